This design comes from an exercise in tuning for small area, a short achievable clock period and few clock cycles per item on the open sky130 flow, not from production work.
At most, simulation tests tie the RTL to the original design; equivalence was not proved.
The runs stand in the order in which they began. Some may have run side by side, so a run need not build on the results above it, and the first need not be the original design.
Some runs may be left out. An edit can pass the tests and still lose a function that they never use.
The RTL of runs 2 and 5 was laid out without a check of its function.
No activity file was given, so power comes from the tool's default toggle rates.

==> flow/design.v <==
module crsf_crc8_step (
  input  wire [7:0] acc,
  input  wire [7:0] data,
  output reg  [7:0] out
);
  integer k;
  always @* begin
    out = acc ^ data;
    for (k = 0; k < 8; k = k + 1)
      out = out[7] ? ((out << 1) ^ 8'hD5) : (out << 1);
  end
endmodule
module crsf_core (
  input  wire        clk,
  input  wire        rst,
  input  wire        req_valid,
  input  wire        req_write,
  input  wire [1:0]  req_space,
  input  wire [6:0]  req_addr,
  input  wire [23:0] req_wdata,
  output reg         rsp_valid,
  output reg  [23:0] rsp_rdata
);
  localparam [1:0] SP_FB = 2'd0;
  localparam [1:0] SP_CH = 2'd1;
  localparam [1:0] SP_CR = 2'd2;
  localparam [7:0] TYPE_RC = 8'h16;
  localparam [2:0] S_IDLE      = 3'd0;
  localparam [2:0] S_CRC       = 3'd1;
  localparam [2:0] S_VAL       = 3'd2;
  localparam [2:0] S_PACK      = 3'd3;
  localparam [2:0] S_UNPACK    = 3'd4;
  localparam [2:0] S_UNPACK_WR = 3'd5;
  localparam [2:0] S_BUILD     = 3'd6;
  reg [8*66-1:0] fb;       
  reg [15:0] ch [0:15];
  reg [6:0]  fblen;
  reg [7:0]  crcres;
  reg        cls_valid;
  reg [7:0]  cls_type;
  reg        val_ok;
  reg [2:0]  val_cause;
  reg [2:0]  err;           
  reg [2:0]   state;
  reg [6:0]   ptr;          
  reg [6:0]   cnt;          
  reg [7:0]   acc;          
  reg [175:0] unpack_buf;   
  integer i;
  wire       accept  = (state == S_IDLE) && req_valid;
  wire [7:0] cmd_op  = req_wdata[23:16];
  wire [7:0] cmd_a   = req_wdata[15:8];
  wire [7:0] cmd_b   = req_wdata[7:0];
  wire [8:0] crc_end = {1'b0, cmd_a} + {1'b0, cmd_b};
  wire is_crc8     = (cmd_op == 8'h01);
  wire is_classify = (cmd_op == 8'h02) && (cmd_a == 8'h00) && (cmd_b == 8'h00);
  wire is_validate = (cmd_op == 8'h03) && (cmd_a == 8'h00) && (cmd_b == 8'h00);
  wire is_pack     = (cmd_op == 8'h04) && (cmd_b == 8'h00);
  wire is_unpack   = (cmd_op == 8'h05) && (cmd_b == 8'h00);
  wire is_build    = (cmd_op == 8'h06) && (cmd_a == 8'h00) && (cmd_b == 8'h00);
  wire [7:0] hdr_sync = fb[7:0];
  wire [7:0] hdr_len  = fb[15:8];
  wire [7:0] hdr_type = fb[23:16];
  wire       hdr_ok   = ((hdr_sync == 8'hC8) || (hdr_sync == 8'hEE)) &&
                        (hdr_len >= 8'd2) && (hdr_len <= 8'd64);
  wire [7:0] host_fb_rd = (req_addr < 7'd66) ? fb[8*req_addr +: 8] : 8'h00;
  wire [7:0] cmd_fb_rd  = fb[8*ptr +: 8];
  wire [175:0] packed_ch;
  genvar g;
  generate
    for (g = 0; g < 16; g = g + 1) begin : g_pack
      assign packed_ch[11*g +: 11] = ch[g][10:0];
    end
  endgenerate
  wire [7:0] pack_byte = packed_ch[8*cnt +: 8];
  wire [6:0] build_pidx = cnt - 7'd3;
  reg [7:0] build_byte;
  always @* begin
    case (cnt)
      7'd0:    build_byte = 8'hC8;
      7'd1:    build_byte = 8'd24;
      7'd2:    build_byte = TYPE_RC;
      7'd25:   build_byte = acc;
      default: build_byte = packed_ch[8*build_pidx +: 8];
    endcase
  end
  wire [7:0] crc_data = (state == S_BUILD) ? build_byte : cmd_fb_rd;
  wire [7:0] crc_next;
  crsf_crc8_step u_crc (
    .acc  (acc),
    .data (crc_data),
    .out  (crc_next)
  );
  reg       fb_we;
  reg [6:0] fb_wa;
  reg [7:0] fb_wd;
  always @* begin
    fb_we = 1'b0;
    fb_wa = ptr;
    fb_wd = pack_byte;
    case (state)
      S_IDLE: begin
        fb_we = accept && req_write && (req_space == SP_FB) && (req_addr < 7'd66);
        fb_wa = req_addr;
        fb_wd = req_wdata[7:0];
      end
      S_PACK: begin
        fb_we = 1'b1;
        fb_wa = ptr;
        fb_wd = pack_byte;
      end
      S_BUILD: begin
        fb_we = 1'b1;
        fb_wa = cnt;
        fb_wd = build_byte;
      end
      default: ;
    endcase
  end
  always @(posedge clk) begin
    if (rst)
      fb <= {8*66{1'b0}};
    else if (fb_we)
      fb[8*fb_wa +: 8] <= fb_wd;
  end
  reg [23:0] cr_rd;
  always @* begin
    case (req_addr[2:0])
      3'd0:    cr_rd = {17'd0, fblen};
      3'd2:    cr_rd = {16'd0, crcres};
      3'd3:    cr_rd = {15'd0, cls_valid, cls_type};
      3'd4:    cr_rd = {20'd0, val_cause, val_ok};
      3'd5:    cr_rd = {21'd0, err};
      default: cr_rd = 24'd0;
    endcase
  end
  always @(posedge clk) begin
    if (rst) begin
      state      <= S_IDLE;
      ptr        <= 7'd0;
      cnt        <= 7'd0;
      acc        <= 8'h00;
      unpack_buf <= 176'd0;
      fblen      <= 7'd0;
      crcres     <= 8'h00;
      cls_valid  <= 1'b0;
      cls_type   <= 8'h00;
      val_ok     <= 1'b0;
      val_cause  <= 3'd0;
      err        <= 3'b000;
      rsp_valid  <= 1'b0;
      rsp_rdata  <= 24'd0;
      for (i = 0; i < 16; i = i + 1)
        ch[i] <= 16'h0000;
    end else begin
      rsp_valid <= 1'b0;
      case (state)
        S_IDLE: begin
          if (req_valid) begin
            rsp_valid <= 1'b1;
            rsp_rdata <= 24'd0;
            case (req_space)
              SP_FB: begin
                if (req_write) begin
                  if (req_addr >= 7'd66)
                    err[1] <= 1'b1;
                end else begin
                  rsp_rdata <= {16'd0, host_fb_rd};
                end
              end
              SP_CH: begin
                if (req_write)
                  ch[req_addr[3:0]] <= req_wdata[15:0];
                else
                  rsp_rdata <= {8'd0, ch[req_addr[3:0]]};
              end
              SP_CR: begin
                if (!req_write) begin
                  rsp_rdata <= cr_rd;
                end else begin
                  case (req_addr[2:0])
                    3'd0: begin
                      if (req_wdata > 24'd66)
                        err[1] <= 1'b1;
                      else
                        fblen <= req_wdata[6:0];
                    end
                    3'd1: begin
                      if (is_crc8) begin
                        if (crc_end > 9'd66) begin
                          err[1] <= 1'b1;
                        end else begin
                          ptr       <= cmd_a[6:0];
                          cnt       <= cmd_b[6:0];
                          acc       <= 8'h00;
                          state     <= S_CRC;
                          rsp_valid <= 1'b0;
                        end
                      end else if (is_classify) begin
                        if (fblen < 7'd3) begin
                          cls_valid <= 1'b0;
                          cls_type  <= 8'h00;
                          err[2]    <= 1'b1;
                        end else if (hdr_ok) begin
                          cls_valid <= 1'b1;
                          cls_type  <= hdr_type;
                        end else begin
                          cls_valid <= 1'b0;
                          cls_type  <= 8'h00;
                        end
                      end else if (is_validate) begin
                        if (fblen < 7'd4) begin
                          val_ok    <= 1'b0;
                          val_cause <= 3'd1;              
                        end else if (!hdr_ok) begin
                          val_ok    <= 1'b0;
                          val_cause <= 3'd2;              
                        end else if ({1'b0, fblen} < hdr_len + 8'd2) begin
                          val_ok    <= 1'b0;
                          val_cause <= 3'd3;              
                        end else begin
                          ptr       <= 7'd2;
                          cnt       <= hdr_len[6:0] - 7'd1;
                          acc       <= 8'h00;
                          state     <= S_VAL;
                          rsp_valid <= 1'b0;
                        end
                      end else if (is_pack || is_unpack) begin
                        if (cmd_a > 8'd44) begin
                          err[1] <= 1'b1;
                        end else begin
                          ptr       <= cmd_a[6:0];
                          cnt       <= 7'd0;
                          state     <= is_pack ? S_PACK : S_UNPACK;
                          rsp_valid <= 1'b0;
                        end
                      end else if (is_build) begin
                        cnt       <= 7'd0;
                        acc       <= 8'h00;
                        state     <= S_BUILD;
                        rsp_valid <= 1'b0;
                      end else begin
                        err[0] <= 1'b1;                   
                      end
                    end
                    3'd5: err <= err & ~req_wdata[2:0];
                    3'd6, 3'd7: err[1] <= 1'b1;
                    default: ;                            
                  endcase
                end
              end
              default: ;                                  
            endcase
          end
        end
        S_CRC: begin
          if (cnt == 7'd0) begin
            crcres    <= acc;
            rsp_valid <= 1'b1;
            state     <= S_IDLE;
          end else begin
            acc <= crc_next;
            ptr <= ptr + 7'd1;
            cnt <= cnt - 7'd1;
          end
        end
        S_VAL: begin
          if (cnt == 7'd0) begin
            val_ok    <= (acc == cmd_fb_rd);
            val_cause <= (acc == cmd_fb_rd) ? 3'd0 : 3'd4;    
            rsp_valid <= 1'b1;
            state     <= S_IDLE;
          end else begin
            acc <= crc_next;
            ptr <= ptr + 7'd1;
            cnt <= cnt - 7'd1;
          end
        end
        S_PACK: begin
          if (cnt == 7'd21) begin
            rsp_valid <= 1'b1;
            state     <= S_IDLE;
          end else begin
            ptr <= ptr + 7'd1;
            cnt <= cnt + 7'd1;
          end
        end
        S_UNPACK: begin
          unpack_buf <= {cmd_fb_rd, unpack_buf[175:8]};
          if (cnt == 7'd21) begin
            state <= S_UNPACK_WR;
          end else begin
            ptr <= ptr + 7'd1;
            cnt <= cnt + 7'd1;
          end
        end
        S_UNPACK_WR: begin
          for (i = 0; i < 16; i = i + 1)
            ch[i] <= {5'd0, unpack_buf[11*i +: 11]};
          rsp_valid <= 1'b1;
          state     <= S_IDLE;
        end
        S_BUILD: begin
          if (cnt >= 7'd2 && cnt <= 7'd24)
            acc <= crc_next;
          if (cnt == 7'd25) begin
            fblen     <= 7'd26;
            rsp_valid <= 1'b1;
            state     <= S_IDLE;
          end else begin
            cnt <= cnt + 7'd1;
          end
        end
        default: state <= S_IDLE;
      endcase
    end
  end
endmodule
==> flow/run.sh <==
#!/bin/bash
# synth_recipe.tcl (not shown) runs the flow's synth.tcl, then flattens the netlist and writes it again
# the make line also repeats each setting of config.mk as NAME=value (left out here)
make -C /OpenROAD-flow-scripts/flow DESIGN_CONFIG=/design/flow/config.mk WORK_HOME=/design/flow/orfs CLKGATE_MAP_FILE= SYNTH_SCRIPT=/design/flow/synth_recipe.tcl finish
==> flow/config.mk <==
export PLATFORM = sky130hd
export DESIGN_NAME = crsf_core
export DESIGN_NICKNAME = crsf_core
export VERILOG_FILES = /design/flow/design.v
export SDC_FILE = /design/flow/constraint.sdc
export NUM_CORES = 4
export LEC_CHECK = 0
export CAP_MARGIN = 20
export CORE_MARGIN = 2
export CORE_UTILIZATION = 40
export SLEW_MARGIN = 20
==> flow/constraint.sdc <==
create_clock -name core_clock -period 7.0 [get_ports {clk}]
set_input_delay 1.4000 -clock core_clock [delete_from_list [all_inputs] [get_ports {clk}]]
set_output_delay 1.4000 -clock core_clock [all_outputs]
set_load 0.01 [all_outputs]
==> results of run 1 <==
## where the power goes
group / switching (uW) / leakage (uW) / internal (uW)
clock: 2540 / 0.00182 / 3450
combinational: 569 / 0.0106 / 244
sequential: 55.4 / 0.00891 / 6160
## cells in the final DEF, fill, tap and decap left out, types with 32 or more instances in the layout
cell / instances
nor2_1: 646
mux2i_1: 462
clkdlybuf4s50_1: 48
o21ai_0: 135
edfxtp_1: 256
clkbuf_16: 110
dfxtp_1: 771
a22oi_1: 41
o21ai_1: 35
a21oi_1: 421
xnor2_1: 36
nand2b_1: 89
mux4_2: 444
a22o_1: 127
nor3_1: 194
clkinv_2: 32
nand2_1: 590
nand3_1: 65
and2_1: 90
buf_4: 128
## final cells by class
| class | instances | area [um^2] |
|---|---|---|
| antenna | 2 | 5.00 |
| clock buffer | 147 | 3080 |
| clock inverter | 52 | 566 |
| fill | 13041 | 77600 |
| inverter | 33 | 124 |
| multi-input combinational | 3838 | 30500 |
| sequential | 1033 | 23300 |
| tap | 1876 | 2350 |
| timing repair buffer | 194 | 1780 |
## per-layer routing
| metal | share of wire (%) | track usage, % | vias to the layer above |
|---|---|---|---|
| met4 | 3.7 | 9.94 | 6 |
| met3 | 11 | 5.55 | 388 |
| met2 | 43 | 39.4 | 2464 |
| li1 | - | - | 19433 |
| met1 | 43 | 39.7 | 22312 |
| met5 | 0.099 | 0.858 | - |
## stage by stage
step                      instance area (um^2)  hold WS, ns
after floorplan                          56000        0.432
after global placement                   57900        0.442
after detailed placement                 57900        0.450
after CTS                                61600        0.459
after global routing                     61600        0.476
final                                    61600        0.458
## worst paths after layout
kind | startpoint | to | slack, ns
setup / recovery | cnt[0] | acc[4] | 1.38
hold / removal | unpack_buf[3] | unpack_buf[3] | 0.46
setup reg to reg | cnt[0] | acc[4] | 1.38
hold reg to reg | unpack_buf[3] | unpack_buf[3] | 0.46
## tightest hold or removal path: stages, from the launching register on
cell     delay (ns)
dfxtp_1        0.31
nand2_1        0.05
a21oi_1        0.05
## state kept, by name, indices dropped and copies added, names as in the netlist, 8 cells and up
register,cells
fb,528
ch,256
unpack_buf,176
rsp_rdata,16
acc,8
cls_type,8
crcres,8
## kinds of logic (layout without fill, tap and decap cells)
| family | count (synthesis) | count (layout) | synth area share (%) |
|---|---|---|---|
| adder cells (fa/ha/maj) | 28 | 28 | 0.639 |
| XOR/XNOR | 61 | 61 | 1.07 |
| flip-flops | 1033 | 1033 | 41.5 |
| AND/OR/NAND/NOR | 1841 | 1841 | 14.9 |
| buffers and inverters | 537 | 426 | 4.30 |
| multiplexers | 932 | 932 | 26.6 |
| AO/OA/AOI/OAI | 968 | 968 | 10.9 |
| other | 1 | 10 | 0.00670 |
==> run notes, run 1 <==
Avg WL per Cell=27.6 um; core area=139000 um^2; fmax=~0.18 GHz; Power Total=13000 uW; Post-synth EDFFs=256; synthesized flop and latch total=1033; number of global-route vias before repair=41296; Synth Flop Type=dfxtp_1; hold buffer count at cts=0; Mean Syn Cell Area=~10 um^2; most common cell in the netlist=dfxtp_1; CTS tree=built; largest area contributor in the netlist=dfxtp_1; Root Driver=clkbuf_16; Starting Density=40.2%; register area share after synthesis=41.5%; Final Hold Fails=0; Worst R2R Path Depth=16; H-Tree Level Count=3; clock skew after layout=0.0406 ns; initial antenna violation count=8; Chip Width=between 300 and 400 um; total power density per cell area=211 nW/um^2; Crit-path slowest cell=ha_2; Synth area leaders=dfxtp_1 (28%), mux4_2 (18%), edfxtp_1 (14%), mux2i_1 (8.3%), nor2_1 (4.4%); status=no timing/DRC/antenna violations; DP HPWL=133000 um; Slew Limit Headroom=24.4%; RSZ-0062 raised after global routing=false; DRC=0; routability cong.=1.00; TritonRoute pass-1 iters=6; Setup TNS Final=0 ns; Synth cell types=93; worst slew pin tran=1.13 ns; Worst Slack Setup Final=about 1.4 ns; GRT Overall Usage=27.2%; latest clock arrival within the worst-skew pair=0.75 ns; CP arrival=6.23 ns; Yosys warnings=2; worst vdd rail ir drop=194 uV; Leak=0.0213 uW; hold path cells=2; clock slew at reported path FFs=0.07 ns; Port Buffer Count=53; Critical Path Max Stage Delay=0.94 ns; area grow syn2layout=10.1%; Tcrit/Tclk final=between 80 and 90%; Longest Clk Path Bufs=3; CTS resizes=0; Mapped Area=56000 um^2; Max-cap violations=0; routed wire length=198000 um; Antenna Nets Post-Route=0; Cell Chain, Critical Path=clkinv_1 -> ha_2 -> buf_4 -> buf_4 -> mux4_2 -> nand2_1 -> a22o_1 -> and3_1 -> a2111oi_0 -> buf_4 -> a211o_1 -> nand2_1 -> xor2_1 -> xnor3_1 -> xor2_1 -> a22o_1; Final Setup Violations=0; die height=378 um; critical path's most frequent cell=buf_4; via count=44603; Final Max Tran Viols=0; CP Max Fanout=39; std cell rows=137; worst hold-check path type=flop to flop; final core occ=44.3%; post-placement cell count=around 7000; share of cells above drive strength 1=16.7%; Worst path top cell family by delay=buffers and inverters; required time worst endpoint=7.61 ns; largest net degree at the start of global routing=216; Async S/R FF share, synth=0%; CP Launch Type=flop; Worst setup EP type=flop; Worst Setup Path Type=flop to flop; cells after synthesis=5401; IO Count=62; pre-CTS setup slack=roughly 1.2 ns; number of vias per cell=6.22; Worst Path Buf+Inv=4; Non-Filler Instances=between 7000 and 8000; drt first-iter violations=6297; Final nets=around 5300; gr ovfl total=0; Yosys top cell area share=27.8%; most frequent cells after synthesis=dfxtp_1 (777), nor2_1 (653), nand2_1 (592), mux2i_1 (462), mux4_2 (444); first-pass GRT wire length=291000 um; Setup Fix Bufs, Post-CTS=0; CTS Buf Count=between 100 and 150; critical path depth=16; Sink Count=~1000; Die ar.=143000 um^2; Tmin final=5.62 ns
Testbench counts, summed over its fixed seeds: cycles 53,129, transactions 28,833.
==> inputs of run 2 (changes only) <==
==> flow/design.v (replaced) <==
module crsf_crc8_step (
  input  wire [7:0] acc,
  input  wire [7:0] data,
  output reg  [7:0] out
);
  integer k;
  always @* begin
    out = acc ^ data;
    for (k = 0; k < 8; k = k + 1)
      out = out[7] ? ((out << 1) ^ 8'hD5) : (out << 1);
  end
endmodule
module crsf_core (
  input  wire        clk,
  input  wire        rst,
  input  wire        req_valid,
  input  wire        req_write,
  input  wire [1:0]  req_space,
  input  wire [6:0]  req_addr,
  input  wire [23:0] req_wdata,
  output reg         rsp_valid,
  output wire [23:0] rsp_rdata
);
  localparam [1:0] SP_FB = 2'd0;
  localparam [1:0] SP_CH = 2'd1;
  localparam [1:0] SP_CR = 2'd2;
  localparam [2:0] M_IDLE   = 3'd0;
  localparam [2:0] M_CRC    = 3'd1;    
  localparam [2:0] M_PACK   = 3'd2;    
  localparam [2:0] M_BUILD  = 3'd3;    
  localparam [2:0] M_UNPACK = 3'd4;    
  integer i, j, b;
  genvar gi, gb, gr;
  reg [7:0]  fbe [0:32];    
  reg [7:0]  fbo [0:32];    
  reg [15:0] ch  [0:15];
  reg [6:0]  fblen;
  reg [7:0]  crcres;
  reg        cls_valid;
  reg [7:0]  cls_type;
  reg        val_ok;
  reg [2:0]  val_cause;
  reg [2:0]  err;           
  reg [2:0]  mode;
  reg        is_val;        
  reg        chk;           
  reg        big;           
  reg [6:0]  ptr;           
  reg [7:0]  acc;
  reg [6:0]  cnt;           
  reg [3:0]  wi;            
  reg [15:0] pr;            
  reg        pv;            
  reg        psz;           
  reg        dpend;         
  reg        dsel;          
  reg        pend;
  reg        p_write;
  reg [1:0]  p_space;
  reg [6:0]  p_addr;
  reg [7:0]  p_whi;
  reg [15:0] rdata;
  assign rsp_rdata = {8'd0, rdata};
  wire        c_valid = pend | req_valid;
  wire        c_write = pend ? p_write : req_write;
  wire [1:0]  c_space = pend ? p_space : req_space;
  wire [6:0]  c_addr  = pend ? p_addr  : req_addr;
  wire [23:0] c_wdata = pend ? {p_whi, rdata} : req_wdata;
  wire busy = (mode != M_IDLE);
  wire rd_ok = !c_write && (
      c_space[1] ||
      (c_space == SP_CH && (mode == M_BUILD || wi > c_addr[3:0])) ||
      (c_space == SP_FB && mode == M_BUILD &&
       (c_addr < ptr || c_addr >= 7'd26)));
  wire go = c_valid && (!busy || rd_ok);
  wire       w_fb = go && c_write && (c_space == SP_FB);
  wire       w_ch = go && c_write && (c_space == SP_CH);
  wire       w_cr = go && c_write && (c_space == SP_CR);
  wire [2:0] c_reg = c_addr[2:0];
  wire [7:0] cmd_op  = c_wdata[23:16];
  wire [7:0] cmd_a   = c_wdata[15:8];
  wire [7:0] cmd_b   = c_wdata[7:0];
  wire a0 = (cmd_a == 8'h00);
  wire b0 = (cmd_b == 8'h00);
  wire is_crc8     = (cmd_op == 8'h01);
  wire is_classify = (cmd_op == 8'h02) && a0 && b0;
  wire is_validate = (cmd_op == 8'h03) && a0 && b0;
  wire is_pack     = (cmd_op == 8'h04) && b0;
  wire is_unpack   = (cmd_op == 8'h05) && b0;
  wire is_build    = (cmd_op == 8'h06) && a0 && b0;
  wire do_cmd   = w_cr && (c_reg == 3'd1);
  wire build_go = do_cmd && is_build;
  wire [7:0] hdr_sync = fbe[0];
  wire [7:0] hdr_len  = fbo[0];
  wire [7:0] hdr_type = fbe[1];
  wire       hdr_ok   = ((hdr_sync == 8'hC8) || (hdr_sync == 8'hEE)) &&
                        (hdr_len >= 8'd2) && (hdr_len <= 8'd64);
  wire [7:0] hdr_end  = hdr_len + 8'd2;       
  wire [6:0] ptr1   = ptr + 7'd1;
  wire       eng_rd = (mode == M_CRC) || (mode == M_UNPACK);
  wire [5:0] ra_e   = eng_rd ? ptr1[6:1] : c_addr[6:1];
  wire [5:0] ra_o   = eng_rd ? ptr[6:1]  : c_addr[6:1];
  reg [32:0] rs_e, rs_o;
  always @* begin
    for (j = 0; j < 33; j = j + 1) begin
      rs_e[j] = (ra_e == j);
      rs_o[j] = (ra_o == j);
    end
  end
  wire [7:0] rd_e, rd_o;
  generate
    for (gb = 0; gb < 8; gb = gb + 1) begin : g_rbit
      wire [10:0] ne, no;
      for (gr = 0; gr < 11; gr = gr + 1) begin : g_grp
        crsf_aoi222 u_e (.a0(fbe[3*gr][gb]), .s0(rs_e[3*gr]),
                         .a1(fbe[3*gr+1][gb]), .s1(rs_e[3*gr+1]),
                         .a2(fbe[3*gr+2][gb]), .s2(rs_e[3*gr+2]), .y(ne[gr]));
        crsf_aoi222 u_o (.a0(fbo[3*gr][gb]), .s0(rs_o[3*gr]),
                         .a1(fbo[3*gr+1][gb]), .s1(rs_o[3*gr+1]),
                         .a2(fbo[3*gr+2][gb]), .s2(rs_o[3*gr+2]), .y(no[gr]));
      end
      assign rd_e[gb] = ~&ne;
      assign rd_o[gb] = ~&no;
    end
  endgenerate
  wire [7:0] eng_lo = ptr[0] ? rd_o : rd_e;
  wire [7:0] eng_hi = ptr[0] ? rd_e : rd_o;
  wire [175:0] packed_ch;
  generate
    for (gi = 0; gi < 16; gi = gi + 1) begin : g_pack
      assign packed_ch[11*gi +: 11] = ch[gi][10:0];
    end
  endgenerate
  reg [10:0] ws;
  always @* begin
    for (j = 0; j < 11; j = j + 1)
      ws[j] = (wi == j);
  end
  wire [15:0] pw;
  generate
    for (gb = 0; gb < 16; gb = gb + 1) begin : g_pw
      wire [3:0] n;
      for (gr = 0; gr < 3; gr = gr + 1) begin : g_grp
        crsf_aoi222 u_w (
          .a0(packed_ch[16*(3*gr) + gb]),   .s0(ws[3*gr]),
          .a1(packed_ch[16*(3*gr+1) + gb]), .s1(ws[3*gr+1]),
          .a2(packed_ch[16*(3*gr+2) + gb]), .s2(ws[3*gr+2]), .y(n[gr]));
      end
      crsf_aoi22 u_w9 (.a0(packed_ch[16*9 + gb]),  .s0(ws[9]),
                       .a1(packed_ch[16*10 + gb]), .s1(ws[10]), .y(n[3]));
      assign pw[gb] = ~&n;
    end
  endgenerate
  wire [7:0] crc_p1, crc_p2, crc_d;
  crsf_crc8_step u_crc_lo (.acc(acc),    .data(pr[7:0]),  .out(crc_p1));
  crsf_crc8_step u_crc_hi (.acc(crc_p1), .data(pr[15:8]), .out(crc_p2));
  wire [7:0] crc_pn = psz ? crc_p2 : crc_p1;
  crsf_crc8_step u_crc_d (.acc(dsel ? acc : 8'h00), .data(rdata[7:0]),
                          .out(crc_d));
  wire [7:0] acc_eff = dpend ? crc_d : acc;
  wire       build_last = (mode == M_BUILD) && (ptr == 7'd25);
  wire       eng_wr = (mode == M_PACK) || (mode == M_BUILD);
  wire       b_crcw = build_last && !pv;
  wire [7:0] wlo = build_last ? acc : pw[7:0];
  wire [7:0] whi = pw[15:8];
  wire [5:0] wa_e = eng_wr ? ptr1[6:1] : c_addr[6:1];
  wire [5:0] wa_o = eng_wr ? ptr[6:1]  : c_addr[6:1];
  wire       we_e = eng_wr ? !build_last : (w_fb && !c_addr[0]);
  wire       we_o = eng_wr ? (!build_last || b_crcw) : (w_fb && c_addr[0]);
  wire [7:0] bus_e = eng_wr ? (ptr[0] ? whi : wlo) : c_wdata[7:0];
  wire [7:0] bus_o = eng_wr ? (ptr[0] ? wlo : whi) : c_wdata[7:0];
  reg [32:0] en_e, en_o;
  always @* begin
    for (j = 0; j < 33; j = j + 1) begin
      en_e[j] = rst || (we_e && wa_e == j) || (build_go && j <= 1);
      en_o[j] = rst || (we_o && wa_o == j) || (build_go && j == 0);
    end
  end
  wire [7:0] d_e0 = rst ? 8'h00 : build_go ? 8'hC8  : bus_e;
  wire [7:0] d_e1 = rst ? 8'h00 : build_go ? 8'h16  : bus_e;
  wire [7:0] d_o0 = rst ? 8'h00 : build_go ? 8'd24  : bus_o;
  wire [7:0] d_e  = rst ? 8'h00 : bus_e;
  wire [7:0] d_o  = rst ? 8'h00 : bus_o;
  always @(posedge clk) begin
    for (j = 0; j < 33; j = j + 1) begin
      if (en_e[j]) fbe[j] <= (j == 0) ? d_e0 : (j == 1) ? d_e1 : d_e;
      if (en_o[j]) fbo[j] <= (j == 0) ? d_o0 : d_o;
    end
  end
  wire unp_wr = (mode == M_UNPACK) && pv;
  wire sel_hw = w_ch && !rst;
  wire sel_uw = !w_ch && !rst;
  reg [15:0] ch_en [0:15];
  reg [15:0] ch_d  [0:15];
  always @* begin
    for (i = 0; i < 16; i = i + 1) begin
      for (b = 0; b < 16; b = b + 1) begin
        ch_en[i][b] = rst || (w_ch && c_addr[3:0] == i) ||
                      (unp_wr && (b < 11 ? (wi == ((11*i + b) >> 4))
                                         : (wi == 4'd0)));
        ch_d[i][b]  = (sel_hw && c_wdata[b]) ||
                      (sel_uw && b < 11 && pr[(11*i + b) & 15]);
      end
    end
  end
  always @(posedge clk) begin
    for (i = 0; i < 16; i = i + 1)
      for (b = 0; b < 16; b = b + 1)
        if (ch_en[i][b]) ch[i][b] <= ch_d[i][b];
  end
  wire rd     = !c_write;
  wire s_fbe  = rd && (c_space == SP_FB) && !c_addr[0];
  wire s_fbo  = rd && (c_space == SP_FB) &&  c_addr[0];
  wire s_ch   = rd && (c_space == SP_CH);
  wire s_cr   = rd && (c_space == SP_CR);
  wire s_len  = s_cr && (c_reg == 3'd0);
  wire s_crc  = s_cr && (c_reg == 3'd2);
  wire s_cls  = s_cr && (c_reg == 3'd3);
  wire s_val  = s_cr && (c_reg == 3'd4);
  wire s_err  = s_cr && (c_reg == 3'd5);
  wire s_wp   = c_write && pend;
  wire s_wr   = c_write && !pend;
  reg [15:0] rs_ch;
  always @* begin
    for (j = 0; j < 16; j = j + 1)
      rs_ch[j] = s_ch && (c_addr[3:0] == j);
  end
  wire [3:0] cr_val = {val_cause, val_ok};
  wire [15:0] rd_next;
  generate
    for (gb = 0; gb < 16; gb = gb + 1) begin : g_rd
      wire [5:0] nc;
      for (gr = 0; gr < 5; gr = gr + 1) begin : g_ch
        crsf_aoi222 u_c (
          .a0(ch[3*gr][gb]),   .s0(rs_ch[3*gr]),
          .a1(ch[3*gr+1][gb]), .s1(rs_ch[3*gr+1]),
          .a2(ch[3*gr+2][gb]), .s2(rs_ch[3*gr+2]), .y(nc[gr]));
      end
      crsf_aoi222 u_w (.a0(ch[15][gb]), .s0(rs_ch[15]),
                       .a1(rdata[gb]),  .s1(s_wp),
                       .a2(req_wdata[gb]), .s2(s_wr), .y(nc[5]));
      wire [3:0] nx;
      if (gb < 8) begin : g_lo
        crsf_aoi22 u_fb (.a0(rd_e[gb]), .s0(s_fbe),
                         .a1(rd_o[gb]), .s1(s_fbo), .y(nx[0]));
        if (gb < 7) begin : g_a
          crsf_aoi222 u_r (.a0(crcres[gb]), .s0(s_crc),
                           .a1(cls_type[gb]), .s1(s_cls),
                           .a2(fblen[gb]), .s2(s_len), .y(nx[1]));
        end else begin : g_b
          crsf_aoi22 u_r (.a0(crcres[gb]), .s0(s_crc),
                          .a1(cls_type[gb]), .s1(s_cls), .y(nx[1]));
        end
        if (gb < 3) begin : g_c
          crsf_aoi22 u_v (.a0(cr_val[gb]), .s0(s_val),
                          .a1(err[gb]), .s1(s_err), .y(nx[2]));
        end else if (gb < 4) begin : g_d
          assign nx[2] = ~(cr_val[gb] & s_val);
        end else begin : g_e
          assign nx[2] = 1'b1;
        end
        assign nx[3] = 1'b1;
      end else if (gb == 8) begin : g_8
        assign nx = {3'b111, ~(cls_valid & s_cls)};
      end else begin : g_hi
        assign nx = 4'b1111;
      end
      assign rd_next[gb] = ~(&nc & &nx);
    end
  endgenerate
  always @(posedge clk) begin
    p_write <= c_write;
    p_space <= c_space;
    p_addr  <= c_addr;
    p_whi   <= c_wdata[23:16];
    rdata   <= rd_next;
    pr      <= (mode == M_BUILD) ? pw : {eng_hi, eng_lo};
  end
  wire       two     = (cnt[6:1] != 6'd0);
  wire       issue   = (cnt != 7'd0);
  wire       bad     = big || ({1'b0, ptr} + {1'b0, cnt} > 8'd66);
  wire [7:0] crc_res = pv ? crc_pn : acc;
  always @(posedge clk) begin
    if (rst) begin
      pend      <= 1'b0;
      rsp_valid <= 1'b0;
      mode      <= M_IDLE;
      is_val    <= 1'b0;
      chk       <= 1'b0;
      big       <= 1'b0;
      ptr       <= 7'd2;
      acc       <= 8'h00;
      cnt       <= 7'd0;
      wi        <= 4'd0;
      pv        <= 1'b0;
      psz       <= 1'b0;
      dpend     <= 1'b0;
      dsel      <= 1'b0;
      fblen     <= 7'd0;
      crcres    <= 8'h00;
      cls_valid <= 1'b0;
      cls_type  <= 8'h00;
      val_ok    <= 1'b0;
      val_cause <= 3'd0;
      err       <= 3'b000;
    end else begin
      pend      <= c_valid && !go;
      rsp_valid <= go;
      acc       <= acc_eff;
      dpend     <= 1'b0;
      case (mode)
        M_CRC: begin
          chk <= 1'b0;
          if (pv)
            acc <= crc_pn;
          if (issue && !(chk && bad)) begin
            pv  <= 1'b1;
            psz <= two;
            ptr <= ptr + (two ? 7'd2 : 7'd1);
            cnt <= cnt - (two ? 7'd2 : 7'd1);
          end else begin
            pv  <= 1'b0;
          end
          if (chk && bad) begin
            err[1]    <= 1'b1;
            rsp_valid <= 1'b1;
            mode      <= M_IDLE;
            acc       <= 8'h00;
            ptr       <= 7'd2;
          end else if (!issue && (pv || chk)) begin
            rsp_valid <= 1'b1;
            mode      <= M_IDLE;
            if (is_val) begin
              val_ok    <= (crc_res == 8'h00);
              val_cause <= (crc_res == 8'h00) ? 3'd0 : 3'd4;
            end else begin
              crcres <= crc_res;
              acc    <= 8'h00;
              ptr    <= 7'd2;
            end
          end
        end
        M_PACK: begin
          ptr <= ptr + 7'd2;
          wi  <= wi + 4'd1;
          if (wi == 4'd10) begin
            rsp_valid <= 1'b1;
            mode      <= M_IDLE;
            acc       <= 8'h00;
            ptr       <= 7'd2;
          end
        end
        M_BUILD: begin
          if (pv)
            acc <= crc_p2;
          if (!build_last) begin
            pv  <= 1'b1;
            ptr <= ptr + 7'd2;
            wi  <= wi + 4'd1;
          end else if (pv) begin
            pv  <= 1'b0;
          end else begin
            mode <= M_IDLE;
            acc  <= 8'h00;         
            ptr  <= 7'd26;
          end
        end
        M_UNPACK: begin
          ptr <= ptr + 7'd2;
          pv  <= 1'b1;
          if (pv) begin
            wi <= wi + 4'd1;
            if (wi == 4'd10) begin
              mode <= M_IDLE;
              acc  <= 8'h00;
              ptr  <= 7'd2;
            end
          end
        end
        default: ;
      endcase
      if (w_fb) begin
        if (c_addr >= 7'd66) begin
          err[1] <= 1'b1;
        end else if (c_addr == ptr || c_addr == 7'd2) begin
          dpend <= 1'b1;
          dsel  <= (c_addr == ptr);
          ptr   <= c_addr + 7'd1;
        end else if (c_addr > 7'd2 && c_addr < ptr) begin
          acc <= 8'h00;
          ptr <= 7'd2;
        end
      end
      if (w_cr) begin
        case (c_reg)
          3'd0: begin
            if (c_wdata > 24'd66)
              err[1] <= 1'b1;
            else
              fblen <= c_wdata[6:0];
          end
          3'd1: begin
            if (is_crc8) begin
              mode      <= M_CRC;
              is_val    <= 1'b0;
              chk       <= 1'b1;
              big       <= cmd_a[7] | cmd_b[7];
              ptr       <= cmd_a[6:0];
              cnt       <= cmd_b[6:0];
              acc       <= 8'h00;
              pv        <= 1'b0;
              rsp_valid <= 1'b0;
            end else if (is_classify) begin
              if (fblen < 7'd3) begin
                cls_valid <= 1'b0;
                cls_type  <= 8'h00;
                err[2]    <= 1'b1;
              end else if (hdr_ok) begin
                cls_valid <= 1'b1;
                cls_type  <= hdr_type;
              end else begin
                cls_valid <= 1'b0;
                cls_type  <= 8'h00;
              end
            end else if (is_validate) begin
              if (fblen < 7'd4) begin
                val_ok    <= 1'b0;
                val_cause <= 3'd1;              
              end else if (!hdr_ok) begin
                val_ok    <= 1'b0;
                val_cause <= 3'd2;              
              end else if ({1'b0, fblen} < hdr_end) begin
                val_ok    <= 1'b0;
                val_cause <= 3'd3;              
              end else if ({1'b0, ptr} == hdr_end) begin
                val_ok    <= (acc_eff == 8'h00);
                val_cause <= (acc_eff == 8'h00) ? 3'd0 : 3'd4;
              end else begin
                mode      <= M_CRC;
                is_val    <= 1'b1;
                chk       <= 1'b0;
                pv        <= 1'b0;
                rsp_valid <= 1'b0;
                if ({1'b0, ptr} > hdr_end) begin
                  ptr <= 7'd2;
                  acc <= 8'h00;
                  cnt <= hdr_len[6:0];
                end else begin
                  cnt <= hdr_end[6:0] - ptr;
                end
              end
            end else if (is_pack || is_unpack) begin
              if (cmd_a > 8'd44) begin
                err[1] <= 1'b1;
              end else begin
                mode      <= is_pack ? M_PACK : M_UNPACK;
                ptr       <= cmd_a[6:0];
                wi        <= 4'd0;
                pv        <= 1'b0;
                rsp_valid <= !is_pack;
              end
            end else if (is_build) begin
              mode  <= M_BUILD;
              fblen <= 7'd26;
              ptr   <= 7'd3;
              wi    <= 4'd0;
              pv    <= 1'b0;
              acc   <= 8'hD3;                   
            end else begin
              err[0] <= 1'b1;                   
            end
          end
          3'd5: err <= err & ~c_wdata[2:0];
          3'd6, 3'd7: err[1] <= 1'b1;
          default: ;
        endcase
      end
    end
  end
endmodule
module crsf_aoi222 (
  input  wire a0, s0, a1, s1, a2, s2,
  output wire y
);
  assign y = ~((a0 & s0) | (a1 & s1) | (a2 & s2));
endmodule
module crsf_aoi22 (
  input  wire a0, s0, a1, s1,
  output wire y
);
  assign y = ~((a0 & s0) | (a1 & s1));
endmodule
--- a/flow/config.mk
+++ b/flow/config.mk
@@ -9,3 +9,4 @@
 export CORE_MARGIN = 2
 export CORE_UTILIZATION = 40
 export SLEW_MARGIN = 20
+export SYNTH_HIERARCHICAL = 1
==> run notes, run 2 <==
Final nets=around 3400; first-pass GRT wire length=208000 um; Worst setup EP type=flop; worst slew pin tran=1.16 ns; Switching Power=3320 uW; Clk pwr share=38.6%; GRT Overall Usage=27.4%; latest clock arrival within the worst-skew pair=around 0.7 ns; number of vias per cell=6.54; Sink Count=903; number of global-route vias before repair=between 20000 and 30000; Yosys top cell area share=57.6%; largest area contributor in the netlist=edfxtp_1; Filler cells=9168; Gate power share=12.4%; Slew Limit Headroom=22.5%; Post-Layout Inst Area=46600 um^2; Mean Syn Cell Area=13.0 um^2; core area=102000 um^2; register area share after synthesis=63.5%; cells after synthesis=about 3100; synthesized flop and latch total=903; CTS tree=built; Sequential cell area=25900 um^2; Port Buffer Count=53; Avg WL per Cell=31.0 um; initial antenna violation count=1; commonest non-fill, non-tap cell in the layout=edfxtp_1; CP Launch Type=primary input; Async S/R FF share, synth=0%; DP HPWL=105000 um; Setup TNS Final=0 ns; Post-synth EDFFs=784; hold buffer count at cts=0; worst hold slack=0.462 ns; Die ar.=105000 um^2; fmax=0.179 GHz; Tmin final=5.58 ns; CP arrival=around 6 ns; antenna cell count=0; worst vdd rail ir drop=278 uV; largest net degree at the start of global routing=57; most common cell in the netlist=edfxtp_1; routed wire length=approximately 150000 um; Max-cap violations=0; clock skew after layout=approximately 0.048 ns; RSZ-0062 raised after global routing=false; Leak=0.0171 uW; status=no timing/DRC/antenna violations; Final Setup Violations=0; TritonRoute pass-1 iters=14; Starting Density=40.2%; DRC=0; routability cong.=about 1; worst hold-check path type=flop to flop; Tcrit/Tclk final=between 70% and 80%; CTS Buf Count=between 90 and 100; switch share=25.4%; via count=30874; Setup Fix Bufs, Post-CTS=0; Power Internal=~9800 uW; area grow syn2layout=14.0%; Worst Setup Path Type=primary input to flop; Root Driver=clkbuf_16; biggest regs=fbe x264, fbo x264, ch x256; clock slew at reported path FFs=0.06 ns; std cell rows=about 120; CTS resizes=0; Antenna Nets Post-Route=0; Longest Clk Path Bufs=3; Synth area leaders=edfxtp_1 (58%), a222oi_1 (8.1%), dfxtp_1 (5.8%), nand2_1 (3.8%), nor2_1 (2.3%); Placement Cell Area=43400 um^2; die height=324 um; Synth Flop Type=edfxtp_1; Yosys warnings=18; CP Max Fanout=11; Final Max Tran Viols=0; Flop pwr share=49.0%; most frequent cells after synthesis=edfxtp_1 (784), nand2_1 (410), a222oi_1 (330), nor2_1 (255), a21oi_1 (144); IO Count=62; share of cells above drive strength 1=11.2%; Mapped Area=between 40000 and 50000 um^2; H-Tree Level Count=3; required time worst endpoint=7.59 ns; total power density per cell area=between 200 and 300 nW/um^2; gr ovfl total=0; Chip Width=324 um; area of the multi-input gates=~14000 um^2; Synth cell types=96; Final Hold Fails=0; most frequent cells in the layout=edfxtp_1 (784), nand2_1 (409), a222oi_1 (330), nor2_1 (249), a21oi_1 (130); drt first-iter violations=6964
-- run 2: per-layer routing --
| layer | part of all wire, % | vias to the layer above | global-route usage, % |
|---|---|---|---|
| met1 | 41 | 15232 | 40.0 |
| met3 | 13 | 283 | 6.71 |
| met2 | 42 | 2328 | 39.4 |
| met5 | 0 | - | 0 |
| met4 | 3.8 | 0 | 10.3 |
| li1 | - | 13031 | - |
-- run 2: path summary, 6_finish.rpt --
check	from	endpoint	slack (ns)	cells after the start
setup reg to reg	mode[0]	rdata[7]	1.44	11
hold / removal	ch[4][11]	rdata[11]	0.46	2
hold reg to reg	ch[4][11]	rdata[11]	0.46	2
setup / recovery	req_addr[1]	rdata[4]	1.42	16
-- run 2: stage by stage --
stage          worst slack [ns]  util (%)  power (uW)  std cells
6_report                   1.42      45.8       13100       4722
3_5_place_dp              0.873      42.7        8100       4538
5_1_grt                    1.23      45.8       13500       4722
2_1_floorplan              2.73         -        7540       3149
4_1_cts                    1.57      45.8       13100       4719
3_3_place_gp              0.929      42.7        8100       4537
-- run 2: logic make-up after synthesis --
| kind of cell | count (synthesis) | synth area share, % |
|---|---|---|
| compound gates | 781 | 15.4 |
| xor+xnor | 100 | 3.27 |
| fa+ha+maj | 59 | 1.88 |
| buf+inv | 178 | 1.79 |
| flops | 903 | 63.5 |
| mux | 93 | 2.41 |
| other cells | 1 | 0.00918 |
| simple gates | 1027 | 11.8 |
-- run 2: critical path, stage by stage --
cell,delay [ns]
clkdlybuf4s50_1,0.60
nand2b_1,0.20
and2_1,0.39
inv_1,0.10
nor2_1,0.30
a21oi_1,0.24
nor2b_1,0.27
nand2_1,0.15
nor2_1,0.21
a222oi_1,0.55
nand4_1,0.27
nor2_1,0.21
nand4_1,0.42
a22oi_2,0.38
nand4_1,0.12
or2_2,0.34
-- run 2: per-module statistics from Yosys (local to each module, per instance) --
module          copies in the design  flops+latches  cells  cell area (um^2)
crsf_aoi222                      327              0      1              10.0
crsf_aoi22                        28              0      1              12.5
crsf_crc8_step                     3              0     22               345
crsf_core                          1            903   2721             36200
-- run 2: layout make-up --
type                    count  share of cell area [%]
clock inverters            51                   0.983
multi-input cells        2068                    30.8
repair buffers            151                    2.76
well taps                1368                    3.67
flip-flops and latches    903                    55.7
inverters                  51                   0.411
clock buffers             130                    5.68
-- run 2: power by group through the flow --
| stage | clock [uW] | sequential, uW | combinational [uW] |
|---|---|---|---|
| 2_1_floorplan | 0 | 6430 | 1120 |
| 4_1_cts | 5100 | 6410 | 1600 |
| 3_5_place_dp | 0 | 6520 | 1590 |
| 3_3_place_gp | 0 | 6520 | 1580 |
| 5_1_grt | 5320 | 6430 | 1700 |
| 6_report | 5050 | 6420 | 1630 |
==> inputs of run 3 (changes only) <==
==> flow/design.v (replaced) <==
module crsf_crc8_step (
  input  wire [7:0] acc,
  input  wire [7:0] data,
  output reg  [7:0] out
);
  integer k;
  always @* begin
    out = acc ^ data;
    for (k = 0; k < 8; k = k + 1)
      out = out[7] ? ((out << 1) ^ 8'hD5) : (out << 1);
  end
endmodule
module crsf_core (
  input  wire        clk,
  input  wire        rst,
  input  wire        req_valid,
  input  wire        req_write,
  input  wire [1:0]  req_space,
  input  wire [6:0]  req_addr,
  input  wire [23:0] req_wdata,
  output reg         rsp_valid,
  output wire [23:0] rsp_rdata
);
  localparam [1:0] SP_FB = 2'd0;
  localparam [1:0] SP_CH = 2'd1;
  localparam [1:0] SP_CR = 2'd2;
  localparam [2:0] M_IDLE   = 3'd0;
  localparam [2:0] M_CRC    = 3'd1;    
  localparam [2:0] M_PACK   = 3'd2;    
  localparam [2:0] M_BUILD  = 3'd3;    
  localparam [2:0] M_UNPACK = 3'd4;    
  integer i, j, b;
  genvar gi, gb, gr;
  reg [7:0]  fbe [0:32];    
  reg [7:0]  fbo [0:32];    
  reg [15:0] ch  [0:15];
  reg [6:0]  fblen;
  reg [7:0]  crcres;
  reg        cls_valid;
  reg [7:0]  cls_type;
  reg        val_ok;
  reg [2:0]  val_cause;
  reg [2:0]  err;           
  reg [2:0]  mode;
  reg        st;            
  reg        is_val;        
  reg [6:0]  ptr;           
  reg [7:0]  acc;
  reg [6:0]  cnt;           
  reg [3:0]  wi;            
  reg [15:0] pr;            
  reg        pv;            
  reg        psz;           
  reg        fbw;           
  reg        pend;
  reg        p_write;
  reg [1:0]  p_space;
  reg [6:0]  p_addr;
  reg [7:0]  p_whi;
  reg [15:0] rdata;
  assign rsp_rdata = {8'd0, rdata};
  wire        c_valid = pend | req_valid;
  wire        c_write = pend ? p_write : req_write;
  wire [1:0]  c_space = pend ? p_space : req_space;
  wire [6:0]  c_addr  = pend ? p_addr  : req_addr;
  wire [23:0] c_wdata = pend ? {p_whi, rdata} : req_wdata;
  wire [2:0]  c_reg   = c_addr[2:0];
  wire busy = (mode != M_IDLE);
  wire [6:0] bw = {2'b00, wi, 1'b1} + 7'd2;
  wire rd_ok =
      c_space[1] ||
      (c_space == SP_CH && (mode == M_BUILD || wi > c_addr[3:0])) ||
      (c_space == SP_FB && mode == M_BUILD &&
       (c_addr < bw || c_addr >= 7'd26));
  wire go_w = c_valid && c_write && !busy;
  wire go_r = c_valid && !c_write && (!busy || rd_ok);
  wire go   = go_w || go_r;
  wire w_fb = go_w && (c_space == SP_FB);
  wire w_ch = go_w && (c_space == SP_CH);
  wire w_cr = go_w && (c_space == SP_CR);
  wire [7:0] cmd_op  = c_wdata[23:16];
  wire [7:0] cmd_a   = c_wdata[15:8];
  wire [7:0] cmd_b   = c_wdata[7:0];
  wire a0 = (cmd_a == 8'h00);
  wire b0 = (cmd_b == 8'h00);
  wire is_crc8     = (cmd_op == 8'h01);
  wire is_classify = (cmd_op == 8'h02) && a0 && b0;
  wire is_validate = (cmd_op == 8'h03) && a0 && b0;
  wire is_pack     = (cmd_op == 8'h04) && b0;
  wire is_unpack   = (cmd_op == 8'h05) && b0;
  wire is_build    = (cmd_op == 8'h06) && a0 && b0;
  wire do_cmd   = w_cr && (c_reg == 3'd1);
  wire build_go = do_cmd && is_build;
  wire [7:0] hdr_sync = fbe[0];
  wire [7:0] hdr_len  = fbo[0];
  wire [7:0] hdr_type = fbe[1];
  wire       hdr_ok   = ((hdr_sync == 8'hC8) || (hdr_sync == 8'hEE)) &&
                        (hdr_len >= 8'd2) && (hdr_len <= 8'd64);
  wire [7:0] hdr_end  = hdr_len + 8'd2;       
  wire       s_ext = (p_addr == ptr);
  wire       s_rs2 = (p_addr == 7'd2);
  wire       s_inv = (p_addr > 7'd2) && (p_addr < ptr);
  wire [7:0] crc_d;
  crsf_crc8_step u_crc_d (.acc(s_ext ? acc : 8'h00), .data(rdata[7:0]),
                          .out(crc_d));
  wire       s_upd = fbw && (s_ext || s_rs2);
  wire       s_clr = fbw && !s_ext && !s_rs2 && s_inv;
  wire [7:0] acc_eff = s_upd ? crc_d : s_clr ? 8'h00 : acc;
  wire [6:0] ptr_eff = s_upd ? p_addr + 7'd1 : s_clr ? 7'd2 : ptr;
  wire [6:0] ptr1   = ptr + 7'd1;
  wire       eng_rd = (mode == M_CRC) || (mode == M_UNPACK);
  wire       h_req  = !pend;
  wire [32:0] rs_e, rs_o;
  crsf_dec33 u_rde (.a0(req_addr[6:1]), .s0(!eng_rd && h_req),
                    .a1(p_addr[6:1]),   .s1(!eng_rd && !h_req),
                    .a2(ptr1[6:1]),     .s2(eng_rd), .en(1'b1), .y(rs_e));
  crsf_dec33 u_rdo (.a0(req_addr[6:1]), .s0(!eng_rd && h_req),
                    .a1(p_addr[6:1]),   .s1(!eng_rd && !h_req),
                    .a2(ptr[6:1]),      .s2(eng_rd), .en(1'b1), .y(rs_o));
  wire [2:0] pe [0:7];
  wire [2:0] po [0:7];
  wire [7:0] rd_e, rd_o;
  generate
    for (gb = 0; gb < 8; gb = gb + 1) begin : g_rbit
      wire [10:0] ne, no;
      for (gr = 0; gr < 11; gr = gr + 1) begin : g_grp
        crsf_aoi222 u_e (.a0(fbe[3*gr][gb]), .s0(rs_e[3*gr]),
                         .a1(fbe[3*gr+1][gb]), .s1(rs_e[3*gr+1]),
                         .a2(fbe[3*gr+2][gb]), .s2(rs_e[3*gr+2]), .y(ne[gr]));
        crsf_aoi222 u_o (.a0(fbo[3*gr][gb]), .s0(rs_o[3*gr]),
                         .a1(fbo[3*gr+1][gb]), .s1(rs_o[3*gr+1]),
                         .a2(fbo[3*gr+2][gb]), .s2(rs_o[3*gr+2]), .y(no[gr]));
      end
      crsf_nand4 u_pe0 (.a(ne[3:0]),          .y(pe[gb][0]));
      crsf_nand4 u_pe1 (.a(ne[7:4]),          .y(pe[gb][1]));
      crsf_nand3 u_pe2 (.a(ne[10:8]),         .y(pe[gb][2]));
      crsf_nand4 u_po0 (.a(no[3:0]),          .y(po[gb][0]));
      crsf_nand4 u_po1 (.a(no[7:4]),          .y(po[gb][1]));
      crsf_nand3 u_po2 (.a(no[10:8]),         .y(po[gb][2]));
      assign rd_e[gb] = |pe[gb];
      assign rd_o[gb] = |po[gb];
    end
  endgenerate
  wire [7:0] eng_lo = ptr[0] ? rd_o : rd_e;
  wire [7:0] eng_hi = ptr[0] ? rd_e : rd_o;
  wire [175:0] packed_ch;
  generate
    for (gi = 0; gi < 16; gi = gi + 1) begin : g_pack
      assign packed_ch[11*gi +: 11] = ch[gi][10:0];
    end
  endgenerate
  reg [10:0] ws;
  always @* begin
    for (j = 0; j < 11; j = j + 1)
      ws[j] = (wi == j);
  end
  wire [15:0] pw;
  generate
    for (gb = 0; gb < 16; gb = gb + 1) begin : g_pw
      wire [3:0] n;
      for (gr = 0; gr < 3; gr = gr + 1) begin : g_grp
        crsf_aoi222 u_w (
          .a0(packed_ch[16*(3*gr) + gb]),   .s0(ws[3*gr]),
          .a1(packed_ch[16*(3*gr+1) + gb]), .s1(ws[3*gr+1]),
          .a2(packed_ch[16*(3*gr+2) + gb]), .s2(ws[3*gr+2]), .y(n[gr]));
      end
      crsf_aoi22 u_w9 (.a0(packed_ch[16*9 + gb]),  .s0(ws[9]),
                       .a1(packed_ch[16*10 + gb]), .s1(ws[10]), .y(n[3]));
      assign pw[gb] = ~&n;
    end
  endgenerate
  wire [7:0] crc_p1, crc_p2;
  crsf_crc8_step u_crc_lo (.acc(acc),    .data(pr[7:0]),  .out(crc_p1));
  crsf_crc8_step u_crc_hi (.acc(crc_p1), .data(pr[15:8]), .out(crc_p2));
  wire [7:0] crc_pn = psz ? crc_p2 : crc_p1;
  wire       eng_wr = ((mode == M_PACK) || (mode == M_BUILD)) && !st;
  wire       build_last = (mode == M_BUILD) && !st && (ptr == 7'd25);
  wire       b_crcw = build_last && !pv;
  wire [7:0] wlo = build_last ? acc : pw[7:0];
  wire [7:0] whi = pw[15:8];
  wire       we_e = eng_wr ? !build_last : (w_fb && !c_addr[0]);
  wire       we_o = eng_wr ? (!build_last || b_crcw) : (w_fb && c_addr[0]);
  wire [7:0] bus_e = eng_wr ? (ptr[0] ? whi : wlo) : c_wdata[7:0];
  wire [7:0] bus_o = eng_wr ? (ptr[0] ? wlo : whi) : c_wdata[7:0];
  wire [32:0] ws_e, ws_o;
  crsf_dec33 u_wde (.a0(req_addr[6:1]), .s0(!eng_wr && h_req),
                    .a1(p_addr[6:1]),   .s1(!eng_wr && !h_req),
                    .a2(ptr1[6:1]),     .s2(eng_wr), .en(we_e), .y(ws_e));
  crsf_dec33 u_wdo (.a0(req_addr[6:1]), .s0(!eng_wr && h_req),
                    .a1(p_addr[6:1]),   .s1(!eng_wr && !h_req),
                    .a2(ptr[6:1]),      .s2(eng_wr), .en(we_o), .y(ws_o));
  reg [32:0] en_e, en_o;
  always @* begin
    for (j = 0; j < 33; j = j + 1) begin
      en_e[j] = rst || ws_e[j] || (build_go && j <= 1);
      en_o[j] = rst || ws_o[j] || (build_go && j == 0);
    end
  end
  wire [7:0] d_e0 = rst ? 8'h00 : build_go ? 8'hC8  : bus_e;
  wire [7:0] d_e1 = rst ? 8'h00 : build_go ? 8'h16  : bus_e;
  wire [7:0] d_o0 = rst ? 8'h00 : build_go ? 8'd24  : bus_o;
  wire [7:0] d_e  = rst ? 8'h00 : bus_e;
  wire [7:0] d_o  = rst ? 8'h00 : bus_o;
  always @(posedge clk) begin
    for (j = 0; j < 33; j = j + 1) begin
      if (en_e[j]) fbe[j] <= (j == 0) ? d_e0 : (j == 1) ? d_e1 : d_e;
      if (en_o[j]) fbo[j] <= (j == 0) ? d_o0 : d_o;
    end
  end
  wire [15:0] chw, rs_ch;
  crsf_dec16 u_chw (.a0(req_addr[3:0]), .s0(h_req),
                    .a1(p_addr[3:0]),   .s1(!h_req), .en(w_ch), .y(chw));
  wire unp_wr = (mode == M_UNPACK) && !st && pv;
  wire sel_hw = w_ch && !rst;
  wire sel_uw = !w_ch && !rst;
  reg [15:0] ch_en [0:15];
  reg [15:0] ch_d  [0:15];
  always @* begin
    for (i = 0; i < 16; i = i + 1) begin
      for (b = 0; b < 16; b = b + 1) begin
        ch_en[i][b] = rst || chw[i] ||
                      (unp_wr && (b < 11 ? (wi == ((11*i + b) >> 4))
                                         : (wi == 4'd0)));
        ch_d[i][b]  = (sel_hw && c_wdata[b]) ||
                      (sel_uw && b < 11 && pr[(11*i + b) & 15]);
      end
    end
  end
  always @(posedge clk) begin
    for (i = 0; i < 16; i = i + 1)
      for (b = 0; b < 16; b = b + 1)
        if (ch_en[i][b]) ch[i][b] <= ch_d[i][b];
  end
  wire rd     = !c_write;
  wire s_fbe  = rd && (c_space == SP_FB) && !c_addr[0];
  wire s_fbo  = rd && (c_space == SP_FB) &&  c_addr[0];
  wire s_ch   = rd && (c_space == SP_CH);
  wire s_cr   = rd && (c_space == SP_CR);
  wire s_len  = s_cr && (c_reg == 3'd0);
  wire s_crc  = s_cr && (c_reg == 3'd2);
  wire s_cls  = s_cr && (c_reg == 3'd3);
  wire s_val  = s_cr && (c_reg == 3'd4);
  wire s_err  = s_cr && (c_reg == 3'd5);
  wire s_wp   = c_write && pend;
  wire s_wr   = c_write && !pend;
  crsf_dec16 u_chr (.a0(req_addr[3:0]), .s0(h_req),
                    .a1(p_addr[3:0]),   .s1(!h_req), .en(s_ch), .y(rs_ch));
  wire [3:0]  cr_val = {val_cause, val_ok};
  wire [15:0] rd_next;
  generate
    for (gb = 0; gb < 16; gb = gb + 1) begin : g_rd
      wire [5:0] nc;
      for (gr = 0; gr < 5; gr = gr + 1) begin : g_ch
        crsf_aoi222 u_c (
          .a0(ch[3*gr][gb]),   .s0(rs_ch[3*gr]),
          .a1(ch[3*gr+1][gb]), .s1(rs_ch[3*gr+1]),
          .a2(ch[3*gr+2][gb]), .s2(rs_ch[3*gr+2]), .y(nc[gr]));
      end
      crsf_aoi222 u_w (.a0(ch[15][gb]), .s0(rs_ch[15]),
                       .a1(rdata[gb]),  .s1(s_wp),
                       .a2(req_wdata[gb]), .s2(s_wr), .y(nc[5]));
      wire [1:0] nx;
      wire       early;
      if (gb < 8) begin : g_lo
        if (gb < 7) begin : g_a
          crsf_aoi222 u_r (.a0(crcres[gb]), .s0(s_crc),
                           .a1(cls_type[gb]), .s1(s_cls),
                           .a2(fblen[gb]), .s2(s_len), .y(nx[0]));
        end else begin : g_b
          crsf_aoi22 u_r (.a0(crcres[gb]), .s0(s_crc),
                          .a1(cls_type[gb]), .s1(s_cls), .y(nx[0]));
        end
        if (gb < 3) begin : g_c
          crsf_aoi22 u_v (.a0(cr_val[gb]), .s0(s_val),
                          .a1(err[gb]), .s1(s_err), .y(nx[1]));
        end else if (gb < 4) begin : g_d
          assign nx[1] = ~(cr_val[gb] & s_val);
        end else begin : g_e
          assign nx[1] = 1'b1;
        end
        assign early = &nc & &nx;
        wire fe, fo;
        crsf_aoi222 u_fe (.a0(pe[gb][0]), .s0(s_fbe), .a1(pe[gb][1]), .s1(s_fbe),
                          .a2(pe[gb][2]), .s2(s_fbe), .y(fe));
        crsf_aoi222 u_fo (.a0(po[gb][0]), .s0(s_fbo), .a1(po[gb][1]), .s1(s_fbo),
                          .a2(po[gb][2]), .s2(s_fbo), .y(fo));
        crsf_nand3 u_out (.a({early, fe, fo}), .y(rd_next[gb]));
      end else if (gb == 8) begin : g_8
        assign nx = {1'b1, ~(cls_valid & s_cls)};
        assign early = &nc & &nx;
        assign rd_next[gb] = ~early;
      end else begin : g_hi
        assign nx = 2'b11;
        assign early = &nc;
        assign rd_next[gb] = ~early;
      end
    end
  endgenerate
  always @(posedge clk) begin
    p_write <= c_write;
    p_space <= c_space;
    p_addr  <= c_addr;
    p_whi   <= c_wdata[23:16];
    rdata   <= rd_next;
    pr      <= (mode == M_BUILD) ? pw : {eng_hi, eng_lo};
  end
  wire       two     = (cnt[6:1] != 6'd0);
  wire       issue   = (cnt != 7'd0);
  wire [7:0] op_a    = {1'b0, rdata[14:8]};
  wire [7:0] op_b    = {1'b0, rdata[6:0]};
  wire       bad     = rdata[15] || rdata[7] || (op_a + op_b > 8'd66);
  wire [7:0] crc_res = pv ? crc_pn : acc;
  always @(posedge clk) begin
    if (rst) begin
      pend      <= 1'b0;
      rsp_valid <= 1'b0;
      mode      <= M_IDLE;
      st        <= 1'b0;
      is_val    <= 1'b0;
      ptr       <= 7'd2;
      acc       <= 8'h00;
      cnt       <= 7'd0;
      wi        <= 4'd0;
      pv        <= 1'b0;
      psz       <= 1'b0;
      fbw       <= 1'b0;
      fblen     <= 7'd0;
      crcres    <= 8'h00;
      cls_valid <= 1'b0;
      cls_type  <= 8'h00;
      val_ok    <= 1'b0;
      val_cause <= 3'd0;
      err       <= 3'b000;
    end else begin
      pend      <= c_valid && !go;
      rsp_valid <= go;
      fbw       <= w_fb && (c_addr < 7'd66);
      acc       <= acc_eff;
      ptr       <= ptr_eff;
      case (mode)
        M_CRC: begin
          if (st) begin
            st <= 1'b0;
            pv <= 1'b0;
            if (is_val) begin
              ptr <= 7'd2;
              acc <= 8'h00;
              cnt <= hdr_len[6:0];
            end else if (bad) begin
              err[1]    <= 1'b1;
              rsp_valid <= 1'b1;
              mode      <= M_IDLE;
            end else begin
              ptr <= rdata[14:8];
              cnt <= rdata[6:0];
              acc <= 8'h00;
            end
          end else begin
            if (pv)
              acc <= crc_pn;
            if (issue) begin
              pv  <= 1'b1;
              psz <= two;
              ptr <= ptr + (two ? 7'd2 : 7'd1);
              cnt <= cnt - (two ? 7'd2 : 7'd1);
            end else begin
              pv        <= 1'b0;
              rsp_valid <= 1'b1;
              mode      <= M_IDLE;
              if (is_val) begin
                val_ok    <= (crc_res == 8'h00);
                val_cause <= (crc_res == 8'h00) ? 3'd0 : 3'd4;
              end else begin
                crcres <= crc_res;
                acc    <= 8'h00;
                ptr    <= 7'd2;
              end
            end
          end
        end
        M_PACK: begin
          if (st) begin
            st  <= 1'b0;
            ptr <= rdata[14:8];
          end else begin
            ptr <= ptr + 7'd2;
            wi  <= wi + 4'd1;
            if (wi == 4'd10) begin
              rsp_valid <= 1'b1;
              mode      <= M_IDLE;
              wi        <= 4'd0;
              acc       <= 8'h00;
              ptr       <= 7'd2;
            end
          end
        end
        M_BUILD: begin
          if (st) begin
            st  <= 1'b0;
            ptr <= 7'd3;
            acc <= 8'hD3;                     
          end else begin
            if (pv)
              acc <= crc_p2;
            if (!build_last) begin
              pv  <= 1'b1;
              ptr <= ptr + 7'd2;
              wi  <= wi + 4'd1;
            end else if (pv) begin
              pv  <= 1'b0;
            end else begin
              mode <= M_IDLE;
              wi   <= 4'd0;
              acc  <= 8'h00;                  
              ptr  <= 7'd26;
            end
          end
        end
        M_UNPACK: begin
          if (st) begin
            st  <= 1'b0;
            ptr <= rdata[14:8];
          end else begin
            ptr <= ptr + 7'd2;
            pv  <= 1'b1;
            if (pv) begin
              wi <= wi + 4'd1;
              if (wi == 4'd10) begin
                mode <= M_IDLE;
                wi   <= 4'd0;
                pv   <= 1'b0;
                acc  <= 8'h00;
                ptr  <= 7'd2;
              end
            end
          end
        end
        default: ;
      endcase
      if (w_fb && c_addr >= 7'd66)
        err[1] <= 1'b1;
      if (w_cr) begin
        case (c_reg)
          3'd0: begin
            if (c_wdata > 24'd66)
              err[1] <= 1'b1;
            else
              fblen <= c_wdata[6:0];
          end
          3'd1: begin
            if (is_crc8) begin
              mode      <= M_CRC;
              st        <= 1'b1;
              is_val    <= 1'b0;
              rsp_valid <= 1'b0;
            end else if (is_classify) begin
              if (fblen < 7'd3) begin
                cls_valid <= 1'b0;
                cls_type  <= 8'h00;
                err[2]    <= 1'b1;
              end else if (hdr_ok) begin
                cls_valid <= 1'b1;
                cls_type  <= hdr_type;
              end else begin
                cls_valid <= 1'b0;
                cls_type  <= 8'h00;
              end
            end else if (is_validate) begin
              if (fblen < 7'd4) begin
                val_ok    <= 1'b0;
                val_cause <= 3'd1;              
              end else if (!hdr_ok) begin
                val_ok    <= 1'b0;
                val_cause <= 3'd2;              
              end else if ({1'b0, fblen} < hdr_end) begin
                val_ok    <= 1'b0;
                val_cause <= 3'd3;              
              end else if ({1'b0, ptr_eff} == hdr_end) begin
                val_ok    <= (acc_eff == 8'h00);
                val_cause <= (acc_eff == 8'h00) ? 3'd0 : 3'd4;
              end else begin
                mode      <= M_CRC;
                st        <= 1'b1;
                is_val    <= 1'b1;
                rsp_valid <= 1'b0;
              end
            end else if (is_pack || is_unpack) begin
              if (cmd_a > 8'd44) begin
                err[1] <= 1'b1;
              end else begin
                mode      <= is_pack ? M_PACK : M_UNPACK;
                st        <= 1'b1;
                rsp_valid <= !is_pack;
              end
            end else if (is_build) begin
              mode  <= M_BUILD;
              st    <= 1'b1;
              fblen <= 7'd26;
            end else begin
              err[0] <= 1'b1;                   
            end
          end
          3'd5: err <= err & ~c_wdata[2:0];
          3'd6, 3'd7: err[1] <= 1'b1;
          default: ;
        endcase
      end
    end
  end
endmodule
module crsf_aoi222 (
  input  wire a0, s0, a1, s1, a2, s2,
  output wire y
);
  assign y = ~((a0 & s0) | (a1 & s1) | (a2 & s2));
endmodule
module crsf_aoi22 (
  input  wire a0, s0, a1, s1,
  output wire y
);
  assign y = ~((a0 & s0) | (a1 & s1));
endmodule
module crsf_nand4 (
  input  wire [3:0] a,
  output wire       y
);
  assign y = ~&a;
endmodule
module crsf_nand3 (
  input  wire [2:0] a,
  output wire       y
);
  assign y = ~&a;
endmodule
module crsf_dec33 (
  input  wire [5:0]  a0,
  input  wire        s0,
  input  wire [5:0]  a1,
  input  wire        s1,
  input  wire [5:0]  a2,
  input  wire        s2,
  input  wire        en,
  output reg  [32:0] y
);
  wire [5:0] a = ({6{s0}} & a0) | ({6{s1}} & a1) | ({6{s2}} & a2);
  reg [7:0] lo;
  reg [4:0] hi;
  integer k;
  always @* begin
    for (k = 0; k < 8; k = k + 1)
      lo[k] = (a[2:0] == k);
    for (k = 0; k < 5; k = k + 1)
      hi[k] = en && (a[5:3] == k);
    for (k = 0; k < 33; k = k + 1)
      y[k] = lo[k % 8] && hi[k / 8];
  end
endmodule
module crsf_dec16 (
  input  wire [3:0]  a0,
  input  wire        s0,
  input  wire [3:0]  a1,
  input  wire        s1,
  input  wire        en,
  output reg  [15:0] y
);
  wire [3:0] a = ({4{s0}} & a0) | ({4{s1}} & a1);
  reg [3:0] lo, hi;
  integer k;
  always @* begin
    for (k = 0; k < 4; k = k + 1) begin
      lo[k] = (a[1:0] == k);
      hi[k] = en && (a[3:2] == k);
    end
    for (k = 0; k < 16; k = k + 1)
      y[k] = lo[k % 4] && hi[k / 4];
  end
endmodule
==> flow/flow/run.sh (new file) <==
#!/bin/bash
# Standard layout, with the port buffers inserted at placement made from
# buf_4 cells instead of the default delay-buffer cells.
set -euo pipefail
export BUFFER_PORTS_ARGS="-buffer_cell sky130_fd_sc_hd__buf_4"
bash standard.sh synth > synth.log 2>&1
bash standard.sh > layout.log 2>&1
==> flow/standard.sh (new file) <==
#!/bin/bash
# synth_recipe.tcl (not shown) runs the flow's synth.tcl, then flattens the netlist and writes it again
# the make line also repeats each setting of config.mk as NAME=value (left out here)
make -C /OpenROAD-flow-scripts/flow DESIGN_CONFIG=/design/flow/config.mk WORK_HOME=/design/flow/orfs CLKGATE_MAP_FILE= SYNTH_SCRIPT=/design/flow/synth_recipe.tcl "${@:-finish}"
--- a/flow/config.mk
+++ b/flow/config.mk
@@ -6,7 +6,10 @@
 export NUM_CORES = 4
 export LEC_CHECK = 0
 export CAP_MARGIN = 20
+export CELL_PAD_IN_SITES_DETAIL_PLACEMENT = 1
+export CELL_PAD_IN_SITES_GLOBAL_PLACEMENT = 1
 export CORE_MARGIN = 2
 export CORE_UTILIZATION = 40
+export SETUP_SLACK_MARGIN = 3.0
 export SLEW_MARGIN = 20
 export SYNTH_HIERARCHICAL = 1
removed: flow/run.sh
==> run notes, run 3 <==
share of cells above drive strength 1=just over 20%; Yosys top cell area share=between 50% and 60%; IO Count=62; CP Max Fanout=8; Die ar.=around 110000 um^2; std cell rows=118; Mapped Area=41400 um^2; clock slew at reported path FFs=0.07 ns; Slew Limit Headroom=17.3%; Starting Density=40.2%; metal2 WL=77200 um; DP HPWL=116000 um; Tcrit/Tclk final=roughly 58%; TritonRoute pass-1 iters=15; via count=approximately 32000; Final Hold Fails=0; Gate power share=15.8%; Longest Clk Path Bufs=3; r2r setup slk=2.92 ns; routability cong.=0.998; WL met1=64800 um; wire length on met3=approximately 14000 um; H-Tree Level Count=3; largest area contributor in the netlist=edfxtp_1; DRC=0; Tmin final=slightly above 4 ns; Setup TNS Final=0 ns; cells after synthesis=3174; Critical Path Source=ptr[1]; Async S/R FF share, synth=0%; Filler cells=10502; total power density per cell area=287 nW/um^2; CTS Buf Count=98; most frequent cells in the layout=edfxtp_1 (784), a222oi_1 (368), nand2_1 (292), buf_4 (255), nor2_1 (250); Port Buffer Count=53; drt first-iter violations=5382; Post-synth EDFFs=784; Final Max Tran Viols=0; Switching Power=~3800 uW; worst vdd rail ir drop=229 uV; RSZ-0062 raised after global routing=true; Power Internal=10200 uW; routed wire length=163000 um; CP arrival=roughly 4.6 ns; GRT Overall Usage=~30%; register area share after synthesis=a little over three fifths; Sink Count=between 900 and 1000; biggest regs=fbe x264, fbo x264, ch x256; worst hold-check path type=flop to flop; fmax=0.245 GHz; Avg WL per Cell=33.3 um; area grow syn2layout=17.7%; Yosys warnings=20; Max-cap violations=0; Chip Width=around 330 um; CP Capture Point=pr[3]; end of the worst register-to-register path=pr[3]; Synth area leaders=edfxtp_1 (57%), a222oi_1 (8.9%), dfxtp_1 (5.7%), nor2_1 (2.8%), nand2_1 (2.7%); final core occ=47.3%; gr ovfl total=0; number of vias per cell=6.57; CTS tree=built; Worst R2R Path Depth=14; status=no timing/DRC/antenna violations; Final nets=3519; Synth Flop Type=edfxtp_1; die height=326 um; Worst Setup Path Type=flop to flop; Root Driver=clkbuf_16; switch share=between 20% and 30%; core area=103000 um^2; Antenna Nets Post-Route=0; Final Setup Violations=0; most frequent cells after synthesis=edfxtp_1 (784), a222oi_1 (368), nor2_1 (311), nand2_1 (293), a21oi_1 (119); required time worst endpoint=about 7.6 ns; initial antenna violation count=1; hold buffer count at cts=0; most common cell in the netlist=edfxtp_1; Flop pwr share=46.3%; Leak=roughly 0.018 uW; Clk pwr share=37.9%; largest net degree at the start of global routing=between 70 and 80; CP Launch Type=flop; R2R Path Start=ptr[1]; Worst setup EP type=flop; clock skew after layout=0.0462 ns; first-pass GRT wire length=232000 um; Mean Syn Cell Area=13.1 um^2; highest metal layer with signal wires=met4; commonest non-fill, non-tap cell in the layout=edfxtp_1; latest clock arrival within the worst-skew pair=0.72 ns; number of global-route vias before repair=32017; Synth cell types=97; worst slew pin tran=1.23 ns; synthesized flop and latch total=901; antenna cell count=0
## run 3: changes by cell type after synthesis, sizes merged, moves of 23 or more
cell and change:
a21oi -24, o21ai -23, a222oi +38, nor2 +56, nand2b +40, nand2 -118
nand3 +35, or2 +54
## run 3: timing repair
action | CTS | global route
setup buffers | 101 | 45
resized for setup | 93 | 64
pin swaps | 74 | 50
hold endpoints to repair | 0 | 0
setup endpoints to repair | 989 | 590
gates cloned | 1 | 1
## run 3: kinds of logic (layout without fill, tap and decap cells)
kind of cell	count (synthesis)	after routing	share of synthesized area, %
and+or+nand+nor	1101	1102	13.1
DFF	901	901	62.5
AOI/OAI and AO/OA	771	771	15.8
buffers and inverters	166	492	1.71
xor gates and xnor gates	93	93	3.07
muxes	93	93	2.36
adders and majority gates	47	47	1.47
other	2	18	0.0181
## run 3: layout make-up
class / instances / area (um^2) / share of cell area, %
inverter: 42 / 169 / 0.346
multi-input combinational: 2124 / 15500 / 31.8
tap: 1380 / 1730 / 3.54
timing repair buffer: 268 / 2160 / 4.44
clock inverter: 63 / 746 / 1.53
sequential: 901 / 25900 / 53.1
clock buffer: 119 / 2540 / 5.21
## run 3: modules after synthesis, one instance, submodules excluded
module | area (um^2) | times used | cells
crsf_aoi22 | 12.5 | 20 | 1
crsf_aoi222 | 10.0 | 343 | 1
crsf_core | 34600 | 1 | 2395
crsf_crc8_step | 345 | 3 | 22
crsf_dec16 | 295 | 2 | 41
crsf_dec33 | 293 | 4 | 53
crsf_nand3 | 5.00 | 24 | 1
crsf_nand4 | 6.26 | 32 | 1
## run 3: per-layer routing
metal | vias to the layer above | GRT usage [%]
met5 | - | 0
met4 | 0 | 12.3
met3 | 323 | 4.72
met2 | 1766 | 48.9
met1 | 16589 | 39.8
li1 | 13497 | -
## run 3: critical path, cell delays in order, from the launching register on
cell and delay [ns]:
dfxtp_1 0.33, buf_12 0.15, buf_12 0.14, ha_1 0.23, xor2_1 0.21, a222oi_1 0.29
buf_4 0.24, nand3b_1 0.46, nor2_1 0.28, a222oi_1 0.57, nand4_1 0.23, buf_4 0.20
nor3_4 0.33, mux2_2 0.23, a21oi_1 0.07
## run 3: through the flow
step	hold slack [ns]	power, uW	setup slack [ns]	cells	instance area (um^2)
finish	0.475	14000	2.92	4897	48800
floorplan	0.436	7770	3.01	3190	41500
global route	0.488	14400	2.92	4897	48800
global placement	0.448	8490	1.62	4567	43700
detailed placement	0.458	8520	1.49	4567	43700
CTS	0.474	13900	3.00	4851	48200
## run 3: how the worst min path moves through the flow
stage                     startpoint         to  cells past startpoint
after floorplan            cls_valid   rdata[8]                      1
after global placement     cls_valid   rdata[8]                      1
after detailed placement   ch[4][13]  rdata[13]                      2
after CTS                  ch[4][13]  rdata[13]                      2
after global routing       cls_valid   rdata[8]                      1
final                      ch[4][13]  rdata[13]                      2
## run 3: power groups by stage
stage / logic, uW / registers, uW / clock network, uW
2_1_floorplan: 1290 / 6480 / 0
3_3_place_gp: 1910 / 6580 / 0
3_5_place_dp: 1920 / 6590 / 0
4_1_cts: 2030 / 6480 / 5380
5_1_grt: 2280 / 6500 / 5570
6_report: 2210 / 6480 / 5300
Testbench counts for the RTL of run 3, summed over its fixed seeds: cycles 31,442, transactions 28,833.
==> inputs of run 4 (changes only) <==
==> flow/run.sh (new file) <==
#!/bin/bash
# synth_recipe.tcl (not shown) runs the flow's synth.tcl, then flattens the netlist and writes it again
# the make line also repeats each setting of config.mk as NAME=value (left out here)
make -C /OpenROAD-flow-scripts/flow DESIGN_CONFIG=/design/flow/config.mk WORK_HOME=/design/flow/orfs CLKGATE_MAP_FILE= SYNTH_SCRIPT=/design/flow/synth_recipe.tcl finish
removed: flow/flow/run.sh
removed: flow/standard.sh
==> run notes, run 4 <==
IO Count=a little over 60; latest clock arrival within the worst-skew pair=0.72 ns; Leak=0.0182 uW; Switching Power=about 3800 uW; Root Driver=clkbuf_16; commonest non-fill, non-tap cell in the layout=edfxtp_1; Yosys warnings=20; Worst Slack Setup Final=about 2.9 ns; Synth area leaders=edfxtp_1 (57%), a222oi_1 (8.9%), dfxtp_1 (5.7%), nor2_1 (2.8%), nand2_1 (2.7%); first-pass GRT wire length=234000 um; core area=about 100000 um^2; most common cell in the netlist=edfxtp_1; Gate power share=15.8%; area grow syn2layout=18.3%; largest net degree at the start of global routing=65; RSZ-0062 raised after global routing=true; Antenna Nets Post-Route=0; Post-synth EDFFs=784; GRT Overall Usage=between 30% and 40%; clock slew at reported path FFs=0.06 ns; DP HPWL=117000 um; share of cells above drive strength 1=19.7%; status=no timing/DRC/antenna violations; Die ar.=~110000 um^2; clock skew after layout=roughly 0.043 ns; Tmin final=just over 4 ns; DRC=0; Avg WL per Cell=33.7 um; std cell rows=118; number of global-route vias before repair=32014; Starting Density=around two fifths; Sink Count=roughly 900; worst vdd rail ir drop=220 uV; gr ovfl total=0; Port Buffer Count=53; Max-cap violations=0; CTS Buf Count=100; CTS tree=built; Final Max Tran Viols=0; Final nets=roughly 3500; Async S/R FF share, synth=0%; TritonRoute pass-1 iters=14; routability cong.=0.934; Slew Limit Headroom=26.3%; Worst setup EP type=flop; CP arrival=4.62 ns; Flop pwr share=~46%; routed wire length=around 170000 um; switch share=27.1%; Mapped Area=41400 um^2; synthesized flop and latch total=901; most frequent cells in the layout=edfxtp_1 (784), a222oi_1 (368), nand2_1 (291), nor2_1 (253), buf_4 (190); required time worst endpoint=approximately 7.5 ns; hold buffer count at cts=0; Power Internal=10300 uW; Synth cell types=97; Worst Setup Path Type=primary input to flop; CP Max Fanout=8; Final Setup Violations=0; largest area contributor in the netlist=edfxtp_1; Mean Syn Cell Area=13.1 um^2; antenna cell count=0; Chip Width=roughly 330 um; Yosys top cell area share=between 50% and 60%; number of vias per cell=6.51; cells after synthesis=3174; pre-CTS setup slack=between 1 and 1.5 ns; Setup TNS Final=0 ns; total power density per cell area=~290 nW/um^2; CP Launch Type=primary input; Synth Flop Type=edfxtp_1; Longest Clk Path Bufs=3; initial antenna violation count=0; worst slew pin tran=1.10 ns; fmax=0.244 GHz; most frequent cells after synthesis=edfxtp_1 (784), a222oi_1 (368), nor2_1 (311), nand2_1 (293), a21oi_1 (119); Clk pwr share=38.3%; Tcrit/Tclk final=58.5%; r2r setup slk=2.92 ns; die height=326 um; via count=between 30000 and 40000; worst hold-check path type=flop to flop; H-Tree Level Count=3; drt first-iter violations=5098; register area share after synthesis=62.5%; Final Hold Fails=0; biggest regs=fbe x264, fbo x264, ch x256
-- run 4: changes by cell type in the layout (fill, tap and decap cells not counted), sizes merged --
cell           previous run  this run
dlygate4sd2               0         4
dlymetal6s2s              0         1
clkdlybuf4s50             0        46
clkinv                   38        47
inv                      45        42
clkinvlp                 11        13
buf                     267       206
-- run 4: modules after synthesis (local to each module, per instance), excerpt --
module | copies in the design | cell area [um^2] | cells | flip-flops and latches
crsf_crc8_step | 3 | 345 | 22 | 0
crsf_aoi222 | 343 | 10.0 | 1 | 0
crsf_dec16 | 2 | 295 | 41 | 0
crsf_aoi22 | 20 | 12.5 | 1 | 0
crsf_nand4 | 32 | 6.26 | 1 | 0
crsf_nand3 | 24 | 5.00 | 1 | 0
-- run 4: worst paths after layout --
check / start / end / depth (start not counted)
worst min-delay path: cls_valid / rdata[8] / 1
worst max-delay path: req_addr[1] / rdata[7] / 11
worst min register to register: cls_valid / rdata[8] / 1
worst max register to register: ptr[1] / rdata[3] / 14
-- run 4: layout make-up --
type                            count  area, um^2
Clock inverter                     71         776
Clock buffer                      119        2580
Sequential cell                   901       25900
Timing Repair Buffer              258        2240
Tap cell                         1380        1730
Inverter                           42         169
Multi-Input combinational cell   2124       15600
Fill cell                       10374       54200
-- run 4: repair_timing --
| action | in CTS | in global routing |
|---|---|---|
| gates resized for setup | 120 | 74 |
| cloned | 1 | 1 |
| pin swaps | 79 | 66 |
| setup endpoints to repair | 1158 | 617 |
| setup buffers | 83 | 37 |
-- run 4: critical path: stages --
cell	delay [ns]
dlygate4sd2_1	0.26
buf_12	0.15
a222oi_1	0.37
buf_4	0.21
nand3b_1	0.25
buf_4	0.18
nor2_2	0.08
a222oi_1	0.47
nand4_1	0.35
a222oi_1	0.73
nand3_1	0.15
-- run 4: stage by stage --
step / util [%] / cells / instance area, um^2 / hold WS, ns / power, uW
after floorplan: - / 3190 / 41500 / 0.436 / 7770
after global placement: 42.5 / 4583 / 43900 / 0.450 / 8490
after detailed placement: 42.5 / 4583 / 43900 / 0.454 / 8510
after CTS: 46.9 / 4857 / 48400 / 0.477 / 14000
after global routing: 47.5 / 4895 / 49000 / 0.501 / 14500
final: 47.5 / 4895 / 49000 / 0.477 / 14100
-- run 4: logic make-up (layout without fill, tap and decap cells) --
kind of cell	Yosys count	count (layout)	share of synthesized area, %
xor+xnor	93	93	3.07
flops	901	901	62.5
simple gates	1101	1102	13.1
buf+inv	166	490	1.71
other cells	2	18	0.0181
mux	93	93	2.36
fa+ha+maj	47	47	1.47
compound gates	771	771	15.8
-- run 4: per-layer routing --
metal  vias to the layer above  share of wire, %  GRT usage, %
met4                         0               3.8          11.5
met3                       305               7.5          4.70
li1                      13488                 -             -
met5                         -                 0             0
met1                     16459                41          40.5
met2                      1634                48          49.7
-- run 4: power groups by stage --
stage | Sequential (uW) | Combinational, uW | Clock, uW
after CTS | 6470 | 2040 | 5490
after floorplan | 6480 | 1290 | 0
after global placement | 6570 | 1910 | 0
after detailed placement | 6590 | 1920 | 0
final | 6480 | 2230 | 5400
after global routing | 6500 | 2320 | 5670
==> inputs of run 5 (changes only) <==
--- a/flow/design.v
+++ b/flow/design.v
@@ -43,8 +43,15 @@
   reg [2:0]  err;           
   reg [2:0]  mode;
   reg        st;            
+  reg [2:0]  mode_nx;       
+  reg        st_nx;         
+  reg        pend_nx;       
+  reg        rsel_q, rsel_p, rsel_e;
+  reg        wsel_q, wsel_p, wsel_e;
   reg        is_val;        
   reg [6:0]  ptr;           
+  reg [6:0]  ptr1;          
+  reg [6:0]  ptr_nx;        
   reg [7:0]  acc;
   reg [6:0]  cnt;           
   reg [3:0]  wi;            
@@ -107,16 +114,15 @@
   wire       s_clr = fbw && !s_ext && !s_rs2 && s_inv;
   wire [7:0] acc_eff = s_upd ? crc_d : s_clr ? 8'h00 : acc;
   wire [6:0] ptr_eff = s_upd ? p_addr + 7'd1 : s_clr ? 7'd2 : ptr;
-  wire [6:0] ptr1   = ptr + 7'd1;
-  wire       eng_rd = (mode == M_CRC) || (mode == M_UNPACK);
+  wire       eng_rd = rsel_e;
   wire       h_req  = !pend;
   wire [32:0] rs_e, rs_o;
-  crsf_dec33 u_rde (.a0(req_addr[6:1]), .s0(!eng_rd && h_req),
-                    .a1(p_addr[6:1]),   .s1(!eng_rd && !h_req),
-                    .a2(ptr1[6:1]),     .s2(eng_rd), .en(1'b1), .y(rs_e));
-  crsf_dec33 u_rdo (.a0(req_addr[6:1]), .s0(!eng_rd && h_req),
-                    .a1(p_addr[6:1]),   .s1(!eng_rd && !h_req),
-                    .a2(ptr[6:1]),      .s2(eng_rd), .en(1'b1), .y(rs_o));
+  crsf_dec33 u_rde (.a0(req_addr[6:1]), .s0(rsel_q),
+                    .a1(p_addr[6:1]),   .s1(rsel_p),
+                    .a2(ptr1[6:1]),     .s2(rsel_e), .en0(1'b1), .en1(1'b1), .y(rs_e));
+  crsf_dec33 u_rdo (.a0(req_addr[6:1]), .s0(rsel_q),
+                    .a1(p_addr[6:1]),   .s1(rsel_p),
+                    .a2(ptr[6:1]),      .s2(rsel_e), .en0(1'b1), .en1(1'b1), .y(rs_o));
   wire [2:0] pe [0:7];
   wire [2:0] po [0:7];
   wire [7:0] rd_e, rd_o;
@@ -173,22 +179,24 @@
   crsf_crc8_step u_crc_lo (.acc(acc),    .data(pr[7:0]),  .out(crc_p1));
   crsf_crc8_step u_crc_hi (.acc(crc_p1), .data(pr[15:8]), .out(crc_p2));
   wire [7:0] crc_pn = psz ? crc_p2 : crc_p1;
-  wire       eng_wr = ((mode == M_PACK) || (mode == M_BUILD)) && !st;
+  wire       eng_wr = wsel_e;
   wire       build_last = (mode == M_BUILD) && !st && (ptr == 7'd25);
   wire       b_crcw = build_last && !pv;
   wire [7:0] wlo = build_last ? acc : pw[7:0];
   wire [7:0] whi = pw[15:8];
+  wire       hwe_e = w_fb && !c_addr[0];      
+  wire       hwe_o = w_fb && c_addr[0];
   wire       we_e = eng_wr ? !build_last : (w_fb && !c_addr[0]);
   wire       we_o = eng_wr ? (!build_last || b_crcw) : (w_fb && c_addr[0]);
   wire [7:0] bus_e = eng_wr ? (ptr[0] ? whi : wlo) : c_wdata[7:0];
   wire [7:0] bus_o = eng_wr ? (ptr[0] ? wlo : whi) : c_wdata[7:0];
   wire [32:0] ws_e, ws_o;
-  crsf_dec33 u_wde (.a0(req_addr[6:1]), .s0(!eng_wr && h_req),
-                    .a1(p_addr[6:1]),   .s1(!eng_wr && !h_req),
-                    .a2(ptr1[6:1]),     .s2(eng_wr), .en(we_e), .y(ws_e));
-  crsf_dec33 u_wdo (.a0(req_addr[6:1]), .s0(!eng_wr && h_req),
-                    .a1(p_addr[6:1]),   .s1(!eng_wr && !h_req),
-                    .a2(ptr[6:1]),      .s2(eng_wr), .en(we_o), .y(ws_o));
+  crsf_dec33 u_wde (.a0(req_addr[6:1]), .s0(wsel_q),
+                    .a1(p_addr[6:1]),   .s1(wsel_p),
+                    .a2(ptr1[6:1]),     .s2(wsel_e), .en0(hwe_e), .en1(we_e), .y(ws_e));
+  crsf_dec33 u_wdo (.a0(req_addr[6:1]), .s0(wsel_q),
+                    .a1(p_addr[6:1]),   .s1(wsel_p),
+                    .a2(ptr[6:1]),      .s2(wsel_e), .en0(hwe_o), .en1(we_o), .y(ws_o));
   reg [32:0] en_e, en_o;
   always @* begin
     for (j = 0; j < 33; j = j + 1) begin
@@ -279,12 +287,10 @@
           assign nx[1] = 1'b1;
         end
         assign early = &nc & &nx;
-        wire fe, fo;
-        crsf_aoi222 u_fe (.a0(pe[gb][0]), .s0(s_fbe), .a1(pe[gb][1]), .s1(s_fbe),
-                          .a2(pe[gb][2]), .s2(s_fbe), .y(fe));
-        crsf_aoi222 u_fo (.a0(po[gb][0]), .s0(s_fbo), .a1(po[gb][1]), .s1(s_fbo),
-                          .a2(po[gb][2]), .s2(s_fbo), .y(fo));
-        crsf_nand3 u_out (.a({early, fe, fo}), .y(rd_next[gb]));
+        wire f;
+        crsf_aoi22 u_f (.a0(rd_e[gb]), .s0(s_fbe),
+                        .a1(rd_o[gb]), .s1(s_fbo), .y(f));
+        crsf_nand2 u_out (.a(early), .b(f), .y(rd_next[gb]));
       end else if (gb == 8) begin : g_8
         assign nx = {1'b1, ~(cls_valid & s_cls)};
         assign early = &nc & &nx;
@@ -316,8 +322,15 @@
       rsp_valid <= 1'b0;
       mode      <= M_IDLE;
       st        <= 1'b0;
+      rsel_q    <= 1'b1;
+      rsel_p    <= 1'b0;
+      rsel_e    <= 1'b0;
+      wsel_q    <= 1'b1;
+      wsel_p    <= 1'b0;
+      wsel_e    <= 1'b0;
       is_val    <= 1'b0;
       ptr       <= 7'd2;
+      ptr1      <= 7'd3;
       acc       <= 8'h00;
       cnt       <= 7'd0;
       wi        <= 4'd0;
@@ -332,26 +345,28 @@
       val_cause <= 3'd0;
       err       <= 3'b000;
     end else begin
-      pend      <= c_valid && !go;
+      pend_nx    = c_valid && !go;
+      mode_nx    = mode;
+      st_nx      = st;
       rsp_valid <= go;
       fbw       <= w_fb && (c_addr < 7'd66);
       acc       <= acc_eff;
-      ptr       <= ptr_eff;
+      ptr_nx     = ptr_eff;
       case (mode)
         M_CRC: begin
           if (st) begin
-            st <= 1'b0;
+            st_nx = 1'b0;
             pv <= 1'b0;
             if (is_val) begin
-              ptr <= 7'd2;
+              ptr_nx = 7'd2;
               acc <= 8'h00;
               cnt <= hdr_len[6:0];
             end else if (bad) begin
               err[1]    <= 1'b1;
               rsp_valid <= 1'b1;
-              mode      <= M_IDLE;
+              mode_nx      = M_IDLE;
             end else begin
-              ptr <= rdata[14:8];
+              ptr_nx = rdata[14:8];
               cnt <= rdata[6:0];
               acc <= 8'h00;
             end
@@ -361,76 +376,76 @@
             if (issue) begin
               pv  <= 1'b1;
               psz <= two;
-              ptr <= ptr + (two ? 7'd2 : 7'd1);
+              ptr_nx = ptr + (two ? 7'd2 : 7'd1);
               cnt <= cnt - (two ? 7'd2 : 7'd1);
             end else begin
               pv        <= 1'b0;
               rsp_valid <= 1'b1;
-              mode      <= M_IDLE;
+              mode_nx      = M_IDLE;
               if (is_val) begin
                 val_ok    <= (crc_res == 8'h00);
                 val_cause <= (crc_res == 8'h00) ? 3'd0 : 3'd4;
               end else begin
                 crcres <= crc_res;
                 acc    <= 8'h00;
-                ptr    <= 7'd2;
+                ptr_nx    = 7'd2;
               end
             end
           end
         end
         M_PACK: begin
           if (st) begin
-            st  <= 1'b0;
-            ptr <= rdata[14:8];
+            st_nx  = 1'b0;
+            ptr_nx = rdata[14:8];
           end else begin
-            ptr <= ptr + 7'd2;
+            ptr_nx = ptr + 7'd2;
             wi  <= wi + 4'd1;
             if (wi == 4'd10) begin
               rsp_valid <= 1'b1;
-              mode      <= M_IDLE;
+              mode_nx      = M_IDLE;
               wi        <= 4'd0;
               acc       <= 8'h00;
-              ptr       <= 7'd2;
+              ptr_nx       = 7'd2;
             end
           end
         end
         M_BUILD: begin
           if (st) begin
-            st  <= 1'b0;
-            ptr <= 7'd3;
+            st_nx  = 1'b0;
+            ptr_nx = 7'd3;
             acc <= 8'hD3;                     
           end else begin
             if (pv)
               acc <= crc_p2;
             if (!build_last) begin
               pv  <= 1'b1;
-              ptr <= ptr + 7'd2;
+              ptr_nx = ptr + 7'd2;
               wi  <= wi + 4'd1;
             end else if (pv) begin
               pv  <= 1'b0;
             end else begin
-              mode <= M_IDLE;
+              mode_nx = M_IDLE;
               wi   <= 4'd0;
               acc  <= 8'h00;                  
-              ptr  <= 7'd26;
+              ptr_nx  = 7'd26;
             end
           end
         end
         M_UNPACK: begin
           if (st) begin
-            st  <= 1'b0;
-            ptr <= rdata[14:8];
+            st_nx  = 1'b0;
+            ptr_nx = rdata[14:8];
           end else begin
-            ptr <= ptr + 7'd2;
+            ptr_nx = ptr + 7'd2;
             pv  <= 1'b1;
             if (pv) begin
               wi <= wi + 4'd1;
               if (wi == 4'd10) begin
-                mode <= M_IDLE;
+                mode_nx = M_IDLE;
                 wi   <= 4'd0;
                 pv   <= 1'b0;
                 acc  <= 8'h00;
-                ptr  <= 7'd2;
+                ptr_nx  = 7'd2;
               end
             end
           end
@@ -449,8 +464,8 @@
           end
           3'd1: begin
             if (is_crc8) begin
-              mode      <= M_CRC;
-              st        <= 1'b1;
+              mode_nx      = M_CRC;
+              st_nx        = 1'b1;
               is_val    <= 1'b0;
               rsp_valid <= 1'b0;
             end else if (is_classify) begin
@@ -479,8 +494,8 @@
                 val_ok    <= (acc_eff == 8'h00);
                 val_cause <= (acc_eff == 8'h00) ? 3'd0 : 3'd4;
               end else begin
-                mode      <= M_CRC;
-                st        <= 1'b1;
+                mode_nx      = M_CRC;
+                st_nx        = 1'b1;
                 is_val    <= 1'b1;
                 rsp_valid <= 1'b0;
               end
@@ -488,13 +503,13 @@
               if (cmd_a > 8'd44) begin
                 err[1] <= 1'b1;
               end else begin
-                mode      <= is_pack ? M_PACK : M_UNPACK;
-                st        <= 1'b1;
+                mode_nx      = is_pack ? M_PACK : M_UNPACK;
+                st_nx        = 1'b1;
                 rsp_valid <= !is_pack;
               end
             end else if (is_build) begin
-              mode  <= M_BUILD;
-              st    <= 1'b1;
+              mode_nx  = M_BUILD;
+              st_nx    = 1'b1;
               fblen <= 7'd26;
             end else begin
               err[0] <= 1'b1;                   
@@ -505,6 +520,17 @@
           default: ;
         endcase
       end
+      pend <= pend_nx;
+      mode <= mode_nx;
+      st   <= st_nx;
+      rsel_e <= (mode_nx == M_CRC) || (mode_nx == M_UNPACK);
+      rsel_q <= !((mode_nx == M_CRC) || (mode_nx == M_UNPACK)) && !pend_nx;
+      rsel_p <= !((mode_nx == M_CRC) || (mode_nx == M_UNPACK)) && pend_nx;
+      wsel_e <= ((mode_nx == M_PACK) || (mode_nx == M_BUILD)) && !st_nx;
+      wsel_q <= !(((mode_nx == M_PACK) || (mode_nx == M_BUILD)) && !st_nx) && !pend_nx;
+      wsel_p <= !(((mode_nx == M_PACK) || (mode_nx == M_BUILD)) && !st_nx) && pend_nx;
+      ptr  <= ptr_nx;
+      ptr1 <= ptr_nx + 7'd1;
     end
   end
 endmodule
@@ -532,6 +558,12 @@
 );
   assign y = ~&a;
 endmodule
+module crsf_nand2 (
+  input  wire a, b,
+  output wire y
+);
+  assign y = ~(a & b);
+endmodule
 module crsf_dec33 (
   input  wire [5:0]  a0,
   input  wire        s0,
@@ -539,20 +571,25 @@
   input  wire        s1,
   input  wire [5:0]  a2,
   input  wire        s2,
-  input  wire        en,
+  input  wire        en0,
+  input  wire        en1,
   output reg  [32:0] y
 );
-  wire [5:0] a = ({6{s0}} & a0) | ({6{s1}} & a1) | ({6{s2}} & a2);
-  reg [7:0] lo;
-  reg [4:0] hi;
+  wire [5:0] b = ({6{s1}} & a1) | ({6{s2}} & a2);
+  reg [7:0] lo0, lo1;
+  reg [4:0] hi0, hi1;
   integer k;
   always @* begin
-    for (k = 0; k < 8; k = k + 1)
-      lo[k] = (a[2:0] == k);
-    for (k = 0; k < 5; k = k + 1)
-      hi[k] = en && (a[5:3] == k);
+    for (k = 0; k < 8; k = k + 1) begin
+      lo0[k] = (a0[2:0] == k);
+      lo1[k] = (b[2:0] == k);
+    end
+    for (k = 0; k < 5; k = k + 1) begin
+      hi0[k] = en0 && s0 && (a0[5:3] == k);
+      hi1[k] = en1 && (s1 || s2) && (b[5:3] == k);
+    end
     for (k = 0; k < 33; k = k + 1)
-      y[k] = lo[k % 8] && hi[k / 8];
+      y[k] = (lo0[k % 8] && hi0[k / 8]) || (lo1[k % 8] && hi1[k / 8]);
   end
 endmodule
 module crsf_dec16 (
--- a/flow/config.mk
+++ b/flow/config.mk
@@ -9,7 +9,7 @@
 export CELL_PAD_IN_SITES_DETAIL_PLACEMENT = 1
 export CELL_PAD_IN_SITES_GLOBAL_PLACEMENT = 1
 export CORE_MARGIN = 2
-export CORE_UTILIZATION = 40
-export SETUP_SLACK_MARGIN = 3.0
+export CORE_UTILIZATION = 50
+export SETUP_SLACK_MARGIN = 3.3
 export SLEW_MARGIN = 20
 export SYNTH_HIERARCHICAL = 1
==> run notes, run 5 <==
synthesized flop and latch total=913; number of global-route vias before repair=between 30000 and 40000; drt first-iter violations=5810; DP HPWL=127000 um; DRC=0; largest net degree at the start of global routing=94; Worst Path Buf+Inv=2; Tcrit/Tclk final=57.6%; Post-synth EDFFs=between 700 and 800; Final Setup Violations=0; Longest Clk Path Bufs=3; Yosys warnings=20; worst slew pin tran=~1.2 ns; std cell rows=approximately 110; end of the worst register-to-register path=val_ok; Leak=0.0191 uW; Worst R2R Path Depth=16; worst vdd rail ir drop=about 270 uV; clock skew after layout=0.0262 ns; H-Tree Level Count=3; CP Max Fanout=4; status=no timing/DRC/antenna violations; Die ar.=88600 um^2; routability cong.=1.04; Final Hold Fails=0; biggest regs=fbe x264, fbo x264, ch x256; Critical Path Source=acc[0]; first-pass GRT wire length=252000 um; Power Total=13300 uW; share of cells above drive strength 1=24.5%; Final Max Tran Viols=0; Avg WL per Cell=36.4 um; Mean Syn Cell Area=12.7 um^2; Final nets=3785; Synth area leaders=edfxtp_1 (55%), a222oi_1 (7.6%), dfxtp_1 (6.0%), nand2_1 (3.2%), nor2_1 (1.7%); Max-cap violations=0; routed wire length=180000 um; CP Launch Type=flop; latest clock arrival within the worst-skew pair=0.70 ns; register area share after synthesis=60.6%; Gate power share=around 14%; total power density per cell area=257 nW/um^2; Worst setup EP type=flop; cells after synthesis=3399; most common cell in the netlist=edfxtp_1; CP Capture Point=val_ok; Setup TNS Final=0 ns; critical path depth=16; fmax=0.248 GHz; r2r setup slk=2.97 ns; CTS tree=built; Slew Limit Headroom=22.4%; Starting Density=50.5%; R2R Path Start=acc[0]; Root Driver=clkbuf_16; GRT Overall Usage=39.1%; Tmin final=about 4 ns; Clk pwr share=between 30% and 40%; Port Buffer Count=53; Yosys top cell area share=54.6%; switch share=25.6%; CTS Buf Count=96; Worst path top cell family by delay=XOR/XNOR gates; Crit-path slowest cell=xnor3_1; via count=35630; Mapped Area=43100 um^2; Async S/R FF share, synth=0%; CP arrival=4.63 ns; Synth Flop Type=edfxtp_1; Antenna Nets Post-Route=0; die height=298 um; Critical Path Max Stage Delay=about 0.44 ns; Switching Power=3410 uW; largest area contributor in the netlist=edfxtp_1; RSZ-0062 raised after global routing=true; Worst Setup Path Type=flop to flop; Sink Count=913; initial antenna violation count=3; Chip Width=298 um; number of vias per cell=7.23; Cell Chain, Critical Path=xnor2_4 -> buf_4 -> xnor3_1 -> xnor2_2 -> xnor2_2 -> xnor3_2 -> xor3_1 -> mux2i_2 -> nor2_1 -> a21oi_2 -> nand4_1 -> nor4_4 -> buf_4 -> a21o_1 -> o21ai_1 -> a21oi_1; required time worst endpoint=7.59 ns; Flop pwr share=48.5%; core area=around 85000 um^2; gr ovfl total=0; most frequent cells in the layout=edfxtp_1 (784), nand2_1 (362), a222oi_1 (328), buf_4 (214), nor2_1 (175); Synth cell types=109; clock slew at reported path FFs=0.06 ns; Power Internal=9890 uW; Filler cells=8304; worst hold-check path type=flop to flop; commonest non-fill, non-tap cell in the layout=edfxtp_1; TritonRoute pass-1 iters=17; area grow syn2layout=20.2%; most frequent cells after synthesis=edfxtp_1 (784), nand2_1 (371), a222oi_1 (328), nor2_1 (190), dfxtp_1 (129); IO Count=62
[run 5: cell count changes after synthesis, sizes merged, moves of 33 or more]
cell / change
a222oi: -40
nand2: +86
nand3: +41
nor2: -114
o21a: -33
o21ai: +51
o22ai: +98
[run 5: cell families (layout without fill, tap and decap cells)]
family	after synthesis	after routing	synth area share [%]
and+or+nand+nor	1154	1154	13.7
AOI/OAI and AO/OA	935	935	17.7
DFF	913	913	60.6
buffers and inverters	179	548	1.81
xor gates and xnor gates	90	90	2.89
muxes	80	80	1.94
adders and majority gates	46	46	1.39
other	2	17	0.0174
[run 5: power groups by stage]
| stage | clock network [uW] | registers, uW | logic [uW] |
|---|---|---|---|
| global route | 5250 | 6460 | 1880 |
| finish | 5040 | 6440 | 1810 |
| floorplan | 0 | 6450 | 854 |
| CTS | 5050 | 6430 | 1550 |
| global placement | 0 | 6530 | 1270 |
| detailed placement | 0 | 6540 | 1310 |
[run 5: worst min path at each step]
stage | cells past startpoint | slack, ns | startpoint | end
3_3_place_gp | 2 | 0.46 | ch[4][13] | rdata[13]
5_1_grt | 2 | 0.50 | ch[4][15] | rdata[15]
6_report | 2 | 0.48 | ch[4][13] | rdata[13]
2_1_floorplan | 1 | 0.44 | cls_valid | rdata[8]
3_5_place_dp | 2 | 0.47 | ch[4][12] | rdata[12]
4_1_cts | 2 | 0.48 | ch[4][13] | rdata[13]
[run 5: metrics by stage]
step	util, %	cells	worst slack [ns]	cell area, um^2	hold WS (ns)
finish	60.7	4927	2.97	51800	0.478
global route	60.7	4926	2.81	51800	0.504
CTS	59.1	4845	3.14	50400	0.482
detailed placement	53.1	4572	1.54	45300	0.466
global placement	53.1	4572	1.67	45300	0.459
floorplan	-	3413	2.94	43200	0.436
[run 5: final cells by class]
class                           count  area (um^2)  area share, %
Clock inverter                     60          556           1.07
Timing Repair Buffer              311         2770           5.35
Multi-Input combinational cell   2321        18000           34.8
Antenna cell                        1         2.50        0.00483
Clock buffer                      118         2530           4.88
Sequential cell                   913        26200           50.6
Timing Repair inverter              3         20.0         0.0386
Tap cell                         1144         1430           2.76
Inverter                           56          231          0.447
[run 5: timing repair]
item,4_1_cts,5_1_grt
cloned,4,1
setup endpoints to repair,1565,923
pin swaps,71,85
hold buffers,0,0
resized for setup,277,193
setup buffers,91,78
[run 5: layer usage]
layer	track usage (%)	routed length [um]
met1	50.4	66400
met2	61.6	82300
met3	8.27	18700
met4	22.4	12100
met5	0	45
[run 5: per-module statistics from Yosys, one instance, submodules excluded]
module | flip-flops and latches | area [um^2] | cells inside
crsf_aoi22 | 0 | 12.5 | 1
crsf_aoi222 | 0 | 10.0 | 1
crsf_core | 913 | 35100 | 2480
crsf_crc8_step | 0 | 345 | 22
crsf_dec16 | 0 | 295 | 41
crsf_dec33 | 0 | 609 | 90
crsf_nand2 | 0 | 3.75 | 1
crsf_nand3 | 0 | 5.00 | 1
crsf_nand4 | 0 | 6.26 | 1
[run 5: worst register-to-register path: cells and delay by family, from the launching register on]
family	cells	cell delay [ns]
DFF	1	0.39
muxes	1	0.22
buffers and inverters	2	0.33
and+or+nand+nor	3	0.61
xor gates and xnor gates	6	1.94
AOI/OAI and AO/OA	4	0.46
==> inputs of run 6 (changes only) <==
==> flow/design.v: back to that of run 3 <==
--- a/flow/config.mk
+++ b/flow/config.mk
@@ -9,7 +9,9 @@
 export CELL_PAD_IN_SITES_DETAIL_PLACEMENT = 1
 export CELL_PAD_IN_SITES_GLOBAL_PLACEMENT = 1
 export CORE_MARGIN = 2
-export CORE_UTILIZATION = 50
-export SETUP_SLACK_MARGIN = 3.3
+export CORE_UTILIZATION = 40
+export CTS_CLUSTER_DIAMETER = 70
+export CTS_CLUSTER_SIZE = 22
+export SETUP_SLACK_MARGIN = 3.0
 export SLEW_MARGIN = 20
 export SYNTH_HIERARCHICAL = 1
==> run notes, run 6 <==
clock slew at reported path FFs=0.08 ns; gr ovfl total=0; Final Max Tran Viols=0; Longest Clk Path Bufs=3; Critical Path Max Stage Delay=0.77 ns; Root Driver=clkbuf_16; Cell Chain, Critical Path=xnor2_1 -> nor2_4 -> nor2_2 -> a222oi_1 -> buf_4 -> buf_4 -> nand4bb_4 -> buf_4 -> nor2_4 -> a222oi_1 -> nand3_1 -> a222oi_1 -> nand3_1; CTS Buf Count=70; required time worst endpoint=approximately 7.5 ns; clock skew after layout=0.0517 ns; Starting Density=40.2%; Post-Layout Inst Area=between 40000 and 50000 um^2; Final Hold Fails=0; worst hold-check path type=flop to flop; Leak=0.0179 uW; largest net degree at the start of global routing=65; Yosys top cell area share=56.8%; Tcrit/Tclk final=around 59%; WHS Endpoint=rdata[8]; Max-cap violations=0; first-pass GRT wire length=234000 um; Worst Setup Path Type=flop to flop; Power Total=13100 uW; initial antenna violation count=2; Worst path top cell family by delay=compound AO/OA/AOI/OAI gates; Sink Count=901; Port Buffer Count=53; worst vdd rail ir drop=198 uV; Tmin final=4.10 ns; CTS tree=built; TritonRoute pass-1 iters=13; via count=31802; Setup TNS Final=0 ns; cells after synthesis=~3200; most frequent cells after synthesis=edfxtp_1 (784), a222oi_1 (368), nor2_1 (311), nand2_1 (293), a21oi_1 (119); Mapped Area=41400 um^2; RSZ-0062 raised after global routing=true; Post-synth EDFFs=slightly below 800; HP Start=cls_valid; synthesized flop and latch total=901; Final Setup Violations=0; H-Tree Level Count=3; Final nets=3488; Worst Path Buf+Inv=3; hold path cells=1; Worst setup EP type=flop; Synth cell types=between 90 and 100; status=no timing/DRC/antenna violations; Synth Flop Type=edfxtp_1; Mean Syn Cell Area=13.1 um^2; most frequent cells in the layout=edfxtp_1 (784), a222oi_1 (368), nand2_1 (291), nor2_1 (244), buf_4 (195); Placement Cell Area=43900 um^2; drt first-iter violations=around 5300; core area=roughly 100000 um^2; Crit-path slowest cell=a222oi_1; Die ar.=106000 um^2; Synth area leaders=edfxtp_1 (57%), a222oi_1 (8.9%), dfxtp_1 (5.7%), nor2_1 (2.8%), nand2_1 (2.7%); routed wire length=165000 um; r2r setup slk=a little under 3 ns; end of the worst register-to-register path=rdata[7]; total power density per cell area=272 nW/um^2; biggest regs=fbe x264, fbo x264, ch x256; largest area contributor in the netlist=edfxtp_1; Chip Width=326 um; CP Max Fanout=11; DRC=0; worst slew pin tran=1.10 ns; die height=~330 um; area grow syn2layout=16.3%; number of global-route vias before repair=31683; fmax=0.244 GHz; Yosys warnings=20; commonest non-fill, non-tap cell in the layout=edfxtp_1; Worst R2R Path Depth=13; Async S/R FF share, synth=0%; std cell rows=118; most common cell in the netlist=edfxtp_1; GRT Overall Usage=30.2%; share of cells above drive strength 1=19.3%; register area share after synthesis=between 60% and 70%; DP HPWL=117000 um; Antenna Nets Post-Route=0; CP arrival=roughly 4.6 ns; routability cong.=0.934; Avg WL per Cell=34.1 um; hold buffer count at cts=0; CP Launch Type=flop; latest clock arrival within the worst-skew pair=0.69 ns; R2R Path Start=mode[2]; IO Count=62; number of vias per cell=6.58; Slew Limit Headroom=26.8%
run 6: kinds of logic after synthesis:
kind of cell	Yosys count	synth area share (%)
and+or+nand+nor	1101	13.1
DFF	901	62.5
AOI/OAI and AO/OA	771	15.8
buffers and inverters	166	1.71
xor gates and xnor gates	93	3.07
muxes	93	2.36
adders and majority gates	47	1.47
other	2	0.0181
run 6: final cells by class:
class,instances,area [um^2]
Clock inverter,40,537
Clock buffer,82,1910
Timing Repair Buffer,264,2290
Sequential cell,901,25900
Tap cell,1380,1730
Fill cell,10410,55000
Antenna cell,1,2.50
Multi-Input combinational cell,2125,15700
Inverter,42,169
run 6: Yosys stat by module, one instance, submodules excluded, excerpt:
module,flip-flops and latches,cells inside
crsf_aoi22,0,1
crsf_aoi222,0,1
crsf_nand4,0,1
crsf_dec33,0,53
crsf_core,901,2395
crsf_nand3,0,1
run 6: worst reg2reg max path: stages, from the launching register on:
cell and delay, ns:
dfxtp_4 0.39, xnor2_1 0.17, nor2_4 0.32, nor2_2 0.17, a222oi_1 0.37, buf_4 0.19
buf_4 0.15, nand4bb_4 0.24, buf_4 0.17, nor2_4 0.06, a222oi_1 0.55, nand3_1 0.25
a222oi_1 0.77, nand3_1 0.15
run 6: worst max-delay path by stage:
stage,startpoint,to,slack [ns],depth (start not counted)
floorplan,pend,pr[0],3.01,14
global placement,mode[2],pr[14],1.08,11
detailed placement,req_addr[2],pr[14],1.12,9
CTS,ptr[0],pr[13],2.81,15
global route,mode[2],rdata[3],2.92,12
finish,mode[2],rdata[7],2.90,13
run 6: repair_timing:
item                                     CTS  global route
endpoints found under the setup margin  1205           335
cloned                                     1             2
setup buffers                             83            42
pin swaps                                 78            53
gates resized for setup                  125            81
run 6: where the power goes:
part / switching, uW / total (uW) / internal [uW]
Sequential: 222 / 6470 / 6250
Combinational: 1280 / 2260 / 980
Clock: 2190 / 4400 / 2210
run 6: per-layer routing:
metal / vias up / track usage [%] / wire length, um
li1: 13407 / - / -
met1: 16334 / 40.6 / 65400
met2: 1723 / 50.1 / 79100
met3: 336 / 4.12 / 13600
met4: 2 / 10.8 / 6930
met5: - / 0 / 13
run 6: metrics by stage:
step	hold WS [ns]	setup slack (ns)	util [%]	cells
final	0.472	2.90	46.7	4835
after global routing	0.506	2.92	46.7	4834
after CTS	0.470	2.81	46.0	4789
after detailed placement	0.454	1.12	42.5	4583
after global placement	0.450	1.08	42.5	4583
after floorplan	0.436	3.01	-	3190
Testbench counts for the RTL of run 6, summed over its fixed seeds: cycles 31,442, transactions 28,833.
==> inputs of run 7 (changes only) <==
--- a/flow/config.mk
+++ b/flow/config.mk
@@ -10,8 +10,8 @@
 export CELL_PAD_IN_SITES_GLOBAL_PLACEMENT = 1
 export CORE_MARGIN = 2
 export CORE_UTILIZATION = 40
-export CTS_CLUSTER_DIAMETER = 70
-export CTS_CLUSTER_SIZE = 22
+export CTS_CLUSTER_DIAMETER = 85
+export CTS_CLUSTER_SIZE = 26
 export SETUP_SLACK_MARGIN = 3.0
 export SLEW_MARGIN = 20
 export SYNTH_HIERARCHICAL = 1
==> run notes, run 7 <==
status=no timing/DRC/antenna violations; Synth area leaders=edfxtp_1 (57%), a222oi_1 (8.9%), dfxtp_1 (5.7%), nor2_1 (2.8%), nand2_1 (2.7%); latest clock arrival within the worst-skew pair=0.71 ns; Tmin final=4.12 ns; number of global-route vias before repair=approximately 31000; H-Tree Level Count=2; CP arrival=between 4 and 5 ns; HP Start=cls_valid; Sink Count=between 900 and 1000; Leak=0.0175 uW; worst hold-check path type=flop to flop; area grow syn2layout=14.4%; TritonRoute pass-1 iters=14; Worst setup EP type=flop; largest net degree at the start of global routing=between 60 and 70; Crit-path slowest cell=a222oi_1; IO Count=62; share of cells above drive strength 1=18.2%; CP Max Fanout=8; Critical Path Max Stage Delay=0.82 ns; area of the multi-input gates=15600 um^2; Setup TNS Final=0 ns; hold path cells=1; via count=31734; Chip Width=326 um; Slew Limit Headroom=28.5%; Max-cap violations=0; Longest Clk Path Bufs=3; Sequential cell area=around 26000 um^2; Worst Setup Path Type=primary input to flop; most frequent cells in the layout=edfxtp_1 (784), a222oi_1 (368), nand2_1 (291), nor2_1 (255), buf_4 (203); most common cell in the netlist=edfxtp_1; Die ar.=roughly 110000 um^2; largest area contributor in the netlist=edfxtp_1; required time worst endpoint=7.52 ns; register area share after synthesis=~62%; DRC=0; Yosys warnings=20; number of vias per cell=6.61; CTS Buf Count=49; Final Hold Fails=0; CTS tree=built; Tcrit/Tclk final=approximately three fifths; Filler cells=between 10000 and 15000; DP HPWL=about 120000 um; RSZ-0062 raised after global routing=true; Starting Density=around two fifths; end of the worst register-to-register path=rdata[7]; Cell Chain, Critical Path=dlygate4sd2_1 -> a222oi_1 -> buf_4 -> buf_4 -> nand4b_1 -> buf_12 -> buf_4 -> nor2_1 -> a222oi_1 -> nand4_1 -> a222oi_1 -> nand3_1; Post-synth EDFFs=784; cells after synthesis=3174; Antenna Nets Post-Route=0; worst slew pin tran=1.07 ns; Worst R2R Path Depth=15; Mapped Area=41400 um^2; std cell rows=118; Root Driver=clkbuf_16; Final nets=3473; R2R Path Start=mode[0]; most frequent cells after synthesis=edfxtp_1 (784), a222oi_1 (368), nor2_1 (311), nand2_1 (293), a21oi_1 (119); WHS Endpoint=rdata[8]; routability cong.=0.934; hold buffer count at cts=0; Yosys top cell area share=56.8%; worst vdd rail ir drop=214 uV; Mean Syn Cell Area=13.1 um^2; commonest non-fill, non-tap cell in the layout=edfxtp_1; synthesized flop and latch total=901; Final Max Tran Viols=0; Port Buffer Count=53; final core occ=around 46%; die height=326 um; Final Setup Violations=0; clock slew at reported path FFs=between 0.1 and 0.15 ns; drt first-iter violations=5248; gr ovfl total=0; Avg WL per Cell=34.2 um; biggest regs=fbe x264, fbo x264, ch x256; Async S/R FF share, synth=0%; core area=a little over 100000 um^2; routed wire length=164000 um; GRT Overall Usage=29.9%; initial antenna violation count=1; Synth Flop Type=edfxtp_1; fmax=0.243 GHz; total power density per cell area=between 200 and 300 nW/um^2; Synth cell types=97; CP Launch Type=primary input; clock skew after layout=0.0634 ns; r2r setup slk=2.94 ns; first-pass GRT wire length=231000 um
## run 7: cell count changes in the layout (fill, tap and decap cells not counted), moves of 4 or more
| cell | delta |
|---|---|
| buf_4 | +8 |
| clkbuf_1 | +4 |
| clkbuf_16 | -24 |
| inv_8 | -4 |
| nor2_1 | +11 |
| nor2_2 | -10 |
## run 7: modules after synthesis, one instance, submodules excluded
module	times used	flip-flops and latches	cell area (um^2)	cells inside
crsf_core	1	901	34600	2395
crsf_dec16	2	0	295	41
crsf_dec33	4	0	293	53
crsf_nand3	24	0	5.00	1
crsf_crc8_step	3	0	345	22
crsf_aoi22	20	0	12.5	1
crsf_nand4	32	0	6.26	1
crsf_aoi222	343	0	10.0	1
## run 7: how the worst max path moves through the flow
stage,start,end,depth (start not counted)
4_1_cts,req_space[0],rdata[6],12
3_5_place_dp,req_addr[2],pr[14],9
3_3_place_gp,mode[2],pr[14],11
2_1_floorplan,pend,pr[0],14
5_1_grt,pr[1],val_cause[2],13
6_report,req_addr[5],rdata[7],12
## run 7: where the power goes
part | internal, uW | total, uW | switching (uW)
Clock | 1440 | 3420 | 1980
Sequential | 6250 | 6470 | 223
Combinational | 985 | 2280 | 1290
## run 7: area by class of cell
| cell class | count | area share (%) |
|---|---|---|
| flip-flops and latches | 901 | 54.7 |
| multi-input cells | 2124 | 33.0 |
| diodes | 1 | 0.00528 |
| clock inverters | 25 | 0.702 |
| inverters | 42 | 0.356 |
| well taps | 1380 | 3.64 |
| clock buffers | 60 | 2.72 |
| repair buffers | 271 | 4.93 |
## run 7: layer usage
metal	global-route usage, %	wire (um)	vias to the layer above
met5	0	0	-
met4	10.1	5810	0
met3	3.62	12900	271
met2	49.9	79500	1663
met1	40.5	66200	16445
li1	-	-	13355
## run 7: cell families (layout without fill, tap and decap cells)
| logic type | after synthesis | count (layout) | share of synthesized area, % |
|---|---|---|---|
| AOI/OAI and AO/OA | 771 | 771 | 15.8 |
| DFF | 901 | 901 | 62.5 |
| buffers and inverters | 166 | 398 | 1.71 |
| adders and majority gates | 47 | 47 | 1.47 |
| muxes | 93 | 93 | 2.36 |
| other | 2 | 19 | 0.0181 |
| and+or+nand+nor | 1101 | 1102 | 13.1 |
| xor gates and xnor gates | 93 | 93 | 3.07 |
## run 7: critical path: cells and delay by family
kind,cells,cell delay [ns]
compound gates,3,1.49
buf+inv,5,1.02
simple gates,4,0.71
## run 7: metrics by stage
step                      hold WS (ns)  area [um^2]  total power (uW)  instances  setup WS (ns)
final                            0.472        47400             12200       4804           2.88
after global routing             0.508        47400             12500       4803           2.96
after CTS                        0.469        46600             12000       4748           2.92
after detailed placement         0.454        43900              8510       4583           1.12
after global placement           0.450        43900              8490       4583           1.08
after floorplan                  0.436        41500              7770       3190           3.01
## run 7: repair_timing
action / CTS / global route
setup endpoints to repair: 1153 / 718
gates cloned: 1 / 2
resized for setup: 126 / 77
pin swaps: 74 / 51
setup buffers: 79 / 53
==> inputs of run 8 (changes only) <==
--- a/flow/config.mk
+++ b/flow/config.mk
@@ -10,8 +10,9 @@
 export CELL_PAD_IN_SITES_GLOBAL_PLACEMENT = 1
 export CORE_MARGIN = 2
 export CORE_UTILIZATION = 40
-export CTS_CLUSTER_DIAMETER = 85
-export CTS_CLUSTER_SIZE = 26
+export CTS_CLUSTER_DIAMETER = 70
+export CTS_CLUSTER_SIZE = 22
+export GPL_TIMING_DRIVEN = 1
 export SETUP_SLACK_MARGIN = 3.0
 export SLEW_MARGIN = 20
 export SYNTH_HIERARCHICAL = 1
==> run notes, run 8 <==
status=no timing/DRC/antenna violations; Placement Cell Area=roughly 44000 um^2; adder-cell share of the synthesized area=1.47%; Worst Path Buf+Inv=3; total power density per cell area=272 nW/um^2; number of global-route vias before repair=31683; Yosys warnings=20; register area share after synthesis=between 60% and 70%; commonest non-fill, non-tap cell in the layout=edfxtp_1; Post-synth EDFFs=784; final core occ=a little under half; via count=31802; largest net degree at the start of global routing=65; largest area contributor in the netlist=edfxtp_1; xor/xnor share of the synthesized area=3.07%; clock slew at reported path FFs=0.08 ns; CP Max Fanout=11; Final Setup Violations=0; area of the multi-input gates=15700 um^2; Sequential cell area=between 20000 and 30000 um^2; Root Driver=clkbuf_16; IO Count=slightly above 60; synthesized flop and latch total=901; Yosys top cell area share=56.8%; worst hold-check path type=flop to flop; r2r setup slk=a little under 3 ns; initial antenna violation count=2; Worst Setup Path Type=flop to flop; most common cell in the netlist=edfxtp_1; worst vdd rail ir drop=198 uV; required time worst endpoint=7.51 ns; cells after synthesis=3174; Slew Limit Headroom=a little over a quarter; mux share of post-synthesis cell area=2.36%; Worst setup EP type=flop; most frequent cells in the layout=edfxtp_1 (784), a222oi_1 (368), nand2_1 (291), nor2_1 (244), buf_4 (195); drt first-iter violations=5297; post-placement cell count=4583; Mapped Area=41400 um^2; Final Max Tran Viols=0; routability cong.=just over 0.9; GRT Overall Usage=30.2%; core area=103000 um^2; Antenna Nets Post-Route=0; Final nets=3488; largest family of logic cells by synthesized area=compound AO/OA/AOI/OAI gates; Synth cell types=97; Die ar.=106000 um^2; Setup TNS Final=0 ns; hold buffer count at cts=0; Port Buffer Count=53; DP HPWL=117000 um; Non-Filler Instances=approximately 4800; gr ovfl total=0; Synth Flop Type=edfxtp_1; worst slew pin tran=1.10 ns; Mean Syn Cell Area=around 13 um^2; number of vias per cell=6.58; CTS Buf Count=70; die height=326 um; TritonRoute pass-1 iters=13; Leak=about 0.018 uW; biggest regs=fbe x264, fbo x264, ch x256; Avg WL per Cell=34.1 um; Sink Count=901; CP Launch Type=flop; Final Hold Fails=0; Starting Density=40.2%; first-pass GRT wire length=234000 um; Critical Path Max Stage Delay=between 0.7 and 0.8 ns; Crit-path slowest cell=a222oi_1; compound-gate portion of the synthesized area=15.8%; Post-Layout Inst Area=48200 um^2; Worst path top cell family by delay=compound AO/OA/AOI/OAI gates; Synth area leaders=edfxtp_1 (57%), a222oi_1 (8.9%), dfxtp_1 (5.7%), nor2_1 (2.8%), nand2_1 (2.7%); H-Tree Level Count=3; latest clock arrival within the worst-skew pair=0.69 ns; Cell Chain, Critical Path=xnor2_1 -> nor2_4 -> nor2_2 -> a222oi_1 -> buf_4 -> buf_4 -> nand4bb_4 -> buf_4 -> nor2_4 -> a222oi_1 -> nand3_1 -> a222oi_1 -> nand3_1; post-synthesis simple-gate area fraction=13.1%; worst hold slack=0.472 ns; clock skew after layout=slightly above 0.05 ns; share of cells above drive strength 1=19.3%; Chip Width=326 um; most frequent cells after synthesis=edfxtp_1 (784), a222oi_1 (368), nor2_1 (311), nand2_1 (293), a21oi_1 (119); routed wire length=165000 um; fmax=0.244 GHz; Longest Clk Path Bufs=3; CTS tree=built; Filler cells=about 10000; RSZ-0062 raised after global routing=true; DRC=0; CP arrival=4.60 ns; Async S/R FF share, synth=0%; Tcrit/Tclk final=58.5%; Max-cap violations=0; std cell rows=118; area grow syn2layout=16.3%; Tmin final=4.10 ns
run 8: cell counts after synthesis:
Identical to the previous run, type by type.
run 8: routing by layer:
| metal | vias to the layer above | global-route usage (%) | wire (um) |
|---|---|---|---|
| li1 | 13407 | - | - |
| met1 | 16334 | 40.6 | 65400 |
| met2 | 1723 | 50.1 | 79100 |
| met3 | 336 | 4.12 | 13600 |
| met4 | 2 | 10.8 | 6930 |
| met5 | - | 0 | 13 |
run 8: where the power goes:
group          internal, uW  switching (uW)
Combinational           980            1280
Sequential             6250             222
Clock                  2210            2190
run 8: logic make-up (layout without fill, tap and decap cells):
logic type / Yosys count / in the layout
AND/OR/NAND/NOR: 1101 / 1103
flip-flops: 901 / 901
multiplexers: 93 / 93
buffers and inverters: 166 / 428
AO/OA/AOI/OAI: 771 / 771
XOR/XNOR: 93 / 93
adder cells (fa/ha/maj): 47 / 47
other: 2 / 19
run 8: repair_timing:
action / 4_1_cts / 5_1_grt
resized for setup: 125 / 81
hold endpoints to repair: 0 / 0
cloned: 1 / 2
pin swaps: 78 / 53
setup endpoints to repair: 1205 / 335
setup buffers: 83 / 42
run 8: final cells by class:
cell class                      instances  area share (%)
Inverter                               42           0.350
Tap cell                             1380            3.58
Multi-Input combinational cell       2125            32.5
Sequential cell                       901            53.8
Clock buffer                           82            3.97
Antenna cell                            1         0.00519
Timing Repair Buffer                  264            4.74
Clock inverter                         40            1.11
run 8: stage by stage:
step,total power [uW],worst slack [ns]
6_report,13100,2.90
5_1_grt,13500,2.92
4_1_cts,13000,2.81
3_5_place_dp,8510,1.12
3_3_place_gp,8490,1.08
2_1_floorplan,7770,3.01
run 8: path summary, 6_finish.rpt:
kind / start / end / cells after the start
max: mode[2] / rdata[7] / 13
min: cls_valid / rdata[8] / 1
min reg2reg: cls_valid / rdata[8] / 1
max reg2reg: mode[2] / rdata[7] / 13
run 8: per-module statistics from Yosys, one instance, submodules excluded:
module          flip-flops and latches  cell area (um^2)
crsf_dec16                           0               295
crsf_aoi222                          0              10.0
crsf_nand3                           0              5.00
crsf_nand4                           0              6.26
crsf_crc8_step                       0               345
crsf_aoi22                           0              12.5
crsf_dec33                           0               293
crsf_core                          901             34600

[what the ideal ports hide]
In the flow no input, the clock included, has a driving cell. The finished layouts below were timed again as built, in two steps.
Step 1, drivers: a clkbuf_16 drives clk and a buf_2 each remaining input, both assumed.
Step 2 times the ports against the registers' clock, not the clock port: input delays grow and output delays shrink by t, the midpoint of the rising clock arrivals with the driver on.
Three values: no drivers, after step 1, after step 2; two values: the first two.
run | shift t [ns] | setup slack, ns | worst setup path at the end
run 1 | 0.817 | 1.382 / 1.382 / 1.154 | input to register
run 2 | 0.756 | 1.422 / 1.444 / 0.712 | input to register
run 3 | 0.761 | 2.921 / 2.921 / 2.218 | input to register
run 4 | 0.764 | 2.902 / 2.922 / 2.186 | input to register
run 5 | 0.758 | 2.967 / 2.967 / 2.362 | input to register
run 6 | 0.730 | 2.904 / 2.904 / 2.267 | input to register
run 7 | 0.748 | 2.882 / 2.922 / 2.175 | input to register
run 8 | 0.730 | 2.904 / 2.904 / 2.267 | input to register
After both steps setup and hold are still met in every run listed. The setup slack of run 4, which loses most, moves by +0.020 ns with the drivers and by -0.716 ns with both steps.
